From an optimization exercise on the open Yosys and OpenROAD flow, aimed at small area, a short achievable clock period and few clock cycles per item; shortcuts taken in it are not production practice. At most, simulation tests tie the RTL to the original design; equivalence was not proved. Order is by start time. A run may have started before the one above it ended, and the first run may already hold edits. Not every run is shown, and edits may drop behaviour that the tests do not exercise. For runs 1 and 2, only the layout was checked, not whether the RTL still works. Power is estimated from default activity; no workload was simulated.

**design/flow/run.sh**
```bash
#!/bin/bash
# synth_recipe.tcl (not shown) runs the flow's synth.tcl, then flattens the netlist and writes it again
# the make line also repeats each setting of config.mk as NAME=value (left out here)
make -C /OpenROAD-flow-scripts/flow DESIGN_CONFIG=/design/flow/config.mk WORK_HOME=/design/flow/orfs CLKGATE_MAP_FILE= SYNTH_SCRIPT=/design/flow/synth_recipe.tcl finish
```
**design/flow/config.mk**
```make
export PLATFORM = sky130hd
export DESIGN_NAME = fft_peak16
export DESIGN_NICKNAME = fft_peak16
export VERILOG_FILES = /design/flow/design.v
export SDC_FILE = /design/flow/constraint.sdc
export NUM_CORES = 4
export LEC_CHECK = 0
export CAP_MARGIN = 20
export CORE_MARGIN = 2
export CORE_UTILIZATION = 40
export PLACE_DENSITY = 0.6
export SLEW_MARGIN = 20
```
**design/flow/constraint.sdc**
```tcl
create_clock -name core_clock -period 70.0 [get_ports {clk}]
set_input_delay 14.0000 -clock core_clock [delete_from_list [all_inputs] [get_ports {clk}]]
set_output_delay 14.0000 -clock core_clock [all_outputs]
set_load 0.01 [all_outputs]
```
**design/flow/design.v**
```verilog
module pk_sq (
    input  wire [14:0] x,
    output reg  [14:0] y,
    output wire        nan
);
    wire [4:0]  e = x[14:10];
    wire [10:0] m = {1'b1, x[9:0]};
    wire [21:0] p = m * m;
    wire        hi = p[21];
    wire        e_max = (e == 5'h1F);
    assign nan = e_max && (x[9:0] != 10'd0);
    wire [5:0]  be0 = {e, 1'b0} - 6'd15 + {5'd0, hi};
    reg  [10:0] kept;
    reg         g, st;
    reg  [14:0] base;
    always @(*) begin
        case (e)
            5'd1:    begin kept = 11'd0;               g = 1'b0;  st = 1'b1;          end
            5'd2:    begin kept = 11'd0;               g = p[21]; st = 1'b1;          end
            5'd3:    begin kept = {9'd0, p[21:20]};    g = p[19]; st = 1'b1;          end
            5'd4:    begin kept = {7'd0, p[21:18]};    g = p[17]; st = |m[8:0];       end
            5'd5:    begin kept = {5'd0, p[21:16]};    g = p[15]; st = |m[7:0];       end
            5'd6:    begin kept = {3'd0, p[21:14]};    g = p[13]; st = |m[6:0];       end
            5'd7:    begin kept = {1'd0, p[21:12]};    g = p[11]; st = |m[5:0];       end
            default: begin
                kept = hi ? p[21:11] : p[20:10];
                g    = hi ? p[10] : p[9];
                st   = |m[4:0];
            end
        endcase
        base = (e >= 5'd8) ? {be0[4:0], kept[9:0]} : {5'd0, kept[9:0]};
        if (e == 5'd0)
            y = 15'd0;
        else if (e_max || e >= 5'd23)
            y = 15'h7C00;
        else
            y = base + {14'd0, g & (st | kept[0])};
    end
endmodule
module pk_add (
    input  wire [14:0] a,
    input  wire [14:0] b,
    output reg  [14:0] y
);
    wire        swap = b > a;
    wire [14:0] x = swap ? b : a;
    wire [14:0] z = swap ? a : b;
    wire [10:0] mx = {(x[14:10] != 5'd0), x[9:0]};
    wire [10:0] mz = {(z[14:10] != 5'd0), z[9:0]};
    wire [4:0]  ex = (x[14:10] == 5'd0) ? 5'd1 : x[14:10];
    wire [4:0]  ez = (z[14:10] == 5'd0) ? 5'd1 : z[14:10];
    wire [4:0]  d  = ex - ez;
    reg  [12:0] zs;
    reg         jam;
    reg  [13:0] s;
    reg  [10:0] kept;
    reg         g, st, c;
    reg  [4:0]  f;
    integer i;
    always @(*) begin
        zs  = {mz, 2'b00} >> d;
        jam = 1'b0;
        for (i = 0; i < 11; i = i + 1)
            if (i + 2 < d) jam = jam | mz[i];
        zs[0] = zs[0] | jam;
        s = {1'b0, mx, 2'b00} + {1'b0, zs};
        c = s[13];
        kept = c ? s[13:3] : s[12:2];
        g    = c ? s[2] : s[1];
        st   = c ? (s[1] | s[0]) : s[0];
        f = kept[10] ? ex + {4'd0, c} : 5'd0;
        if (x == 15'h7C00)
            y = 15'h7C00;
        else if (f == 5'h1F)
            y = 15'h7C00;
        else
            y = {f, kept[9:0]} + {14'd0, g & (st | kept[0])};
    end
endmodule
module pk_div (
    input  wire        clk,
    input  wire        load,      
    input  wire        fin,       
    input  wire [8:0]  n_int,     
    input  wire [15:0] si,
    output reg  [15:0] q          
);
    reg  [11:0] r;
    reg  [3:0]  lzn, lzd;
    reg  [8:0]  nn;
    reg  [10:0] dd;
    wire [4:0]  es = si[14:10];
    wire [10:0] ms = {(es != 5'd0), si[9:0]};
    integer i;
    always @(*) begin
        lzn = 4'd0;
        lzd = 4'd0;
        for (i = 0; i < 9; i = i + 1)
            if (n_int[i]) lzn = 4'd8 - i[3:0];
        for (i = 0; i < 11; i = i + 1)
            if (ms[i]) lzd = 4'd10 - i[3:0];
        nn = n_int << lzn;
        dd = ms << lzd;
    end
    wire [11:0] rin  = load ? {1'b0, nn, 2'b00} : r;
    wire [12:0] diff = {1'b0, rin} - {2'b00, dd};
    wire        qb   = !diff[12];
    wire [11:0] rn   = qb ? diff[11:0] : rin;
    wire [12:0] qa = {q[11:0], qb};
    wire        sticky = (rn != 12'd0);
    wire        q0 = qa[12];
    wire [4:0]  esx = (es == 5'd0) ? 5'd1 : es;
    wire signed [7:0] be1 = 8'sd28 + $signed({4'd0, lzd}) - $signed({4'd0, lzn}) - $signed({3'd0, esx});
    wire signed [7:0] be  = q0 ? be1 : be1 - 8'sd1;
    wire [12:0] v = q0 ? {qa[12:1], qa[0] | sticky} : {qa[11:0], sticky};
    reg  [12:0] vs;
    reg  [14:0] enc;
    reg  [15:0] res;
    wire        s = si[15];
    wire        si_nan  = (es == 5'h1F) && (si[9:0] != 10'd0);
    wire        si_zero = (si[14:0] == 15'd0);
    wire        n_zero  = (n_int == 9'd0);
    always @(*) begin
        if (be == 8'sd0)
            vs = {1'b0, v[12:2], v[1] | v[0]};
        else if (be == -8'sd1)
            vs = {2'b00, v[12:3], v[2] | v[1] | v[0]};
        else
            vs = v;
        enc = {(be >= 8'sd1) ? be[4:0] : 5'd0, vs[11:2]} + {14'd0, vs[1] & (vs[0] | vs[2])};
        if (si_nan || (n_zero && si_zero))
            res = 16'h7E00;
        else if (n_zero || es >= 5'd21)
            res = {s, 15'd0};
        else if (si_zero || be >= 8'sd31)
            res = {s, 15'h7C00};
        else
            res = {s, enc};
    end
    always @(posedge clk) begin
        r <= {rn[10:0], 1'b0};
        q <= fin ? res : {q[14:0], qb};
    end
endmodule
module fft_peak16 (
    input  wire        clk,
    input  wire        rst,
    input  wire        in_valid,
    output wire        in_ready,
    input  wire [15:0] in_re,
    input  wire [15:0] in_im,
    input  wire [15:0] in_si,
    output reg         out_valid,
    output wire [8:0]  out_bin,
    output wire [15:0] out_mag,
    output wire [15:0] out_freq
);
    reg        rdy;
    reg  [8:0] cnt;        
    reg  [3:0] st;         
    reg        s1_v, s1_first;
    reg [14:0] s1_re, s1_im;
    reg [15:0] si;
    reg  [8:0] best;
    reg [14:0] bestv;
    assign in_ready = rdy;
    wire acc = in_valid && rdy;
    always @(posedge clk) begin
        s1_re    <= in_re[14:0];
        s1_im    <= in_im[14:0];
        s1_first <= (cnt == 9'd0);
        if (rdy) si <= in_si;
        if (rst) begin
            rdy       <= 1'b1;
            cnt       <= 9'd0;
            st        <= 4'd0;
            s1_v      <= 1'b0;
            out_valid <= 1'b0;
        end else begin
            s1_v      <= acc;
            out_valid <= (st == 4'd14);
            if (acc) cnt <= cnt + 9'd1;
            if (acc && cnt == 9'd511) begin
                rdy <= 1'b0;
                st  <= 4'd1;
            end else if (st != 4'd0) begin
                st <= (st == 4'd14) ? 4'd0 : st + 4'd1;
                if (st == 4'd13) rdy <= 1'b1;
            end
        end
    end
    wire [14:0] re2, im2, mag;
    wire        re_nan, im_nan;
    pk_sq  u_re2 (.x(s1_re), .y(re2), .nan(re_nan));
    pk_sq  u_im2 (.x(s1_im), .y(im2), .nan(im_nan));
    pk_add u_mag (.a(re2), .b(im2), .y(mag));
    wire        mag_nan = re_nan || im_nan;
    wire        take = s1_first || (!mag_nan && (mag > bestv));
    always @(posedge clk) begin
        if (s1_v && take) begin
            best  <= cnt - 9'd1;
            bestv <= mag_nan ? 15'h7E00 : mag;
        end
    end
    pk_div u_div (
        .clk(clk), .load(st == 4'd2), .fin(st == 4'd14),
        .n_int(best), .si(si), .q(out_freq)
    );
    assign out_bin = best;
    assign out_mag = {1'b0, bestv};
endmodule
```
==> results of run 1 <==
-- sequential cells by signal, indices dropped and copies added (netlist names), 4 cells and up --
name / flops
si: 16
u_div.q: 16
bestv: 15
s1_im: 15
s1_re: 15
u_div.r: 11
best: 9
cnt: 9
st: 4
-- routing by layer --
layer  track usage  up-vias  share of wire  wire length, um
li1              -     8808              -                -
met1         0.281     8785           0.45            24600
met2         0.375      490           0.48            26300
met3        0.0246       82          0.044             2390
met4        0.0702        0          0.024             1300
met5             0        -              0                0
-- area by class of cell --
cell class | count | share of cell area
repair buffers | 100 | 0.0448
flip-flops and latches | 114 | 0.123
inverters | 292 | 0.0504
clock inverters | 12 | 0.00546
clock buffers | 20 | 0.0201
well taps | 664 | 0.0382
multi-input cells | 1977 | 0.718
-- metrics by stage --
stage                     worst slack [ns]  instances  instance area [um2]  hold WS (ns)
final                                49.35       3179                21800         0.499
after global placement               49.83       3147                21200         0.489
after floorplan                      51.73       2476                19800         0.436
after detailed placement             49.55       3147                21200         0.491
after CTS                            49.47       3179                21800         0.499
after global routing                 47.52       3179                21800         0.522
-- worst max-delay path by stage --
stage | startpoint | end | slack, ns | cells past startpoint
2_1_floorplan | s1_re[6] | best[0] | 51.73 | 90
3_3_place_gp | s1_re[6] | bestv[0] | 49.83 | 86
3_5_place_dp | s1_re[6] | bestv[0] | 49.55 | 90
4_1_cts | s1_re[6] | bestv[10] | 49.47 | 86
5_1_grt | s1_re[6] | bestv[7] | 47.52 | 91
6_report | s1_re[6] | bestv[10] | 49.35 | 86
-- logic make-up (layout without fill, tap and decap cells) --
family                     after synthesis  after routing  synth area share
AOI/OAI and AO/OA                      561            561             0.202
xor gates and xnor gates               114            114            0.0514
adders and majority gates              330            330             0.259
buffers and inverters                  385            424            0.0764
DFF                                    114            114             0.135
muxes                                   92             92            0.0518
other                                    1              1          0.000189
and+or+nand+nor                        879            879             0.224
-- critical path, delay by kind of cell, from the launching register on --
family / cells / cell delay [ns]
flops: 1 / 0.68
xor+xnor: 1 / 0.16
fa+ha+maj: 13 / 5.30
buf+inv: 12 / 2.42
simple gates: 25 / 4.22
compound gates: 35 / 7.55
-- synthesized netlist by cell type, types with 9 or more instances --
master and count:
inv_1 285, nand2_1 242, nor2_1 222, ha_1 195, fa_1 134, a21oi_1 132, o21ai_0 87, dfxtp_1 74
nand3_1 69, xnor2_1 68, mux2i_1 67, nor3_1 59, clkbuf_1 55, xor2_1 44, edfxtp_1 40, nand4_1 38
and2_1 36, o21a_1 34, a21o_1 31, and3_1 27, nor4_1 27, buf_2 25, or3_1 25, nand2b_1 24
o211ai_1 23, or2_2 22, a22o_1 20, nor2b_1 20, a211oi_1 17, mux2_2 17, o21ai_1 16, a22oi_1 15
o21bai_1 14, a221oi_1 13, a31oi_1 11, nor3b_1 10, o221ai_1 9
==> flow_summary.json, run 1 <==
{
  "ys.warnings.count": 4,
  "reg2reg_depth": 86,
  "fin_skew_ns": 0.0129,
  "fin_crit_sh": 0.295,
  "htree_levels": 4,
  "yosysUniqueCellTypes": 120,
  "placementRows": 81,
  "path_common_cell": "a21oi_1",
  "clockBufferDepth": 2,
  "arrival_ns": 20.78,
  "setup_viol": 0,
  "numCtsBuffers": 17,
  "firstDrtPassIters": 5,
  "drc": 0,
  "drive_above_1_share": 0.0596,
  "min_from": "cnt[1]",
  "avgRoutedWirePerCell_um": 17.2,
  "startpoint_type": "flip-flop",
  "portBuffers": 90,
  "hold_path_end": "cnt[1]",
  "max_freq_ghz": 0.0484,
  "drv_slew": 0,
  "die_h_um": 227,
  "ys_ff_latch": 114,
  "outcome": "finished clean",
  "synth_top_area_cell": "fa_1",
  "rrSetupSlack_ns": 49.35,
  "cts_tree": "built",
  "fp.dieW_um": 227,
  "layout_commonest_cell": "inv_1",
  "layout_common_cells": "285 x inv_1, 242 x nand2_1, 222 x nor2_1, 195 x ha_1, 134 x fa_1",
  "yosysSeqAreaShare": 0.135,
  "post_drt_via_cell_ratio": 5.71,
  "synthCells": 2476,
  "grt.total_usage": 0.217,
  "cp_max_fo": 19,
  "hold_path_depth": 2,
  "clock-sinks": 114,
  "syn_to_final_growth_pct": 9.82,
  "grt_pass1_vias": 18353,
  "required_ns": 70.12,
  "vias": 18165,
  "clk_pin_slew_ns": 0.05,
  "seqCellArea_um2": 2680,
  "design.die.area_um2": 51300,
  "n_antenna_cell": 0,
  "initial_core_util": 0.405,
  "core_area_um2": 49000,
  "drtIter0Drc": 1404,
  "gp_congestion": 0.898,
  "post-route-util": 0.445,
  "setup-tns-final_ns": 0,
  "max-cap-violations": 0,
  "multi_input_area_um2": 15600,
  "ys.flop_type": "dfxtp_1",
  "rsz0062_at_grt": "false",
  "critPathSlowestCell": "a211oi_1",
  "synth.top_cells.by_area": "fa_1 14%, ha_1 12%, dfxtp_1 7.5%",
  "antenna_left": 0,
  "fin_crit_ns": 20.65,
  "synthArstFlopShare": 0,
  "syn-num-nets": 2856,
  "cpPeakStageDelay_ns": 0.73,
  "slew_headroom": 0.298,
  "fillers": 4875,
  "synth_area_um2": 19800,
  "crit_path_end_kind": "flip-flop",
  "nets": 2882,
  "clk_latency_ns": 0.44,
  "io_pins": 94,
  "hold_buffers": 0,
  "grt_pass1_wl_um": 90700,
  "postCtsResizedCells": 0,
  "r2r-end": "bestv[10]",
  "grt_overflow": 0,
  "routed_wl_um": 54600,
  "timing.final.hold_violations": 0,
  "hpwl_um": 44100,
  "syn_avg_cell_area_um2": 8.00,
  "antenna_found_initial": 0,
  "hold_class": "reg2reg",
  "synth-edff-count": 40,
  "post-cts-setup-buffers": 0,
  "grt_max_degree": 25,
  "yosys.area.top_type_share": 0.135,
  "reg2reg_from": "s1_re[6]",
  "critPathKind": "reg2reg",
  "cts_root_buf": "clkbuf_16",
  "worst_pin_slew_ns": 1.05
}
Power of run 1 is left out: the tool's default activity adds up to more than one toggle a clock period on the data nets, which glitch-free logic cannot reach.
==> inputs of run 2 (changes only) <==
==> design/flow/design.v (replaced) <==
module pk_sq (
    input  wire [14:0] x,
    output reg  [14:0] y,
    output wire        nan
);
    wire [4:0]  e = x[14:10];
    wire [10:0] m = {1'b1, x[9:0]};
    wire [21:0] p;
    pk_sq_core u_core (.f(x[9:0]), .p(p));
    wire        hi = p[21];
    wire        e_max = (e == 5'h1F);
    assign nan = e_max && (x[9:0] != 10'd0);
    wire [5:0]  be0 = {e, hi} - 6'd15;
    reg  [10:0] kept;
    reg         g, st;
    reg  [14:0] base, inc;
    reg         c;
    integer i;
    always @(*) begin
        case (e)
            5'd1:    begin kept = 11'd0;               g = 1'b0;  st = 1'b1;          end
            5'd2:    begin kept = 11'd0;               g = p[21]; st = 1'b1;          end
            5'd3:    begin kept = {9'd0, p[21:20]};    g = p[19]; st = 1'b1;          end
            5'd4:    begin kept = {7'd0, p[21:18]};    g = p[17]; st = |m[8:0];       end
            5'd5:    begin kept = {5'd0, p[21:16]};    g = p[15]; st = |m[7:0];       end
            5'd6:    begin kept = {3'd0, p[21:14]};    g = p[13]; st = |m[6:0];       end
            5'd7:    begin kept = {1'd0, p[21:12]};    g = p[11]; st = |m[5:0];       end
            default: begin
                kept = hi ? p[21:11] : p[20:10];
                g    = hi ? p[10] : p[9];
                st   = |m[4:0];
            end
        endcase
        base = (e >= 5'd8) ? {be0[4:0], kept[9:0]} : {5'd0, kept[9:0]};
        c = g & (st | kept[0]);
        for (i = 0; i < 15; i = i + 1) begin
            inc[i] = base[i] ^ c;
            c      = base[i] & c;
        end
        if (e == 5'd0)
            y = 15'd0;
        else if (e_max || e >= 5'd23)
            y = 15'h7C00;
        else
            y = inc;
    end
endmodule
module pk_add (
    input  wire [14:0] a,
    input  wire [14:0] b,
    output reg  [14:0] y
);
    reg         swap, gt, c;
    reg  [14:0] x, z;
    reg  [10:0] mx, mz;
    reg  [4:0]  ex, ez, d, f;
    reg  [12:0] zs;
    reg         jam;
    reg  [13:0] s;
    reg  [10:0] kept;
    reg  [14:0] base, inc;
    reg         g, st, cy, bw;
    integer i;
    always @(*) begin
        gt = 1'b0;
        for (i = 10; i < 15; i = i + 1)
            gt = (b[i] & ~a[i]) | (~(b[i] ^ a[i]) & gt);
        swap = gt;
        x  = swap ? b : a;
        z  = swap ? a : b;
        mx = {(x[14:10] != 5'd0), x[9:0]};
        mz = {(z[14:10] != 5'd0), z[9:0]};
        ex = {x[14:11], x[10] | (x[14:10] == 5'd0)};
        ez = {z[14:11], z[10] | (z[14:10] == 5'd0)};
        bw = 1'b0;
        for (i = 0; i < 5; i = i + 1) begin
            d[i] = ex[i] ^ ez[i] ^ bw;
            bw   = (~ex[i] & ez[i]) | (~(ex[i] ^ ez[i]) & bw);
        end
        zs  = {mz, 2'b00};
        jam = 1'b0;
        if (d[4]) begin jam = |zs;        zs = 13'd0;         end
        if (d[3]) begin jam = jam | (|zs[7:0]); zs = zs >> 8; end
        if (d[2]) begin jam = jam | (|zs[3:0]); zs = zs >> 4; end
        if (d[1]) begin jam = jam | (|zs[1:0]); zs = zs >> 2; end
        if (d[0]) begin jam = jam | zs[0];      zs = zs >> 1; end
        zs[0] = zs[0] | jam;
        cy = 1'b0;
        for (i = 0; i < 13; i = i + 1) begin
            s[i] = (i >= 2 ? mx[i - 2] : 1'b0) ^ zs[i] ^ cy;
            cy   = ((i >= 2 ? mx[i - 2] : 1'b0) & zs[i]) | (cy & ((i >= 2 ? mx[i - 2] : 1'b0) ^ zs[i]));
        end
        s[13] = cy;
        c    = s[13];
        kept = c ? s[13:3] : s[12:2];
        g    = c ? s[2] : s[1];
        st   = c ? (s[1] | s[0]) : s[0];
        f = kept[10] ? ex + {4'd0, c} : 5'd0;
        base = {f, kept[9:0]};
        cy = g & (st | kept[0]);
        for (i = 0; i < 15; i = i + 1) begin
            inc[i] = base[i] ^ cy;
            cy     = base[i] & cy;
        end
        if (x[14:10] == 5'h1F || f == 5'h1F)
            y = 15'h7C00;
        else
            y = inc;
    end
endmodule
module pk_div (
    input  wire        clk,
    input  wire        load,      
    input  wire        fin,       
    input  wire [8:0]  n_int,     
    input  wire [15:0] si,
    output reg  [15:0] q          
);
    reg  [11:0] r;
    reg  [3:0]  lzn, lzd;
    reg  [8:0]  nn;
    reg  [10:0] dd;
    wire [4:0]  es = si[14:10];
    wire [10:0] ms = {(es != 5'd0), si[9:0]};
    integer i;
    always @(*) begin
        lzn = 4'd0;
        lzd = 4'd0;
        for (i = 0; i < 9; i = i + 1)
            if (n_int[i]) lzn = 4'd8 - i[3:0];
        for (i = 0; i < 11; i = i + 1)
            if (ms[i]) lzd = 4'd10 - i[3:0];
        nn = n_int << lzn;
        dd = ms << lzd;
    end
    wire [11:0] rin = load ? {1'b0, nn, 2'b00} : r;
    reg  [11:0] diff, rn;
    reg         bw, qb;
    always @(*) begin
        bw = 1'b0;
        for (i = 0; i < 12; i = i + 1) begin
            diff[i] = rin[i] ^ (i < 11 ? dd[i] : 1'b0) ^ bw;
            bw      = (~rin[i] & (i < 11 ? dd[i] : 1'b0)) | (~(rin[i] ^ (i < 11 ? dd[i] : 1'b0)) & bw);
        end
        qb = !bw;
        rn = qb ? diff : rin;
    end
    wire [12:0] qa = {q[11:0], qb};
    wire        sticky = (rn != 12'd0);
    wire        q0 = qa[12];
    wire [4:0]  esx = {es[4:1], es[0] | (es == 5'd0)};
    wire signed [7:0] be1 = 8'sd28 + $signed({4'd0, lzd}) - $signed({4'd0, lzn}) - $signed({3'd0, esx});
    wire signed [7:0] be  = q0 ? be1 : be1 - 8'sd1;
    wire [12:0] v = q0 ? {qa[12:1], qa[0] | sticky} : {qa[11:0], sticky};
    reg  [12:0] vs;
    reg  [14:0] base, enc;
    reg  [15:0] res;
    reg         cy;
    wire        s = si[15];
    wire        si_nan  = (es == 5'h1F) && (si[9:0] != 10'd0);
    wire        si_zero = (si[14:0] == 15'd0);
    wire        n_zero  = (n_int == 9'd0);
    always @(*) begin
        if (be == 8'sd0)
            vs = {1'b0, v[12:2], v[1] | v[0]};
        else if (be == -8'sd1)
            vs = {2'b00, v[12:3], v[2] | v[1] | v[0]};
        else
            vs = v;
        base = {(be >= 8'sd1) ? be[4:0] : 5'd0, vs[11:2]};
        cy = vs[1] & (vs[0] | vs[2]);
        for (i = 0; i < 15; i = i + 1) begin
            enc[i] = base[i] ^ cy;
            cy     = base[i] & cy;
        end
        if (si_nan || (n_zero && si_zero))
            res = 16'h7E00;
        else if (n_zero || es >= 5'd21)
            res = {s, 15'd0};
        else if (si_zero || be >= 8'sd31)
            res = {s, 15'h7C00};
        else
            res = {s, enc};
    end
    always @(posedge clk) begin
        r <= {rn[10:0], 1'b0};
        q <= fin ? res : {q[14:0], qb};
    end
endmodule
module fft_peak16 (
    input  wire        clk,
    input  wire        rst,
    input  wire        in_valid,
    output wire        in_ready,
    input  wire [15:0] in_re,
    input  wire [15:0] in_im,
    input  wire [15:0] in_si,
    output reg         out_valid,
    output wire [8:0]  out_bin,
    output wire [15:0] out_mag,
    output wire [15:0] out_freq
);
    reg        rdy;
    reg  [8:0] cnt;        
    reg  [3:0] st;         
    reg        s1_v, s2_v, s2_nan;
    reg [14:0] s1_re, s1_im, s2_a, s2_b;
    reg [15:0] si;
    reg  [8:0] best;
    reg [14:0] bestv;
    assign in_ready = rdy;
    wire acc = in_valid && rdy;
    wire [14:0] re2, im2;
    wire        re_nan, im_nan;
    pk_sq u_re2 (.x(s1_re), .y(re2), .nan(re_nan));
    pk_sq u_im2 (.x(s1_im), .y(im2), .nan(im_nan));
    always @(posedge clk) begin
        s1_re  <= in_re[14:0];
        s1_im  <= in_im[14:0];
        s2_a   <= re2;
        s2_b   <= im2;
        s2_nan <= re_nan || im_nan;
        if (rdy) si <= in_si;
        if (rst) begin
            rdy       <= 1'b1;
            cnt       <= 9'd0;
            st        <= 4'd0;
            s1_v      <= 1'b0;
            s2_v      <= 1'b0;
            out_valid <= 1'b0;
        end else begin
            s1_v      <= acc;
            s2_v      <= s1_v;
            out_valid <= (st == 4'd15);
            if (acc) cnt <= cnt + 9'd1;
            if (acc && cnt == 9'd511) begin
                rdy <= 1'b0;
                st  <= 4'd1;
            end else if (st != 4'd0) begin
                st <= st + 4'd1;
                if (st == 4'd14) rdy <= 1'b1;
            end
        end
    end
    wire [14:0] mag;
    pk_add u_mag (.a(s2_a), .b(s2_b), .y(mag));
    wire [8:0]  bin2 = cnt + {8'hFF, ~s1_v};
    reg         gt;
    integer i;
    always @(*) begin
        gt = 1'b0;
        for (i = 0; i < 15; i = i + 1)
            gt = (mag[i] & ~bestv[i]) | (~(mag[i] ^ bestv[i]) & gt);
    end
    wire        take = (bin2 == 9'd0) || (!s2_nan && gt);
    always @(posedge clk) begin
        if (s2_v && take) begin
            best  <= bin2;
            bestv <= s2_nan ? 15'h7E00 : mag;
        end
    end
    pk_div u_div (
        .clk(clk), .load(st == 4'd3), .fin(st == 4'd15),
        .n_int(best), .si(si), .q(out_freq)
    );
    assign out_bin = best;
    assign out_mag = {1'b0, bestv};
endmodule
module pk_sq_core (
    input  wire [9:0]  f,
    output wire [21:0] p
);
    wire t1 = (f[0] & f[7]) ^ (f[1] & f[6]);
    wire t2 = (f[0] & f[7]) & (f[1] & f[6]);
    wire t3 = (f[0] & f[8]) ^ (f[1] & f[7]);
    wire t4 = (f[0] & f[8]) & (f[1] & f[7]);
    wire t5 = (f[0] & f[9]) ^ (f[1] & f[8]) ^ (f[2] & f[7]);
    wire t6 = ((f[0] & f[9]) & (f[1] & f[8])) | ((f[2] & f[7]) & ((f[0] & f[9]) ^ (f[1] & f[8])));
    wire t7 = (f[3] & f[6]) ^ (f[4] & f[5]);
    wire t8 = (f[3] & f[6]) & (f[4] & f[5]);
    wire t9 = f[0] ^ (f[1] & f[9]) ^ (f[2] & f[8]);
    wire t10 = (f[0] & (f[1] & f[9])) | ((f[2] & f[8]) & (f[0] ^ (f[1] & f[9])));
    wire t11 = (f[3] & f[7]) ^ (f[4] & f[6]);
    wire t12 = (f[3] & f[7]) & (f[4] & f[6]);
    wire t13 = f[1] ^ (f[2] & f[9]) ^ (f[3] & f[8]);
    wire t14 = (f[1] & (f[2] & f[9])) | ((f[3] & f[8]) & (f[1] ^ (f[2] & f[9])));
    wire t15 = (f[4] & f[7]) ^ (f[5] & f[6]) ^ f[6];
    wire t16 = ((f[4] & f[7]) & (f[5] & f[6])) | (f[6] & ((f[4] & f[7]) ^ (f[5] & f[6])));
    wire t17 = f[2] ^ (f[3] & f[9]) ^ (f[4] & f[8]);
    wire t18 = (f[2] & (f[3] & f[9])) | ((f[4] & f[8]) & (f[2] ^ (f[3] & f[9])));
    wire t19 = f[3] ^ (f[4] & f[9]) ^ (f[5] & f[8]);
    wire t20 = (f[3] & (f[4] & f[9])) | ((f[5] & f[8]) & (f[3] ^ (f[4] & f[9])));
    wire t21 = (f[0] & f[5]) ^ (f[1] & f[4]);
    wire t22 = (f[0] & f[5]) & (f[1] & f[4]);
    wire t23 = (f[0] & f[6]) ^ (f[1] & f[5]);
    wire t24 = (f[0] & f[6]) & (f[1] & f[5]);
    wire t25 = t1 ^ (f[2] & f[5]) ^ (f[3] & f[4]);
    wire t26 = (t1 & (f[2] & f[5])) | ((f[3] & f[4]) & (t1 ^ (f[2] & f[5])));
    wire t27 = t3 ^ (f[2] & f[6]) ^ (f[3] & f[5]);
    wire t28 = (t3 & (f[2] & f[6])) | ((f[3] & f[5]) & (t3 ^ (f[2] & f[6])));
    wire t29 = t5 ^ t7 ^ f[5];
    wire t30 = (t5 & t7) | (f[5] & (t5 ^ t7));
    wire t31 = t9 ^ t11 ^ t6;
    wire t32 = (t9 & t11) | (t6 & (t9 ^ t11));
    wire t33 = t13 ^ t15 ^ t10;
    wire t34 = (t13 & t15) | (t10 & (t13 ^ t15));
    wire t35 = t17 ^ (f[5] & f[7]) ^ t14;
    wire t36 = (t17 & (f[5] & f[7])) | (t14 & (t17 ^ (f[5] & f[7])));
    wire t37 = t19 ^ (f[6] & f[7]) ^ f[7];
    wire t38 = (t19 & (f[6] & f[7])) | (f[7] & (t19 ^ (f[6] & f[7])));
    wire t39 = f[4] ^ (f[5] & f[9]) ^ (f[6] & f[8]);
    wire t40 = (f[4] & (f[5] & f[9])) | ((f[6] & f[8]) & (f[4] ^ (f[5] & f[9])));
    wire t41 = f[5] ^ (f[6] & f[9]) ^ (f[7] & f[8]);
    wire t42 = (f[5] & (f[6] & f[9])) | ((f[7] & f[8]) & (f[5] ^ (f[6] & f[9])));
    wire t43 = (f[0] & f[3]) ^ (f[1] & f[2]);
    wire t44 = (f[0] & f[3]) & (f[1] & f[2]);
    wire t45 = (f[0] & f[4]) ^ (f[1] & f[3]);
    wire t46 = (f[0] & f[4]) & (f[1] & f[3]);
    wire t47 = t21 ^ (f[2] & f[3]) ^ f[3];
    wire t48 = (t21 & (f[2] & f[3])) | (f[3] & (t21 ^ (f[2] & f[3])));
    wire t49 = t23 ^ (f[2] & f[4]) ^ t22;
    wire t50 = (t23 & (f[2] & f[4])) | (t22 & (t23 ^ (f[2] & f[4])));
    wire t51 = t25 ^ f[4] ^ t24;
    wire t52 = (t25 & f[4]) | (t24 & (t25 ^ f[4]));
    wire t53 = t27 ^ t2 ^ t26;
    wire t54 = (t27 & t2) | (t26 & (t27 ^ t2));
    wire t55 = t29 ^ t4 ^ t28;
    wire t56 = (t29 & t4) | (t28 & (t29 ^ t4));
    wire t57 = t31 ^ t8 ^ t30;
    wire t58 = (t31 & t8) | (t30 & (t31 ^ t8));
    wire t59 = t33 ^ t12 ^ t32;
    wire t60 = (t33 & t12) | (t32 & (t33 ^ t12));
    wire t61 = t35 ^ t16 ^ t34;
    wire t62 = (t35 & t16) | (t34 & (t35 ^ t16));
    wire t63 = t37 ^ t18 ^ t36;
    wire t64 = (t37 & t18) | (t36 & (t37 ^ t18));
    wire t65 = t39 ^ t20 ^ t38;
    wire t66 = (t39 & t20) | (t38 & (t39 ^ t20));
    wire t67 = t41 ^ f[8] ^ t40;
    wire t68 = (t41 & f[8]) | (t40 & (t41 ^ f[8]));
    wire t69 = f[6] ^ (f[7] & f[9]) ^ t42;
    wire t70 = (f[6] & (f[7] & f[9])) | (t42 & (f[6] ^ (f[7] & f[9])));
    wire t71 = f[7] ^ (f[8] & f[9]) ^ f[9];
    wire t72 = (f[7] & (f[8] & f[9])) | (f[9] & (f[7] ^ (f[8] & f[9])));
    wire t73 = (f[0] & f[1]) ^ f[1];
    wire t74 = (f[0] & f[1]) & f[1];
    wire t75 = (f[0] & f[2]) ^ t74;
    wire t76 = (f[0] & f[2]) & t74;
    wire t77 = t43 ^ f[2] ^ t76;
    wire t78 = (t43 & f[2]) | (t76 & (t43 ^ f[2]));
    wire t79 = t45 ^ t44 ^ t78;
    wire t80 = (t45 & t44) | (t78 & (t45 ^ t44));
    wire t81 = t47 ^ t46 ^ t80;
    wire t82 = (t47 & t46) | (t80 & (t47 ^ t46));
    wire t83 = t49 ^ t48 ^ t82;
    wire t84 = (t49 & t48) | (t82 & (t49 ^ t48));
    wire t85 = t51 ^ t50 ^ t84;
    wire t86 = (t51 & t50) | (t84 & (t51 ^ t50));
    wire t87 = t53 ^ t52 ^ t86;
    wire t88 = (t53 & t52) | (t86 & (t53 ^ t52));
    wire t89 = t55 ^ t54 ^ t88;
    wire t90 = (t55 & t54) | (t88 & (t55 ^ t54));
    wire t91 = t57 ^ t56 ^ t90;
    wire t92 = (t57 & t56) | (t90 & (t57 ^ t56));
    wire t93 = t59 ^ t58 ^ t92;
    wire t94 = (t59 & t58) | (t92 & (t59 ^ t58));
    wire t95 = t61 ^ t60 ^ t94;
    wire t96 = (t61 & t60) | (t94 & (t61 ^ t60));
    wire t97 = t63 ^ t62 ^ t96;
    wire t98 = (t63 & t62) | (t96 & (t63 ^ t62));
    wire t99 = t65 ^ t64 ^ t98;
    wire t100 = (t65 & t64) | (t98 & (t65 ^ t64));
    wire t101 = t67 ^ t66 ^ t100;
    wire t102 = (t67 & t66) | (t100 & (t67 ^ t66));
    wire t103 = t69 ^ t68 ^ t102;
    wire t104 = (t69 & t68) | (t102 & (t69 ^ t68));
    wire t105 = t71 ^ t70 ^ t104;
    wire t106 = (t71 & t70) | (t104 & (t71 ^ t70));
    wire t107 = f[8] ^ t72 ^ t106;
    wire t108 = (f[8] & t72) | (t106 & (f[8] ^ t72));
    wire t109 = 1'b1 ^ f[9] ^ t108;
    wire t110 = (1'b1 & f[9]) | (t108 & (1'b1 ^ f[9]));
    assign p = {t110, t109, t107, t105, t103, t101, t99, t97, t95, t93, t91, t89, t87, t85, t83, t81, t79, t77, t75, t73, 1'b0, f[0]};
endmodule
--- a/design/flow/config.mk
+++ b/design/flow/config.mk
@@ -5,8 +5,9 @@
 export SDC_FILE = /design/flow/constraint.sdc
 export NUM_CORES = 4
 export LEC_CHECK = 0
+export ABC_AREA = 1
 export CAP_MARGIN = 20
 export CORE_MARGIN = 2
-export CORE_UTILIZATION = 40
-export PLACE_DENSITY = 0.6
+export CORE_UTILIZATION = 55
+export PLACE_DENSITY = 0.7
 export SLEW_MARGIN = 20
==> run 2 against run 1 <==
  * Die area fell by 48%
  * Register-to-register slack improved by 7.1 ns
  * Area after synthesis fell by 30%
  * Count of clock-buffer cells in the layout fell by 2
  * Hold slack got worse by 0.045 ns
  * Design area fell by 28%
  * Clock skew rose by 0.0041 ns
  * Maximum frequency rose by 29%
  * Routed wire length fell by 44%
==> flow_summary.json, run 2 <==
{
  "arrival_ns": 2.00,
  "numCtsBuffers": 17,
  "antenna_found_initial": 0,
  "syn-num-nets": 2205,
  "design.die.area_um2": 26500,
  "postCtsResizedCells": 0,
  "portBuffers": 90,
  "max_freq_ghz": 0.0625,
  "synthArstFlopShare": 0,
  "synth_top_area_cell": "dfxtp_1",
  "vias": 12161,
  "core_area_um2": 25000,
  "die_h_um": 163,
  "hold_class": "reg2reg",
  "drc": 0,
  "critPathSlowestCell": "dfxtp_1",
  "reg2reg_depth": 68,
  "placed_cells": 2289,
  "initial_core_util": 0.556,
  "syn_avg_cell_area_um2": 7.21,
  "grt_pass1_wl_um": 53300,
  "grt_overflow": 0,
  "antenna_left": 0,
  "fp.dieW_um": 163,
  "fin_crit_sh": 0.229,
  "clk_pin_slew_ns": 0.07,
  "worst_pin_slew_ns": 1.02,
  "grt_max_degree": 45,
  "setup-tns-final_ns": 0,
  "fin_hold_ws_ns": 0.454,
  "post_drt_via_cell_ratio": 5.24,
  "nets": 2256,
  "critPathKind": "reg2out",
  "routed_wl_um": 30700,
  "crit_path_end_kind": "output port",
  "max-cap-violations": 0,
  "outcome": "finished clean",
  "grt_pass1_vias": 11531,
  "grt.total_usage": 0.244,
  "slew_headroom": 0.319,
  "n_antenna_cell": 0,
  "layout_commonest_cell": "nand2_1",
  "fin_crit_ns": 16.00,
  "dpl_cell_area_um2": 15000,
  "p_total_uw": 577,
  "reg2reg_from": "s2_a[11]",
  "min_from": "s1_v",
  "placementRows": 58,
  "fin_skew_ns": 0.0171,
  "synth_common_cells": "425 x nand2_1, 406 x inv_1, 166 x nor2_1, 134 x o21ai_0, 126 x ha_1",
  "reg_top3": "si (16), u_div.q (16)",
  "clock-sinks": 145,
  "setup_viol": 0,
  "irDropWorstVdd_mv": 0.0173,
  "ys_ff_latch": 145,
  "cp_max_fo": 28,
  "yosys.area.top_type_share": 0.151,
  "synth.top_cells.by_area": "dfxtp_1 15%, fa_1 15%, nand2_1 11%",
  "fin_cells": 2321,
  "synthCells": 1927,
  "rsz0062_at_grt": "false",
  "syn_to_final_growth_pct": 12.1,
  "power_density_nw_per_um2": 37.1,
  "drtIter0Drc": 885,
  "io_pins": 94,
  "p_leak_uw": 0.00802,
  "ys.flop_type": "dfxtp_1",
  "hpwl_um": 24200,
  "cts_root_buf": "clkbuf_16",
  "rrSetupSlack_ns": 56.47,
  "startpoint_type": "flip-flop",
  "drv_slew": 0,
  "yosysUniqueCellTypes": 61,
  "clk_latency_ns": 0.44,
  "seqCellArea_um2": 3300,
  "avgRoutedWirePerCell_um": 13.2,
  "hold_path_end": "s2_v",
  "ys.warnings.count": 4,
  "cpPeakStageDelay_ns": 0.89,
  "drive_above_1_share": 0.0357,
  "cts_tree": "built",
  "firstDrtPassIters": 10,
  "hold_buffers": 0,
  "required_ns": 56.00,
  "multi_input_area_um2": 8750,
  "timing.final.hold_violations": 0,
  "crit_chain": "clkdlybuf4s50_1",
  "cp_num_buf_inv": 1,
  "gp_congestion": 0.939,
  "fin_area_um2": 15600,
  "htree_levels": 4,
  "clockBufferDepth": 2,
  "hold_path_depth": 2,
  "r2r-end": "bestv[9]",
  "yosysMostFrequentCell": "nand2_1",
  "post-cts-setup-buffers": 0,
  "fillers": 2371,
  "layout_common_cells": "425 x nand2_1, 406 x inv_1, 166 x nor2_1, 134 x o21ai_0, 126 x ha_1",
  "yosysSeqAreaShare": 0.238,
  "cpLargestDelayFamily": "flip-flops",
  "synth_area_um2": 13900,
  "synth-edff-count": 40
}
-- run 2: through the flow --
step,utilization,setup slack [ns]
after global routing,0.624,53.89
final,0.624,54.00
after detailed placement,0.599,54.23
after global placement,0.599,54.27
after floorplan,-,54.94
after CTS,0.624,53.99
-- run 2: logic make-up (layout without fill, tap and decap cells) --
group	count (synthesis)	count (layout)	synth area share
simple gates	755	755	0.227
buf+inv	477	541	0.132
compound gates	290	290	0.122
fa+ha+maj	227	227	0.259
flops	145	145	0.238
xor+xnor	23	23	0.0145
mux	9	9	0.00685
other cells	1	1	0.000270
-- run 2: final cells by class --
class | instances | share of cell area
multi-input combinational | 1305 | 0.562
sequential | 145 | 0.212
inverter | 414 | 0.100
timing repair buffer | 95 | 0.0603
clock buffer | 18 | 0.0276
tap | 330 | 0.0265
clock inverter | 14 | 0.0114
-- run 2: power breakdown --
part           leakage (uW)  internal (uW)  switching [uW]
clock network      0.000281           56.6            39.5
logic               0.00648            142             213
registers           0.00127            111            15.2
total               0.00802            309             268
-- run 2: how the worst max path moves through the flow --
stage,start,endpoint,cells past startpoint,slack [ns]
floorplan,in_valid,cnt[7],9,54.94
global placement,in_valid,cnt[7],10,54.27
detailed placement,in_valid,cnt[7],10,54.23
CTS,u_div.q[11],out_freq[11],1,53.99
global route,u_div.q[11],out_freq[11],1,53.89
finish,u_div.q[11],out_freq[11],1,54.00
-- run 2: routing by layer --
metal / global-route usage / vias to the layer above / wire length [um]
li1: - / 6185 / -
met1: 0.323 / 5610 / 13800
met2: 0.423 / 325 / 14900
met3: 0.0323 / 41 / 1440
met4: 0.0603 / 0 / 540
met5: 0 / - / 0
==> inputs of run 3 (changes only) <==
==> design/flow/design.v (replaced) <==
module pk_sq_core (
    input  wire [9:0]  f,
    output wire [21:0] p
);
    wire t1 = (f[0] & f[7]) ^ (f[1] & f[6]);
    wire t2 = (f[0] & f[7]) & (f[1] & f[6]);
    wire t3 = (f[0] & f[8]) ^ (f[1] & f[7]);
    wire t4 = (f[0] & f[8]) & (f[1] & f[7]);
    wire t5 = (f[0] & f[9]) ^ (f[1] & f[8]) ^ (f[2] & f[7]);
    wire t6 = ((f[0] & f[9]) & (f[1] & f[8])) | ((f[2] & f[7]) & ((f[0] & f[9]) ^ (f[1] & f[8])));
    wire t7 = (f[3] & f[6]) ^ (f[4] & f[5]);
    wire t8 = (f[3] & f[6]) & (f[4] & f[5]);
    wire t9 = f[0] ^ (f[1] & f[9]) ^ (f[2] & f[8]);
    wire t10 = (f[0] & (f[1] & f[9])) | ((f[2] & f[8]) & (f[0] ^ (f[1] & f[9])));
    wire t11 = (f[3] & f[7]) ^ (f[4] & f[6]);
    wire t12 = (f[3] & f[7]) & (f[4] & f[6]);
    wire t13 = f[1] ^ (f[2] & f[9]) ^ (f[3] & f[8]);
    wire t14 = (f[1] & (f[2] & f[9])) | ((f[3] & f[8]) & (f[1] ^ (f[2] & f[9])));
    wire t15 = (f[4] & f[7]) ^ (f[5] & f[6]) ^ f[6];
    wire t16 = ((f[4] & f[7]) & (f[5] & f[6])) | (f[6] & ((f[4] & f[7]) ^ (f[5] & f[6])));
    wire t17 = f[2] ^ (f[3] & f[9]) ^ (f[4] & f[8]);
    wire t18 = (f[2] & (f[3] & f[9])) | ((f[4] & f[8]) & (f[2] ^ (f[3] & f[9])));
    wire t19 = f[3] ^ (f[4] & f[9]) ^ (f[5] & f[8]);
    wire t20 = (f[3] & (f[4] & f[9])) | ((f[5] & f[8]) & (f[3] ^ (f[4] & f[9])));
    wire t21 = (f[0] & f[5]) ^ (f[1] & f[4]);
    wire t22 = (f[0] & f[5]) & (f[1] & f[4]);
    wire t23 = (f[0] & f[6]) ^ (f[1] & f[5]);
    wire t24 = (f[0] & f[6]) & (f[1] & f[5]);
    wire t25 = t1 ^ (f[2] & f[5]) ^ (f[3] & f[4]);
    wire t26 = (t1 & (f[2] & f[5])) | ((f[3] & f[4]) & (t1 ^ (f[2] & f[5])));
    wire t27 = t3 ^ (f[2] & f[6]) ^ (f[3] & f[5]);
    wire t28 = (t3 & (f[2] & f[6])) | ((f[3] & f[5]) & (t3 ^ (f[2] & f[6])));
    wire t29 = t5 ^ t7 ^ f[5];
    wire t30 = (t5 & t7) | (f[5] & (t5 ^ t7));
    wire t31 = t9 ^ t11 ^ t6;
    wire t32 = (t9 & t11) | (t6 & (t9 ^ t11));
    wire t33 = t13 ^ t15 ^ t10;
    wire t34 = (t13 & t15) | (t10 & (t13 ^ t15));
    wire t35 = t17 ^ (f[5] & f[7]) ^ t14;
    wire t36 = (t17 & (f[5] & f[7])) | (t14 & (t17 ^ (f[5] & f[7])));
    wire t37 = t19 ^ (f[6] & f[7]) ^ f[7];
    wire t38 = (t19 & (f[6] & f[7])) | (f[7] & (t19 ^ (f[6] & f[7])));
    wire t39 = f[4] ^ (f[5] & f[9]) ^ (f[6] & f[8]);
    wire t40 = (f[4] & (f[5] & f[9])) | ((f[6] & f[8]) & (f[4] ^ (f[5] & f[9])));
    wire t41 = f[5] ^ (f[6] & f[9]) ^ (f[7] & f[8]);
    wire t42 = (f[5] & (f[6] & f[9])) | ((f[7] & f[8]) & (f[5] ^ (f[6] & f[9])));
    wire t43 = (f[0] & f[3]) ^ (f[1] & f[2]);
    wire t44 = (f[0] & f[3]) & (f[1] & f[2]);
    wire t45 = (f[0] & f[4]) ^ (f[1] & f[3]);
    wire t46 = (f[0] & f[4]) & (f[1] & f[3]);
    wire t47 = t21 ^ (f[2] & f[3]) ^ f[3];
    wire t48 = (t21 & (f[2] & f[3])) | (f[3] & (t21 ^ (f[2] & f[3])));
    wire t49 = t23 ^ (f[2] & f[4]) ^ t22;
    wire t50 = (t23 & (f[2] & f[4])) | (t22 & (t23 ^ (f[2] & f[4])));
    wire t51 = t25 ^ f[4] ^ t24;
    wire t52 = (t25 & f[4]) | (t24 & (t25 ^ f[4]));
    wire t53 = t27 ^ t2 ^ t26;
    wire t54 = (t27 & t2) | (t26 & (t27 ^ t2));
    wire t55 = t29 ^ t4 ^ t28;
    wire t56 = (t29 & t4) | (t28 & (t29 ^ t4));
    wire t57 = t31 ^ t8 ^ t30;
    wire t58 = (t31 & t8) | (t30 & (t31 ^ t8));
    wire t59 = t33 ^ t12 ^ t32;
    wire t60 = (t33 & t12) | (t32 & (t33 ^ t12));
    wire t61 = t35 ^ t16 ^ t34;
    wire t62 = (t35 & t16) | (t34 & (t35 ^ t16));
    wire t63 = t37 ^ t18 ^ t36;
    wire t64 = (t37 & t18) | (t36 & (t37 ^ t18));
    wire t65 = t39 ^ t20 ^ t38;
    wire t66 = (t39 & t20) | (t38 & (t39 ^ t20));
    wire t67 = t41 ^ f[8] ^ t40;
    wire t68 = (t41 & f[8]) | (t40 & (t41 ^ f[8]));
    wire t69 = f[6] ^ (f[7] & f[9]) ^ t42;
    wire t70 = (f[6] & (f[7] & f[9])) | (t42 & (f[6] ^ (f[7] & f[9])));
    wire t71 = f[7] ^ (f[8] & f[9]) ^ f[9];
    wire t72 = (f[7] & (f[8] & f[9])) | (f[9] & (f[7] ^ (f[8] & f[9])));
    wire t73 = (f[0] & f[1]) ^ f[1];
    wire t74 = (f[0] & f[1]) & f[1];
    wire t75 = (f[0] & f[2]) ^ t74;
    wire t76 = (f[0] & f[2]) & t74;
    wire t77 = t43 ^ f[2] ^ t76;
    wire t78 = (t43 & f[2]) | (t76 & (t43 ^ f[2]));
    wire t79 = t45 ^ t44 ^ t78;
    wire t80 = (t45 & t44) | (t78 & (t45 ^ t44));
    wire t81 = t47 ^ t46 ^ t80;
    wire t82 = (t47 & t46) | (t80 & (t47 ^ t46));
    wire t83 = t49 ^ t48 ^ t82;
    wire t84 = (t49 & t48) | (t82 & (t49 ^ t48));
    wire t85 = t51 ^ t50 ^ t84;
    wire t86 = (t51 & t50) | (t84 & (t51 ^ t50));
    wire t87 = t53 ^ t52 ^ t86;
    wire t88 = (t53 & t52) | (t86 & (t53 ^ t52));
    wire t89 = t55 ^ t54 ^ t88;
    wire t90 = (t55 & t54) | (t88 & (t55 ^ t54));
    wire t91 = t57 ^ t56 ^ t90;
    wire t92 = (t57 & t56) | (t90 & (t57 ^ t56));
    wire t93 = t59 ^ t58 ^ t92;
    wire t94 = (t59 & t58) | (t92 & (t59 ^ t58));
    wire t95 = t61 ^ t60 ^ t94;
    wire t96 = (t61 & t60) | (t94 & (t61 ^ t60));
    wire t97 = t63 ^ t62 ^ t96;
    wire t98 = (t63 & t62) | (t96 & (t63 ^ t62));
    wire t99 = t65 ^ t64 ^ t98;
    wire t100 = (t65 & t64) | (t98 & (t65 ^ t64));
    wire t101 = t67 ^ t66 ^ t100;
    wire t102 = (t67 & t66) | (t100 & (t67 ^ t66));
    wire t103 = t69 ^ t68 ^ t102;
    wire t104 = (t69 & t68) | (t102 & (t69 ^ t68));
    wire t105 = t71 ^ t70 ^ t104;
    wire t106 = (t71 & t70) | (t104 & (t71 ^ t70));
    wire t107 = f[8] ^ t72 ^ t106;
    wire t108 = (f[8] & t72) | (t106 & (f[8] ^ t72));
    wire t109 = 1'b1 ^ f[9] ^ t108;
    wire t110 = (1'b1 & f[9]) | (t108 & (1'b1 ^ f[9]));
    assign p = {t110, t109, t107, t105, t103, t101, t99, t97, t95, t93, t91, t89, t87, t85, t83, t81, t79, t77, t75, t73, 1'b0, f[0]};
endmodule
module pk_sq (
    input  wire [14:0] x,
    output reg  [14:0] y,
    output wire        nan
);
    function automatic [7:0] pk_add8(input [7:0] a, input [7:0] b, input ci);
        integer i;
        reg c;
        begin
            c = ci;
            for (i = 0; i < 8; i = i + 1) begin
                pk_add8[i] = a[i] ^ b[i] ^ c;
                c = (a[i] & b[i]) | (c & (a[i] ^ b[i]));
            end
        end
    endfunction
    wire [4:0]  e = x[14:10];
    wire [10:0] m = {1'b1, x[9:0]};
    wire [21:0] p;
    pk_sq_core u_core (.f(x[9:0]), .p(p));
    wire        hi = p[21];
    wire        e_max = (e == 5'h1F);
    assign nan = e_max && (x[9:0] != 10'd0);
    wire [5:0]  be0 = pk_add8({2'd0, e, hi}, 8'd49, 1'b0);   
    reg  [10:0] kept;
    reg         g, st;
    reg  [14:0] base, inc;
    reg         c;
    integer i;
    always @(*) begin
        case (e)
            5'd1:    begin kept = 11'd0;               g = 1'b0;  st = 1'b1;          end
            5'd2:    begin kept = 11'd0;               g = p[21]; st = 1'b1;          end
            5'd3:    begin kept = {9'd0, p[21:20]};    g = p[19]; st = 1'b1;          end
            5'd4:    begin kept = {7'd0, p[21:18]};    g = p[17]; st = |m[8:0];       end
            5'd5:    begin kept = {5'd0, p[21:16]};    g = p[15]; st = |m[7:0];       end
            5'd6:    begin kept = {3'd0, p[21:14]};    g = p[13]; st = |m[6:0];       end
            5'd7:    begin kept = {1'd0, p[21:12]};    g = p[11]; st = |m[5:0];       end
            default: begin
                kept = hi ? p[21:11] : p[20:10];
                g    = hi ? p[10] : p[9];
                st   = |m[4:0];
            end
        endcase
        base = (e[4] | e[3]) ? {be0[4:0], kept[9:0]} : {5'd0, kept[9:0]};
        c = g & (st | kept[0]);
        for (i = 0; i < 15; i = i + 1) begin
            inc[i] = base[i] ^ c;
            c      = base[i] & c;
        end
        if (e == 5'd0)
            y = 15'd0;
        else if (e[4] && (e[3] || e[2:0] == 3'd7))   
            y = 15'h7C00;
        else
            y = inc;
    end
endmodule
module pk_add (
    input  wire [14:0] x,
    input  wire [14:0] z,
    output reg  [14:0] base,
    output reg         rup,
    output reg         inf,
    output reg  [14:0] y
);
    function automatic [7:0] pk_add8(input [7:0] a, input [7:0] b, input ci);
        integer i;
        reg c;
        begin
            c = ci;
            for (i = 0; i < 8; i = i + 1) begin
                pk_add8[i] = a[i] ^ b[i] ^ c;
                c = (a[i] & b[i]) | (c & (a[i] ^ b[i]));
            end
        end
    endfunction
    reg  [10:0] mx, mz;
    reg  [4:0]  ex, ez, d, f;
    reg  [12:0] zs;
    reg         jam;
    reg  [13:0] s;
    reg  [10:0] kept;
    reg         g, st, c, cy, bw;
    integer i;
    always @(*) begin
        mx = {(x[14:10] != 5'd0), x[9:0]};
        mz = {(z[14:10] != 5'd0), z[9:0]};
        ex = {x[14:11], x[10] | (x[14:10] == 5'd0)};
        ez = {z[14:11], z[10] | (z[14:10] == 5'd0)};
        bw = 1'b0;
        for (i = 0; i < 5; i = i + 1) begin
            d[i] = ex[i] ^ ez[i] ^ bw;
            bw   = (~ex[i] & ez[i]) | (~(ex[i] ^ ez[i]) & bw);
        end
        zs  = {mz, 2'b00};
        jam = 1'b0;
        if (d[4]) begin jam = |zs;                zs = 13'd0;   end
        if (d[3]) begin jam = jam | (|zs[7:0]); zs = zs >> 8; end
        if (d[2]) begin jam = jam | (|zs[3:0]); zs = zs >> 4; end
        if (d[1]) begin jam = jam | (|zs[1:0]); zs = zs >> 2; end
        if (d[0]) begin jam = jam | zs[0];      zs = zs >> 1; end
        zs[0] = zs[0] | jam;
        cy = 1'b0;
        for (i = 0; i < 13; i = i + 1) begin
            s[i] = (i >= 2 ? mx[i - 2] : 1'b0) ^ zs[i] ^ cy;
            cy   = ((i >= 2 ? mx[i - 2] : 1'b0) & zs[i]) | (cy & ((i >= 2 ? mx[i - 2] : 1'b0) ^ zs[i]));
        end
        s[13] = cy;
        c    = s[13];
        kept = c ? s[13:3] : s[12:2];
        g    = c ? s[2] : s[1];
        st   = c ? (s[1] | s[0]) : s[0];
        f    = kept[10] ? pk_add8({3'd0, ex}, 8'd0, c) : 5'd0;
        base = {f, kept[9:0]};
        rup  = g & (st | kept[0]);
        inf  = (x[14:10] == 5'h1F) || (f == 5'h1F);
        cy = rup;
        for (i = 0; i < 15; i = i + 1) begin
            y[i] = inf ? (i >= 10) : base[i] ^ cy;
            cy   = base[i] & cy;
        end
    end
endmodule
module pk_div (
    input  wire        load,      
    input  wire [10:0] r,         
    input  wire [11:0] q,         
    input  wire        q0,        
    input  wire [8:0]  n_int,     
    input  wire [15:0] si,
    output wire [10:0] r_n,
    output reg         qb,
    output reg         hit,
    output wire        special,   
    output reg  [15:0] res
);
    function automatic [7:0] pk_add8(input [7:0] a, input [7:0] b, input ci);
        integer i;
        reg c;
        begin
            c = ci;
            for (i = 0; i < 8; i = i + 1) begin
                pk_add8[i] = a[i] ^ b[i] ^ c;
                c = (a[i] & b[i]) | (c & (a[i] ^ b[i]));
            end
        end
    endfunction
    reg  [3:0]  lzn, lzd;
    reg  [8:0]  nn;
    reg  [10:0] dd;
    wire [4:0]  es = si[14:10];
    wire [10:0] ms = {(es != 5'd0), si[9:0]};
    integer i;
    always @(*) begin
        lzn = 4'd0;
        lzd = 4'd0;
        for (i = 0; i < 9; i = i + 1)
            if (n_int[i]) lzn = 4'd8 - i[3:0];
        for (i = 0; i < 11; i = i + 1)
            if (ms[i]) lzd = 4'd10 - i[3:0];
        nn = n_int << lzn;
        dd = ms << lzd;
    end
    wire [11:0] rin = load ? {1'b0, nn, 2'b00} : {r, 1'b0};
    reg  [11:0] diff, rn;
    reg         bw;
    always @(*) begin
        bw = 1'b0;
        for (i = 0; i < 12; i = i + 1) begin
            diff[i] = rin[i] ^ (i < 11 ? dd[i] : 1'b0) ^ bw;
            bw      = (~rin[i] & (i < 11 ? dd[i] : 1'b0)) | (~(rin[i] ^ (i < 11 ? dd[i] : 1'b0)) & bw);
        end
        qb = !bw;
        rn = qb ? diff : rin;
    end
    assign r_n = rn[10:0];
    wire [4:0]  esx = {es[4:1], es[0] | (es == 5'd0)};
    wire [7:0]  be = pk_add8(pk_add8({4'd0, lzd}, ~{4'd0, lzn}, 1'b1),
                             pk_add8(8'd27, ~{3'd0, esx}, q0), 1'b1);
    wire        es_ovf = es[4] && (es[3] || (es[2] && es[1:0] != 2'd0));   
    wire        s       = si[15];
    wire        si_nan  = (es == 5'h1F) && (si[9:0] != 10'd0);
    wire        si_zero = (si[14:0] == 15'd0);
    wire        n_zero  = (n_int == 9'd0);
    assign special = si_nan || si_zero || n_zero || es_ovf;
    reg  [14:0] base, enc;
    reg         cy;
    always @(*) begin
        if (!be[7] && be != 8'd0)
            hit = q[10] && !q[11];
        else if (be == 8'd0)
            hit = q[9] && q[11:10] == 2'b00;
        else
            hit = q[8] && q[11:9] == 3'b000;
        base = {q[10] ? be[4:0] : 5'd0, q[9:0]};
        cy = qb & ((rn != 12'd0) | q[0]);
        for (i = 0; i < 15; i = i + 1) begin
            enc[i] = base[i] ^ cy;
            cy     = base[i] & cy;
        end
        if (si_nan || (n_zero && si_zero))
            res = 16'h7E00;
        else if (n_zero || es_ovf)
            res = {s, 15'd0};
        else if (si_zero || (!be[7] && (be[6:5] != 2'd0 || be[4:0] == 5'h1F)))   
            res = {s, 15'h7C00};
        else
            res = {s, enc};
    end
endmodule
module fft_peak16 (
    input  wire        clk,
    input  wire        rst,
    input  wire        in_valid,
    output wire        in_ready,
    input  wire [15:0] in_re,
    input  wire [15:0] in_im,
    input  wire [15:0] in_si,
    output reg         out_valid,
    output wire [8:0]  out_bin,
    output wire [15:0] out_mag,
    output wire [15:0] out_freq
);
    function automatic pk_gt15(input [14:0] a, input [14:0] b, input eq);
        integer i;
        reg g;
        begin
            g = eq;
            for (i = 0; i < 15; i = i + 1)
                g = (a[i] & ~b[i]) | ((a[i] | ~b[i]) & g);
            pk_gt15 = g;
        end
    endfunction
    function automatic [8:0] pk_inc9(input [8:0] a);
        integer i;
        reg c;
        begin
            c = 1'b1;
            for (i = 0; i < 9; i = i + 1) begin
                pk_inc9[i] = a[i] ^ c;
                c = a[i] & c;
            end
        end
    endfunction
    reg        rdy;
    reg  [8:0] cnt;
    reg        busy;
    reg        s1_v, s2_v, s2_nan;
    reg [14:0] s1_re, s1_im, s2_x, s2_z;
    reg [15:0] si;
    reg  [8:0] best;
    reg [14:0] bestv;
    assign in_ready = rdy;
    wire at511 = s1_v ? (s2_v ? cnt == 9'd509 : cnt == 9'd510)
                      : (s2_v ? cnt == 9'd510 : cnt == 9'd511);
    always @(posedge clk) begin
        s1_re <= in_re[14:0];
        s1_im <= in_im[14:0];
        if (rdy && at511) si <= in_si;
        if (rst) begin
            rdy       <= 1'b1;
            s1_v      <= 1'b0;
            s2_v      <= 1'b0;
        end else begin
            s1_v <= in_valid && rdy;
            s2_v <= s1_v;
            if (in_valid && rdy && at511)
                rdy <= 1'b0;
            else if (busy && cnt == 9'd10)
                rdy <= 1'b1;
        end
    end
    wire        swap = pk_gt15(s1_im, s1_re, 1'b0);
    wire [14:0] xin = swap ? s1_im : s1_re;
    wire [14:0] zin = swap ? s1_re : s1_im;
    wire [14:0] x2, z2;
    wire        x_nan, z_nan;
    pk_sq u_x2 (.x(xin), .y(x2), .nan(x_nan));
    pk_sq u_z2 (.x(zin), .y(z2), .nan(z_nan));
    wire        fin  = busy && cnt[3:2] == 2'b11;   
    wire        dv   = busy && !fin;
    wire        load = busy && cnt[3:0] == 4'd0;
    wire [10:0] r_n;
    wire        qb, hit, special;
    wire [15:0] res;
    always @(posedge clk) begin
        s2_x   <= dv ? {3'd0, load ? qb : s2_x[11], r_n} : x2;
        s2_z   <= dv ? {load ? 14'd0 : s2_z[13:0], qb} : z2;
        s2_nan <= x_nan || z_nan;
    end
    wire [14:0] base, mag;
    wire        rup, inf;
    pk_add u_mag (.x(s2_x), .z(s2_z), .base(base), .rup(rup), .inf(inf), .y(mag));
    wire        gt = inf ? (bestv[14:10] != 5'h1F) : pk_gt15(base, bestv, rup);
    wire        take = (cnt == 9'd0) || (!s2_nan && gt);
    always @(posedge clk) begin
        if (s2_v && take) begin
            best  <= cnt;
            bestv <= s2_nan ? 15'h7E00 : mag;
        end
        if (rst) begin
            cnt       <= 9'd0;
            busy      <= 1'b0;
            out_valid <= 1'b0;
        end else begin
            if (fin)
                cnt <= 9'd0;
            else if (s2_v || busy)
                cnt <= pk_inc9(cnt);
            out_valid <= fin;
            if (s2_v && cnt == 9'd511)
                busy <= 1'b1;
            else if (fin)
                busy <= 1'b0;
        end
    end
    pk_div u_div (
        .load(load), .r(s2_x[10:0]), .q(s2_z[11:0]), .q0(s2_x[11]),
        .n_int(best), .si(si), .r_n(r_n), .qb(qb), .hit(hit), .special(special),
        .res(res)
    );
    reg [15:0] freq;
    always @(posedge clk)
        if (busy && (hit || (fin && special))) freq <= res;
    assign out_freq = freq;
    assign out_bin = best;
    assign out_mag = {1'b0, bestv};
endmodule
==> design/flow/flow/run.sh (new file) <==
#!/bin/bash
# The standard layout flow (standard.sh: standard synthesis, floorplan,
# placement, CTS, routing), except that the buffers put on the input and
# output ports are sky130_fd_sc_hd__buf_1 instead of the delay buffer the
# placer picks by default. The make output goes to standard.log; each ORFS
# step keeps its own log under orfs/logs/.
set -euo pipefail
bash standard.sh BUFFER_PORTS_ARGS="-buffer_cell sky130_fd_sc_hd__buf_1" finish > standard.log 2>&1
==> design/flow/standard.sh (new file) <==
#!/bin/bash
# synth_recipe.tcl (not shown) runs the flow's synth.tcl, then flattens the netlist and writes it again
# the make line also repeats each setting of config.mk as NAME=value (left out here)
make -C /OpenROAD-flow-scripts/flow DESIGN_CONFIG=/design/flow/config.mk WORK_HOME=/design/flow/orfs CLKGATE_MAP_FILE= SYNTH_SCRIPT=/design/flow/synth_recipe.tcl "${@:-finish}"
--- a/design/flow/config.mk
+++ b/design/flow/config.mk
@@ -8,6 +8,6 @@
 export ABC_AREA = 1
 export CAP_MARGIN = 20
 export CORE_MARGIN = 2
-export CORE_UTILIZATION = 55
-export PLACE_DENSITY = 0.7
+export CORE_UTILIZATION = 45
+export PLACE_DENSITY = 0.65
 export SLEW_MARGIN = 20
removed: design/flow/run.sh
==> run 3 against run 2 <==
  * Still clean on timing, DRC and antenna
  * Synthesized cell count shrank 9.3%
  * Sequential share of layout area grew 1.0 points
  * First-iteration DRC count shrank 19%
  * Count of clock-buffer cells in the layout grew 1
  * Critical path type unchanged
  * Critical endpoint is now out_bin[1]
==> flow_summary.json, run 3 <==
{
  "outcome": "finished clean",
  "reg2reg_from": "s1_im[1]",
  "syn-num-nets": 2016,
  "post_drt_via_cell_ratio": 5.18,
  "crit_chain": "buf_1",
  "rrSetupSlack_ns": 56.88,
  "multi_input_area_um2": 8370,
  "setup_viol": 0,
  "reg_top3": "freq (16), si (16)",
  "drive_above_1_share": 0.0560,
  "hold_path_depth": 2,
  "layout_common_cells": "374 x nand2_1, 341 x inv_1, 186 x nor2_1, 119 x o21ai_0, 111 x ha_1",
  "drv_slew": 0,
  "ys_ff_latch": 131,
  "core_area_um2": 28600,
  "yosys.area.top_type_share": 0.164,
  "p_leak_uw": 0.00704,
  "power_density_nw_per_um2": 39.9,
  "fin_hold_ws_ns": 0.464,
  "routed.top_layer": "met4",
  "firstDrtPassIters": 7,
  "critPathKind": "reg2out",
  "yosysUniqueCellTypes": 60,
  "syn_to_final_growth_pct": 9.71,
  "fin_crit_ns": 15.06,
  "crit_path_end_kind": "output port",
  "worst_pin_slew_ns": 0.968,
  "critPathSlowestCell": "edfxtp_1",
  "synth-edff-count": 57,
  "cts_tree": "built",
  "numCtsBuffers": 17,
  "ys.flop_type": "dfxtp_1",
  "syn_avg_cell_area_um2": 7.48,
  "vias": 11500,
  "slew_headroom": 0.352,
  "rsz0062_at_grt": "false",
  "setup-tns-final_ns": 0,
  "post-route-util": 0.501,
  "drc": 0,
  "irDropWorstVdd_mv": 0.0203,
  "die_h_um": 174,
  "nets": 2094,
  "antenna_found_initial": 0,
  "startpoint": "best[1]",
  "yosysMostFrequentCell": "nand2_1",
  "synth_common_cells": "374 x nand2_1, 341 x inv_1, 186 x nor2_1, 120 x o21ai_0, 111 x ha_1",
  "ys.warnings.count": 4,
  "clock-sinks": 131,
  "grt_max_degree": 52,
  "hpwl_um": 25200,
  "postCtsResizedCells": 0,
  "fin_crit_sh": 0.215,
  "layout_commonest_cell": "nand2_1",
  "io_pins": 94,
  "r2r-end": "s2_x[13]",
  "synthCells": 1747,
  "fp.dieW_um": 174,
  "grt.total_usage": 0.218,
  "fin_skew_ns": 0.00914,
  "max_freq_ghz": 0.0664,
  "cp_num_buf_inv": 1,
  "clk_latency_ns": 0.44,
  "route.met2.wl_um": 14700,
  "gp_congestion": 0.883,
  "placementRows": 62,
  "portBuffers": 90,
  "n_antenna_cell": 0,
  "wl_met3_um": 1580,
  "synth_area_um2": 13100,
  "grt_pass1_wl_um": 53900,
  "grt_overflow": 0,
  "avgRoutedWirePerCell_um": 14.2,
  "synth_top_area_cell": "fa_1",
  "routed_wl_um": 31600,
  "required_ns": 56.00,
  "min_from": "s1_v",
  "seqCellArea_um2": 3190,
  "design.die.area_um2": 30400,
  "htree_levels": 4,
  "drtIter0Drc": 720,
  "synthArstFlopShare": 0,
  "m1WireLength_um": 14600,
  "initial_core_util": 0.457,
  "cpLargestDelayFamily": "flip-flops",
  "reg2reg_depth": 65,
  "placed_cells": 2190,
  "clockBufferDepth": 2,
  "hold_buffers": 0,
  "hold_path_end": "s2_v",
  "cpPeakStageDelay_ns": 0.46,
  "yosysSeqAreaShare": 0.244,
  "fin_cells": 2222,
  "startpoint_type": "flip-flop",
  "synth.top_cells.by_area": "fa_1 16%, edfxtp_1 13%, dfxtp_1 11%",
  "clk_pin_slew_ns": 0.06,
  "fillers": 2832,
  "antenna_left": 0,
  "timing.final.hold_violations": 0,
  "post-cts-setup-buffers": 0,
  "cts_root_buf": "clkbuf_16",
  "p_total_uw": 572,
  "hold_class": "reg2reg",
  "grt_pass1_vias": 11200,
  "max-cap-violations": 0,
  "arrival_ns": 1.06,
  "cp_max_fo": 5
}
==> run 3: where the power goes <==
group / switching [uW] / internal [uW]
combinational: 232 / 139
sequential: 10.3 / 95.2
clock: 38.4 / 56.8
total: 281 / 291
==> run 3: logic make-up after synthesis <==
kind of cell             after synthesis  share of synthesized area
multiplexers                           5                    0.00383
other                                  1                   0.000287
buffers and inverters                388                      0.116
adder cells (fa/ha/maj)              218                      0.270
AND/OR/NAND/NOR                      740                      0.242
flip-flops                           131                      0.244
XOR/XNOR                               5                    0.00335
AO/OA/AOI/OAI                        259                      0.120
==> run 3: worst max-delay path by stage <==
stage	cells after the start	slack, ns	end
floorplan	0	55.56	out_bin[1]
global placement	4	55.15	cnt[8]
detailed placement	4	55.13	cnt[8]
CTS	1	54.94	out_bin[2]
global route	1	54.89	out_bin[2]
finish	1	54.94	out_bin[1]
==> run 3: routing by layer <==
| layer | vias up | GRT usage |
|---|---|---|
| li1 | 5734 | - |
| met5 | - | 0 |
| met1 | 5396 | 0.298 |
| met2 | 312 | 0.357 |
| met3 | 58 | 0.0282 |
| met4 | 0 | 0.0718 |
==> run 3: cell type report <==
type	instances	share of cell area
Tap cell	384	0.0335
Clock inverter	13	0.0120
Inverter	353	0.0924
Sequential cell	131	0.223
Multi-Input combinational cell	1228	0.584
Clock buffer	19	0.0302
Timing Repair Buffer	94	0.0256
==> run 3: through the flow <==
step	setup WS [ns]	instance area, um2
global route	54.89	14300
detailed placement	55.13	13700
floorplan	55.56	13100
CTS	54.94	14300
global placement	55.15	13700
finish	54.94	14300
==> run 3: worst reg2reg max path, delay by kind of cell, from the launching register on <==
| family | cells | cell delay [ns] |
|---|---|---|
| AO/OA/AOI/OAI | 6 | 0.88 |
| AND/OR/NAND/NOR | 24 | 2.34 |
| buffers and inverters | 6 | 0.89 |
| flip-flops | 1 | 0.35 |
| adder cells (fa/ha/maj) | 29 | 8.56 |
Testbench counts for the RTL of run 3, summed over its fixed seeds: cycles 33,624, items 64.
==> inputs of run 4 (changes only) <==
--- a/design/flow/design.v
+++ b/design/flow/design.v
@@ -117,6 +117,7 @@
 module pk_sq (
     input  wire [14:0] x,
     output reg  [14:0] y,
+    output reg         rup,
     output wire        nan
 );
     function automatic [7:0] pk_add8(input [7:0] a, input [7:0] b, input ci);
@@ -140,9 +141,7 @@
     wire [5:0]  be0 = pk_add8({2'd0, e, hi}, 8'd49, 1'b0);   
     reg  [10:0] kept;
     reg         g, st;
-    reg  [14:0] base, inc;
-    reg         c;
-    integer i;
+    reg  [14:0] base;
     always @(*) begin
         case (e)
             5'd1:    begin kept = 11'd0;               g = 1'b0;  st = 1'b1;          end
@@ -159,22 +158,22 @@
             end
         endcase
         base = (e[4] | e[3]) ? {be0[4:0], kept[9:0]} : {5'd0, kept[9:0]};
-        c = g & (st | kept[0]);
-        for (i = 0; i < 15; i = i + 1) begin
-            inc[i] = base[i] ^ c;
-            c      = base[i] & c;
+        rup = g & (st | kept[0]);
+        y   = base;
+        if (e == 5'd0) begin
+            y   = 15'd0;
+            rup = 1'b0;
+        end else if (e[4] && (e[3] || e[2:0] == 3'd7)) begin   
+            y   = 15'h7C00;
+            rup = 1'b0;
         end
-        if (e == 5'd0)
-            y = 15'd0;
-        else if (e[4] && (e[3] || e[2:0] == 3'd7))   
-            y = 15'h7C00;
-        else
-            y = inc;
     end
 endmodule
 module pk_add (
-    input  wire [14:0] x,
-    input  wire [14:0] z,
+    input  wire [14:0] xb,
+    input  wire        xr,
+    input  wire [14:0] zb,
+    input  wire        zr,
     output reg  [14:0] base,
     output reg         rup,
     output reg         inf,
@@ -192,45 +191,56 @@
         end
     endfunction
     reg  [10:0] mx, mz;
-    reg  [4:0]  ex, ez, d, f;
-    reg  [12:0] zs;
+    reg  [11:0] mz1;
+    reg  [4:0]  ex, ez, d;
+    reg  [7:0]  f;
+    reg  [13:0] zs;
     reg         jam;
-    reg  [13:0] s;
+    reg  [14:0] s;
     reg  [10:0] kept;
-    reg         g, st, c, cy, bw;
+    reg         g, st, c, c14, cy, bw;
     integer i;
     always @(*) begin
-        mx = {(x[14:10] != 5'd0), x[9:0]};
-        mz = {(z[14:10] != 5'd0), z[9:0]};
-        ex = {x[14:11], x[10] | (x[14:10] == 5'd0)};
-        ez = {z[14:11], z[10] | (z[14:10] == 5'd0)};
+        mx = {(xb[14:10] != 5'd0), xb[9:0]};
+        mz = {(zb[14:10] != 5'd0), zb[9:0]};
+        ex = {xb[14:11], xb[10] | (xb[14:10] == 5'd0)};
+        ez = {zb[14:11], zb[10] | (zb[14:10] == 5'd0)};
         bw = 1'b0;
         for (i = 0; i < 5; i = i + 1) begin
             d[i] = ex[i] ^ ez[i] ^ bw;
             bw   = (~ex[i] & ez[i]) | (~(ex[i] ^ ez[i]) & bw);
         end
-        zs  = {mz, 2'b00};
+        cy = zr;
+        for (i = 0; i < 11; i = i + 1) begin
+            mz1[i] = mz[i] ^ cy;
+            cy     = mz[i] & cy;
+        end
+        mz1[11] = cy;
+        zs  = {mz1, 2'b00};
         jam = 1'b0;
-        if (d[4]) begin jam = |zs;                zs = 13'd0;   end
+        if (d[4]) begin jam = |zs;                zs = 14'd0;   end
         if (d[3]) begin jam = jam | (|zs[7:0]); zs = zs >> 8; end
         if (d[2]) begin jam = jam | (|zs[3:0]); zs = zs >> 4; end
         if (d[1]) begin jam = jam | (|zs[1:0]); zs = zs >> 2; end
         if (d[0]) begin jam = jam | zs[0];      zs = zs >> 1; end
         zs[0] = zs[0] | jam;
-        cy = 1'b0;
-        for (i = 0; i < 13; i = i + 1) begin
-            s[i] = (i >= 2 ? mx[i - 2] : 1'b0) ^ zs[i] ^ cy;
-            cy   = ((i >= 2 ? mx[i - 2] : 1'b0) & zs[i]) | (cy & ((i >= 2 ? mx[i - 2] : 1'b0) ^ zs[i]));
+        s[1:0] = zs[1:0];
+        cy = xr;
+        for (i = 2; i < 14; i = i + 1) begin
+            s[i] = (i < 13 ? mx[i - 2] : 1'b0) ^ zs[i] ^ cy;
+            cy   = ((i < 13 ? mx[i - 2] : 1'b0) & zs[i]) | (cy & ((i < 13 ? mx[i - 2] : 1'b0) ^ zs[i]));
         end
-        s[13] = cy;
+        s[14] = cy;
+        c14  = s[14];
         c    = s[13];
         kept = c ? s[13:3] : s[12:2];
+        kept[10] = kept[10] | c14;
         g    = c ? s[2] : s[1];
         st   = c ? (s[1] | s[0]) : s[0];
-        f    = kept[10] ? pk_add8({3'd0, ex}, 8'd0, c) : 5'd0;
-        base = {f, kept[9:0]};
+        f    = pk_add8({3'd0, ex}, {6'd0, c14, c}, 1'b0);
+        base = {kept[10] ? f[4:0] : 5'd0, kept[9:0]};
         rup  = g & (st | kept[0]);
-        inf  = (x[14:10] == 5'h1F) || (f == 5'h1F);
+        inf  = (xb[14:10] == 5'h1F) || (kept[10] && (f[5] || f[4:0] == 5'h1F));
         cy = rup;
         for (i = 0; i < 15; i = i + 1) begin
             y[i] = inf ? (i >= 10) : base[i] ^ cy;
@@ -364,6 +374,7 @@
     reg        busy;
     reg        s1_v, s2_v, s2_nan;
     reg [14:0] s1_re, s1_im, s2_x, s2_z;
+    reg        s2_xr, s2_zr;
     reg [15:0] si;
     reg  [8:0] best;
     reg [14:0] bestv;
@@ -391,9 +402,9 @@
     wire [14:0] xin = swap ? s1_im : s1_re;
     wire [14:0] zin = swap ? s1_re : s1_im;
     wire [14:0] x2, z2;
-    wire        x_nan, z_nan;
-    pk_sq u_x2 (.x(xin), .y(x2), .nan(x_nan));
-    pk_sq u_z2 (.x(zin), .y(z2), .nan(z_nan));
+    wire        x2r, z2r, x_nan, z_nan;
+    pk_sq u_x2 (.x(xin), .y(x2), .rup(x2r), .nan(x_nan));
+    pk_sq u_z2 (.x(zin), .y(z2), .rup(z2r), .nan(z_nan));
     wire        fin  = busy && cnt[3:2] == 2'b11;   
     wire        dv   = busy && !fin;
     wire        load = busy && cnt[3:0] == 4'd0;
@@ -403,11 +414,14 @@
     always @(posedge clk) begin
         s2_x   <= dv ? {3'd0, load ? qb : s2_x[11], r_n} : x2;
         s2_z   <= dv ? {load ? 14'd0 : s2_z[13:0], qb} : z2;
+        s2_xr  <= x2r;
+        s2_zr  <= z2r;
         s2_nan <= x_nan || z_nan;
     end
     wire [14:0] base, mag;
     wire        rup, inf;
-    pk_add u_mag (.x(s2_x), .z(s2_z), .base(base), .rup(rup), .inf(inf), .y(mag));
+    pk_add u_mag (.xb(s2_x), .xr(s2_xr), .zb(s2_z), .zr(s2_zr),
+                  .base(base), .rup(rup), .inf(inf), .y(mag));
     wire        gt = inf ? (bestv[14:10] != 5'h1F) : pk_gt15(base, bestv, rup);
     wire        take = (cnt == 9'd0) || (!s2_nan && gt);
     always @(posedge clk) begin
==> run 4 against run 3 <==
  * Synthesized cell count decreased by 0.52%
  * Still clean on timing, DRC and antenna
  * Area after synthesis decreased by 1.8%
  * Hold slack got worse by 0.0014 ns
  * Global-route usage increased by 0.21 points
  * Sequential cell count increased by 2
  * Count of clock-buffer cells in the layout increased by 4
==> flow_summary.json, run 4 <==
{
  "max-cap-violations": 0,
  "drive_above_1_share": 0.0507,
  "synthArstFlopShare": 0,
  "design.die.area_um2": 29900,
  "pwr-share-comb": 0.656,
  "p_seq_frac": 0.188,
  "post-route-util": 0.506,
  "setup_viol": 0,
  "seqCellArea_um2": 3230,
  "yosysSeqAreaShare": 0.252,
  "synth_xor_area_frac": 0.00205,
  "n_antenna_cell": 0,
  "antenna_left": 0,
  "max_freq_ghz": 0.0664,
  "cpLargestDelayFamily": "flip-flops",
  "fin_skew_ns": 0.0150,
  "cpPeakStageDelay_ns": 0.46,
  "switchingPower_uw": 289,
  "critPathSlowestCell": "edfxtp_1",
  "cp_max_fo": 6,
  "fillers": 2834,
  "clkPwrFrac": 0.156,
  "slew_headroom": 0.370,
  "timing.final.hold_violations": 0,
  "post_drt_via_cell_ratio": 5.16,
  "grt_pass1_vias": 10807,
  "crit_path_end_kind": "output port",
  "synth_compound_area_frac": 0.117,
  "synthAdderAreaFrac": 0.265,
  "startpoint_type": "flip-flop",
  "outcome": "finished clean",
  "ys.warnings.count": 4,
  "numCtsBuffers": 17,
  "io_pins": 94,
  "grt_max_degree": 53,
  "reg_top3": "freq (16), si (16)",
  "startpoint": "best[3]",
  "htree_levels": 4,
  "multi_input_area_um2": 8220,
  "required_ns": 56.00,
  "die_h_um": 173,
  "muxShareOfSynthArea": 0.00390,
  "synth.top_cells.by_area": "fa_1 17%, edfxtp_1 13%, nand2_1 13%",
  "synth_area_um2": 12800,
  "synth_top_area_cell": "fa_1",
  "initial_core_util": 0.459,
  "reg2reg_from": "s2_x[11]",
  "power_density_nw_per_um2": 41.5,
  "route.met2.wl_um": 14300,
  "setup-tns-final_ns": 0,
  "clk_pin_slew_ns": 0.06,
  "postCtsResizedCells": 0,
  "antenna_found_initial": 0,
  "portBuffers": 90,
  "cts_root_buf": "clkbuf_16",
  "p_sw_frac": 0.494,
  "vias": 11410,
  "hold_class": "reg2reg",
  "synth_common_cells": "443 x nand2_1, 317 x inv_1, 179 x nor2_1, 109 x fa_1, 106 x o21ai_0",
  "grt.total_usage": 0.220,
  "routed_wl_um": 32100,
  "layout_commonest_cell": "nand2_1",
  "critPathKind": "reg2out",
  "post-cts-setup-buffers": 0,
  "nets": 2079,
  "crit_chain": "buf_1",
  "p_leak_uw": 0.00697,
  "synth-simple-area-share": 0.252,
  "clock-sinks": 133,
  "routed.top_layer": "met4",
  "irDropWorstVdd_mv": 0.0204,
  "fin_crit_ns": 15.06,
  "firstDrtPassIters": 7,
  "ys_ff_latch": 133,
  "fin_crit_sh": 0.215,
  "hpwl_um": 25900,
  "synth-edff-count": 57,
  "avgRoutedWirePerCell_um": 14.5,
  "rsz0062_at_grt": "false",
  "syn_avg_cell_area_um2": 7.38,
  "core_area_um2": 27900,
  "synthCells": 1738,
  "hold_buffers": 0,
  "wl_met3_um": 1830,
  "p_int_uw": 297,
  "cts_tree": "built",
  "worst_pin_slew_ns": 0.946,
  "drv_slew": 0,
  "syn-num-nets": 1995,
  "gp_congestion": 0.926,
  "clockBufferDepth": 2,
  "fp.dieW_um": 173,
  "ys.flop_type": "dfxtp_1",
  "min_from": "rdy",
  "clk_latency_ns": 0.44,
  "synth_comb_area_leader": "adder cells",
  "drc": 0,
  "yosysUniqueCellTypes": 53,
  "yosysMostFrequentCell": "nand2_1",
  "syn_to_final_growth_pct": 10.1,
  "grt_overflow": 0,
  "m1WireLength_um": 15400,
  "yosys.area.top_type_share": 0.170,
  "layout_common_cells": "443 x nand2_1, 317 x inv_1, 179 x nor2_1, 109 x fa_1, 105 x o21ai_0",
  "cp_num_buf_inv": 1,
  "grt_pass1_wl_um": 53500,
  "drtIter0Drc": 903,
  "placementRows": 61,
  "arrival_ns": 1.06
}
[run 4: changes by cell type in the layout (fill, tap and decap cells not counted), moves of 4 or more]
cell and delta:
a31oi_1 +4, a41oi_1 -5, ha_1 -14, inv_1 -24, inv_2 -4, inv_6 -6
nand2_1 +69, nor2_1 -7, o2111ai_1 +4, o211ai_1 +12, o21ai_0 -14, o21ai_2 +8
o22ai_1 -10
[run 4: kinds of logic after synthesis]
logic type | Yosys count
flip-flops | 133
multiplexers | 5
other | 1
adder cells (fa/ha/maj) | 206
XOR/XNOR | 3
buffers and inverters | 359
AND/OR/NAND/NOR | 782
AO/OA/AOI/OAI | 249
[run 4: power groups by stage]
| stage | logic [uW] | clock network (uW) | registers [uW] |
|---|---|---|---|
| final | 385 | 91.5 | 110 |
| after global routing | 446 | 96.3 | 112 |
| after CTS | 385 | 92.8 | 110 |
| after detailed placement | 384 | 0 | 112 |
| after global placement | 378 | 0 | 112 |
| after floorplan | 292 | 0 | 109 |
[run 4: worst paths after layout]
path	slack (ns)	to	cells after the start
min	0.46	s1_v	2
max reg2reg	57.53	bestv[13]	55
max	54.94	out_bin[3]	1
min reg2reg	0.46	s1_v	2
[run 4: layout make-up]
type	count	area share
clock inverters	9	0.00425
inverters	329	0.0874
multi-input cells	1246	0.582
flip-flops and latches	133	0.229
well taps	378	0.0335
repair buffers	95	0.0266
clock buffers	23	0.0376
[run 4: tightest hold or removal path, cell delays in order (launching register included)]
cell and delay (ns):
dfxtp_1 0.32, nand2_1 0.06, nor2_1 0.04
[run 4: per-layer routing]
metal  vias up  global-route usage
met3        44              0.0341
met2       347               0.348
met4         0              0.0544
met5         -                   0
li1       5711                   -
met1      5308               0.316
[run 4: through the flow]
stage          worst slack (ns)  power, uW  area [um2]  hold slack, ns  cells
2_1_floorplan             55.54        401       12800           0.430   1738
3_5_place_dp              55.18        496       13500           0.451   2181
3_3_place_gp              55.18        489       13500           0.450   2181
5_1_grt                   54.89        654       14100           0.487   2213
4_1_cts                   54.93        588       14100           0.460   2213
6_report                  54.94        586       14100           0.462   2213
Testbench counts for the RTL of run 4, summed over its fixed seeds: cycles 33,624, items 64.
==> inputs of run 5 (changes only) <==
==> design/flow/design.v: back to that of run 3 <==
--- a/design/flow/config.mk
+++ b/design/flow/config.mk
@@ -9,5 +9,6 @@
 export CAP_MARGIN = 20
 export CORE_MARGIN = 2
 export CORE_UTILIZATION = 45
+export CTS_BUF_LIST = sky130_fd_sc_hd__clkbuf_8
 export PLACE_DENSITY = 0.65
 export SLEW_MARGIN = 20
==> run 5 against run 4 <==
  * Die area grew 1.8%
  * Register-to-register slack lost 0.64 ns
  * Combinational power shrank 4%
  * Critical path type unchanged
==> flow_summary.json, run 5 <==
{
  "vias": 11408,
  "grt_pass1_vias": 11133,
  "yosysSeqAreaShare": 0.244,
  "setup-tns-final_ns": 0,
  "avgRoutedWirePerCell_um": 14.1,
  "hold_class": "reg2reg",
  "n_antenna_cell": 0,
  "post-cts-setup-buffers": 0,
  "grt.total_usage": 0.216,
  "numCtsBuffers": 17,
  "cp_num_buf_inv": 1,
  "layout_common_cells": "374 x nand2_1, 343 x inv_1, 186 x nor2_1, 119 x o21ai_0, 111 x ha_1",
  "reg_top3": "freq (16), si (16)",
  "critPathSlowestCell": "edfxtp_1",
  "arrival_ns": 1.12,
  "yosysMostFrequentCell": "nand2_1",
  "syn-num-nets": 2016,
  "cts_root_buf": "clkbuf_8",
  "worst_pin_slew_ns": 0.999,
  "timing.final.hold_violations": 0,
  "clock-sinks": 131,
  "synth_compound_area_frac": 0.120,
  "max_freq_ghz": 0.0661,
  "cts_tree": "built",
  "synth_top_area_cell": "fa_1",
  "clockBufferDepth": 2,
  "routed_wl_um": 31300,
  "drtIter0Drc": 694,
  "cpLargestDelayFamily": "flip-flops",
  "crit_path_end_kind": "output port",
  "critPathKind": "reg2out",
  "ys_ff_latch": 131,
  "setup_viol": 0,
  "synth_common_cells": "374 x nand2_1, 341 x inv_1, 186 x nor2_1, 120 x o21ai_0, 111 x ha_1",
  "postCtsResizedCells": 0,
  "portBuffers": 90,
  "io_pins": 94,
  "yosysUniqueCellTypes": 60,
  "antenna_found_initial": 0,
  "rsz0062_at_grt": "false",
  "grt_overflow": 0,
  "syn_avg_cell_area_um2": 7.48,
  "synthArstFlopShare": 0,
  "synthCells": 1747,
  "crit_chain": "buf_1",
  "muxShareOfSynthArea": 0.00383,
  "design.die.area_um2": 30400,
  "fin_skew_ns": 0.0166,
  "layout_commonest_cell": "nand2_1",
  "hpwl_um": 25200,
  "startpoint_type": "flip-flop",
  "fp.dieW_um": 174,
  "fin_crit_ns": 15.12,
  "gp_congestion": 0.883,
  "synth_xor_area_frac": 0.00335,
  "max-cap-violations": 0,
  "cp_max_fo": 4,
  "fin_crit_sh": 0.216,
  "outcome": "finished clean",
  "synth-edff-count": 57,
  "cpPeakStageDelay_ns": 0.47,
  "core_area_um2": 28600,
  "initial_core_util": 0.457,
  "firstDrtPassIters": 8,
  "drv_slew": 0,
  "htree_levels": 4,
  "synthAdderAreaFrac": 0.270,
  "drc": 0,
  "yosys.area.top_type_share": 0.164,
  "nets": 2094,
  "p_leak_uw": 0.00696,
  "hold_buffers": 0,
  "dp_slack_ns": 55.13,
  "synth_comb_area_leader": "adder cells",
  "syn_to_final_growth_pct": 8.24,
  "antenna_left": 0,
  "required_ns": 56.00,
  "synth_area_um2": 13100,
  "irDropWorstVdd_mv": 0.0204,
  "fin_ws_ns": 54.88,
  "grt_pass1_wl_um": 53400,
  "drive_above_1_share": 0.0560,
  "die_h_um": 174,
  "power_density_nw_per_um2": 38.7,
  "post_drt_via_cell_ratio": 5.13,
  "ys.flop_type": "dfxtp_1",
  "synth-simple-area-share": 0.242,
  "slew_headroom": 0.332,
  "placementRows": 62,
  "grt_max_degree": 52,
  "synth.top_cells.by_area": "fa_1 16%, edfxtp_1 13%, dfxtp_1 11%",
  "clk_pin_slew_ns": 0.09,
  "clk_latency_ns": 0.49,
  "ys.warnings.count": 4
}
[run 5: area by class of cell]
cell class	instances	area, um2
sequential	131	3190
inverter	353	1330
timing repair buffer	94	368
clock buffer	17	234
fill	2859	14500
clock inverter	15	179
tap	384	480
multi-input combinational	1228	8370
[run 5: power breakdown]
part           internal (uW)  switching (uW)  total [uW]
combinational            139             232         371
sequential              95.1            10.3         105
clock                   35.7            35.5        71.2
total                    270             278         547
[run 5: per-stage QoR]
step	hold WS, ns	cell area (um2)	instances	power [uW]	util
3_5_place_dp	0.447	13700	2190	476	0.480
2_1_floorplan	0.430	13100	1747	387	-
6_report	0.459	14100	2222	547	0.494
5_1_grt	0.478	14100	2222	614	0.494
4_1_cts	0.466	14100	2222	550	0.494
3_3_place_gp	0.440	13700	2190	469	0.480
[run 5: cells by family after synthesis]
family,count (synthesis)
adder cells (fa/ha/maj),218
AND/OR/NAND/NOR,740
buffers and inverters,388
other,1
XOR/XNOR,5
multiplexers,5
AO/OA/AOI/OAI,259
flip-flops,131
[run 5: worst paths after layout]
| path | from | end | slack, ns | cells past startpoint |
|---|---|---|---|---|
| worst max-delay path | best[2] | out_bin[2] | 54.88 | 1 |
| worst min-delay path | s1_v | s2_v | 0.46 | 2 |
| worst max register to register | s1_im[1] | s2_x[13] | 56.89 | 65 |
| worst min register to register | s1_v | s2_v | 0.46 | 2 |
[run 5: layer usage]
layer / wire (um) / up-vias / GRT usage
met5: 0 / - / 0
met4: 584 / 0 / 0.0609
met3: 1350 / 45 / 0.0322
met2: 14500 / 258 / 0.358
met1: 14800 / 5386 / 0.293
li1: - / 5719 / -
[run 5: tightest hold or removal path, cell delays in order, from the launching register on]
cell and delay [ns]:
dfxtp_1 0.34, inv_1 0.05, nor2_1 0.03
Testbench counts for the RTL of run 5, summed over its fixed seeds: cycles 33,624, items 64.
==> inputs of run 6 (changes only) <==
--- a/design/flow/design.v
+++ b/design/flow/design.v
@@ -117,6 +117,7 @@
 module pk_sq (
     input  wire [14:0] x,
     output reg  [14:0] y,
+    output reg         rup,
     output wire        nan
 );
     function automatic [7:0] pk_add8(input [7:0] a, input [7:0] b, input ci);
@@ -140,9 +141,7 @@
     wire [5:0]  be0 = pk_add8({2'd0, e, hi}, 8'd49, 1'b0);   
     reg  [10:0] kept;
     reg         g, st;
-    reg  [14:0] base, inc;
-    reg         c;
-    integer i;
+    reg  [14:0] base;
     always @(*) begin
         case (e)
             5'd1:    begin kept = 11'd0;               g = 1'b0;  st = 1'b1;          end
@@ -159,22 +158,22 @@
             end
         endcase
         base = (e[4] | e[3]) ? {be0[4:0], kept[9:0]} : {5'd0, kept[9:0]};
-        c = g & (st | kept[0]);
-        for (i = 0; i < 15; i = i + 1) begin
-            inc[i] = base[i] ^ c;
-            c      = base[i] & c;
+        rup = g & (st | kept[0]);
+        y   = base;
+        if (e == 5'd0) begin
+            y   = 15'd0;
+            rup = 1'b0;
+        end else if (e[4] && (e[3] || e[2:0] == 3'd7)) begin   
+            y   = 15'h7C00;
+            rup = 1'b0;
         end
-        if (e == 5'd0)
-            y = 15'd0;
-        else if (e[4] && (e[3] || e[2:0] == 3'd7))   
-            y = 15'h7C00;
-        else
-            y = inc;
     end
 endmodule
 module pk_add (
-    input  wire [14:0] x,
-    input  wire [14:0] z,
+    input  wire [14:0] xb,
+    input  wire        xr,
+    input  wire [14:0] zb,
+    input  wire        zr,
     output reg  [14:0] base,
     output reg         rup,
     output reg         inf,
@@ -192,45 +191,56 @@
         end
     endfunction
     reg  [10:0] mx, mz;
-    reg  [4:0]  ex, ez, d, f;
-    reg  [12:0] zs;
+    reg  [11:0] mz1;
+    reg  [4:0]  ex, ez, d;
+    reg  [7:0]  f;
+    reg  [13:0] zs;
     reg         jam;
-    reg  [13:0] s;
+    reg  [14:0] s;
     reg  [10:0] kept;
-    reg         g, st, c, cy, bw;
+    reg         g, st, c, c14, cy, bw;
     integer i;
     always @(*) begin
-        mx = {(x[14:10] != 5'd0), x[9:0]};
-        mz = {(z[14:10] != 5'd0), z[9:0]};
-        ex = {x[14:11], x[10] | (x[14:10] == 5'd0)};
-        ez = {z[14:11], z[10] | (z[14:10] == 5'd0)};
+        mx = {(xb[14:10] != 5'd0), xb[9:0]};
+        mz = {(zb[14:10] != 5'd0), zb[9:0]};
+        ex = {xb[14:11], xb[10] | (xb[14:10] == 5'd0)};
+        ez = {zb[14:11], zb[10] | (zb[14:10] == 5'd0)};
         bw = 1'b0;
         for (i = 0; i < 5; i = i + 1) begin
             d[i] = ex[i] ^ ez[i] ^ bw;
             bw   = (~ex[i] & ez[i]) | (~(ex[i] ^ ez[i]) & bw);
         end
-        zs  = {mz, 2'b00};
+        cy = zr;
+        for (i = 0; i < 11; i = i + 1) begin
+            mz1[i] = mz[i] ^ cy;
+            cy     = mz[i] & cy;
+        end
+        mz1[11] = cy;
+        zs  = {mz1, 2'b00};
         jam = 1'b0;
-        if (d[4]) begin jam = |zs;                zs = 13'd0;   end
+        if (d[4]) begin jam = |zs;                zs = 14'd0;   end
         if (d[3]) begin jam = jam | (|zs[7:0]); zs = zs >> 8; end
         if (d[2]) begin jam = jam | (|zs[3:0]); zs = zs >> 4; end
         if (d[1]) begin jam = jam | (|zs[1:0]); zs = zs >> 2; end
         if (d[0]) begin jam = jam | zs[0];      zs = zs >> 1; end
         zs[0] = zs[0] | jam;
-        cy = 1'b0;
-        for (i = 0; i < 13; i = i + 1) begin
-            s[i] = (i >= 2 ? mx[i - 2] : 1'b0) ^ zs[i] ^ cy;
-            cy   = ((i >= 2 ? mx[i - 2] : 1'b0) & zs[i]) | (cy & ((i >= 2 ? mx[i - 2] : 1'b0) ^ zs[i]));
+        s[1:0] = zs[1:0];
+        cy = xr;
+        for (i = 2; i < 14; i = i + 1) begin
+            s[i] = (i < 13 ? mx[i - 2] : 1'b0) ^ zs[i] ^ cy;
+            cy   = ((i < 13 ? mx[i - 2] : 1'b0) & zs[i]) | (cy & ((i < 13 ? mx[i - 2] : 1'b0) ^ zs[i]));
         end
-        s[13] = cy;
+        s[14] = cy;
+        c14  = s[14];
         c    = s[13];
         kept = c ? s[13:3] : s[12:2];
+        kept[10] = kept[10] | c14;
         g    = c ? s[2] : s[1];
         st   = c ? (s[1] | s[0]) : s[0];
-        f    = kept[10] ? pk_add8({3'd0, ex}, 8'd0, c) : 5'd0;
-        base = {f, kept[9:0]};
+        f    = pk_add8({3'd0, ex}, {6'd0, c14, c}, 1'b0);
+        base = {kept[10] ? f[4:0] : 5'd0, kept[9:0]};
         rup  = g & (st | kept[0]);
-        inf  = (x[14:10] == 5'h1F) || (f == 5'h1F);
+        inf  = (xb[14:10] == 5'h1F) || (kept[10] && (f[5] || f[4:0] == 5'h1F));
         cy = rup;
         for (i = 0; i < 15; i = i + 1) begin
             y[i] = inf ? (i >= 10) : base[i] ^ cy;
@@ -325,6 +335,36 @@
             res = {s, enc};
     end
 endmodule
+module pk_order (
+    input  wire [14:0] a,
+    input  wire [14:0] b,
+    output wire [14:0] x,
+    output wire [14:0] z
+);
+    function automatic ge425(input [9:0] f);
+        integer i;
+        reg g;
+        reg [9:0] k;
+        begin
+            k = 10'd424;
+            g = 1'b0;
+            for (i = 0; i < 10; i = i + 1)
+                g = (f[i] & ~k[i]) | ((f[i] | ~k[i]) & g);
+            ge425 = g;
+        end
+    endfunction
+    wire [5:0] ka = {a[14:10], ge425(a[9:0])};
+    wire [5:0] kb = {b[14:10], ge425(b[9:0])};
+    reg        g;
+    integer    i;
+    always @(*) begin
+        g = 1'b0;
+        for (i = 0; i < 6; i = i + 1)
+            g = (kb[i] & ~ka[i]) | ((kb[i] | ~ka[i]) & g);
+    end
+    assign x = g ? b : a;
+    assign z = g ? a : b;
+endmodule
 module fft_peak16 (
     input  wire        clk,
     input  wire        rst,
@@ -364,7 +404,9 @@
     reg        busy;
     reg        s1_v, s2_v, s2_nan;
     reg [14:0] s1_re, s1_im, s2_x, s2_z;
-    reg [15:0] si;
+    reg        s2_xr, s2_zr;
+    reg [15:0] freq;       
+    reg        done;       
     reg  [8:0] best;
     reg [14:0] bestv;
     assign in_ready = rdy;
@@ -373,7 +415,6 @@
     always @(posedge clk) begin
         s1_re <= in_re[14:0];
         s1_im <= in_im[14:0];
-        if (rdy && at511) si <= in_si;
         if (rst) begin
             rdy       <= 1'b1;
             s1_v      <= 1'b0;
@@ -387,13 +428,12 @@
                 rdy <= 1'b1;
         end
     end
-    wire        swap = pk_gt15(s1_im, s1_re, 1'b0);
-    wire [14:0] xin = swap ? s1_im : s1_re;
-    wire [14:0] zin = swap ? s1_re : s1_im;
+    wire [14:0] xin, zin;
+    pk_order u_order (.a(s1_re), .b(s1_im), .x(xin), .z(zin));
     wire [14:0] x2, z2;
-    wire        x_nan, z_nan;
-    pk_sq u_x2 (.x(xin), .y(x2), .nan(x_nan));
-    pk_sq u_z2 (.x(zin), .y(z2), .nan(z_nan));
+    wire        x2r, z2r, x_nan, z_nan;
+    pk_sq u_x2 (.x(xin), .y(x2), .rup(x2r), .nan(x_nan));
+    pk_sq u_z2 (.x(zin), .y(z2), .rup(z2r), .nan(z_nan));
     wire        fin  = busy && cnt[3:2] == 2'b11;   
     wire        dv   = busy && !fin;
     wire        load = busy && cnt[3:0] == 4'd0;
@@ -403,11 +443,14 @@
     always @(posedge clk) begin
         s2_x   <= dv ? {3'd0, load ? qb : s2_x[11], r_n} : x2;
         s2_z   <= dv ? {load ? 14'd0 : s2_z[13:0], qb} : z2;
+        s2_xr  <= x2r;
+        s2_zr  <= z2r;
         s2_nan <= x_nan || z_nan;
     end
     wire [14:0] base, mag;
     wire        rup, inf;
-    pk_add u_mag (.x(s2_x), .z(s2_z), .base(base), .rup(rup), .inf(inf), .y(mag));
+    pk_add u_mag (.xb(s2_x), .xr(s2_xr), .zb(s2_z), .zr(s2_zr),
+                  .base(base), .rup(rup), .inf(inf), .y(mag));
     wire        gt = inf ? (bestv[14:10] != 5'h1F) : pk_gt15(base, bestv, rup);
     wire        take = (cnt == 9'd0) || (!s2_nan && gt);
     always @(posedge clk) begin
@@ -433,12 +476,19 @@
     end
     pk_div u_div (
         .load(load), .r(s2_x[10:0]), .q(s2_z[11:0]), .q0(s2_x[11]),
-        .n_int(best), .si(si), .r_n(r_n), .qb(qb), .hit(hit), .special(special),
+        .n_int(best), .si(freq), .r_n(r_n), .qb(qb), .hit(hit), .special(special),
         .res(res)
     );
-    reg [15:0] freq;
-    always @(posedge clk)
-        if (busy && (hit || (fin && special))) freq <= res;
+    always @(posedge clk) begin
+        if (rdy && at511)
+            freq <= in_si;
+        else if (busy && !load && !done && (hit || (fin && special)))
+            freq <= res;
+        if (load)
+            done <= 1'b0;
+        else if (busy && (hit || fin))
+            done <= 1'b1;
+    end
     assign out_freq = freq;
     assign out_bin = best;
     assign out_mag = {1'b0, bestv};
==> design/flow/flow/run.sh (replaced) <==
#!/bin/bash
# The standard layout flow (standard.sh: standard synthesis, floorplan,
# placement, CTS, routing), except for two settings:
# - the buffers put on the input and output ports are sky130_fd_sc_hd__buf_1
#   instead of the delay buffer the placer picks by default;
# - clock tree synthesis uses clkbuf_16 at the root and clkbuf_8 elsewhere,
#   and adds no dummy loads (they only pad the lightly loaded leaf buffers).
# The make output goes to standard.log; each ORFS step keeps its own log
# under orfs/logs/.
set -euo pipefail
bash standard.sh BUFFER_PORTS_ARGS="-buffer_cell sky130_fd_sc_hd__buf_1" \
    "CTS_ARGS=-sink_clustering_enable -repair_clock_nets -root_buf sky130_fd_sc_hd__clkbuf_16 -buf_list sky130_fd_sc_hd__clkbuf_8 -dont_use_dummy_load" \
    finish > standard.log 2>&1
==> run 6 against run 5 <==
  * Hold slack worse by 0.025 ns
  * Combinational power is 4% lower
  * Routed wire length is 2.7% higher
  * Sequential cell count is 13 lower
  * Clock power is 33% lower
  * Worst setup slack better by 0.071 ns
  * Global-route usage is 1.4 points higher
  * First-iteration DRC count is 42% higher
  * Critical path type unchanged
  * Critical endpoint is now out_freq[0]
==> flow_summary.json, run 6 <==
{
  "outcome": "finished clean",
  "grt.total_usage": 0.230,
  "post-cts-setup-buffers": 0,
  "cpPeakStageDelay_ns": 0.50,
  "muxShareOfSynthArea": 0.00802,
  "busiest_layer": "met2",
  "synth_common_cells": "429 x nand2_1, 324 x inv_1, 162 x nor2_1, 116 x o21ai_0, 109 x fa_1",
  "critPathSlowestCell": "edfxtp_1",
  "portBuffers": 90,
  "r2r-end": "bestv[13]",
  "crit_chain": "buf_1",
  "max-cap-violations": 0,
  "irDropWorstVdd_mv": 0.0206,
  "reg2reg_depth": 58,
  "drv_slew": 0,
  "crit_cells": 1,
  "fin_crit_sh": 0.215,
  "synth_top_area_cell": "fa_1",
  "yosysSeqAreaShare": 0.222,
  "antenna_found_initial": 0,
  "firstDrtPassIters": 6,
  "fin_crit_ns": 15.05,
  "clockBufferDepth": 2,
  "grtUsageMet2": 0.387,
  "fin_skew_ns": 0.0389,
  "initial_core_util": 0.460,
  "crit_path_end_kind": "output port",
  "drtIter0Drc": 988,
  "synthAdderAreaFrac": 0.272,
  "layout_common_cells": "429 x nand2_1, 324 x inv_1, 162 x nor2_1, 116 x o21ai_0, 109 x fa_1",
  "synth-simple-area-share": 0.246,
  "arrival_ns": 1.05,
  "grt_max_degree": 62,
  "synthArstFlopShare": 0,
  "gr-usage-met3": 0.0333,
  "avgRoutedWirePerCell_um": 14.7,
  "timing.final.hold_violations": 0,
  "rrSetupSlack_ns": 56.97,
  "synth_area_um2": 12500,
  "fin_cells": 2177,
  "syn_avg_cell_area_um2": 7.23,
  "synth_compound_area_frac": 0.134,
  "design.die.area_um2": 29100,
  "grt_pass1_vias": 10821,
  "cts_tree": "built",
  "synthCells": 1726,
  "die_h_um": 171,
  "worst_pin_slew_ns": 0.882,
  "reg2reg_from": "s2_x[11]",
  "yosysMostFrequentCell": "nand2_1",
  "yosysUniqueCellTypes": 49,
  "htree_levels": 4,
  "power_density_nw_per_um2": 37.5,
  "dpl_cell_area_um2": 13200,
  "yosys.area.top_type_share": 0.175,
  "placementRows": 60,
  "setup_viol": 0,
  "startpoint": "freq[0]",
  "hpwl_um": 26300,
  "nets": 2064,
  "rsz0062_at_grt": "false",
  "layout_commonest_cell": "nand2_1",
  "cts_root_buf": "clkbuf_16",
  "fp.dieW_um": 171,
  "critPathKind": "reg2out",
  "worstSetupEndpoint": "out_freq[0]",
  "drc": 0,
  "grtUsageMet1": 0.308,
  "synth.top_cells.by_area": "fa_1 17%, nand2_1 13%, dfxtp_1 12%",
  "ys_ff_latch": 118,
  "synth-edff-count": 41,
  "startpoint_type": "flip-flop",
  "syn_to_final_growth_pct": 7.38,
  "max_freq_ghz": 0.0665,
  "gp_congestion": 0.928,
  "placed_cells": 2160,
  "postCtsResizedCells": 0,
  "clk_latency_ns": 0.38,
  "hold_path_depth": 2,
  "grt_overflow": 0,
  "largest_reg_flops": 16,
  "clock-sinks": 118,
  "core_area_um2": 27100,
  "ys.warnings.count": 5,
  "routed_wl_um": 32100,
  "top_register": "freq",
  "grt_pass1_wl_um": 53200,
  "antenna_left": 0,
  "synth_comb_area_leader": "adder cells",
  "cp_num_buf_inv": 1,
  "syn-num-nets": 1983,
  "drive_above_1_share": 0.0416,
  "n_antenna_cell": 0,
  "p_leak_uw": 0.00661,
  "ys.flop_type": "dfxtp_1",
  "hold_buffers": 0,
  "io_pins": 94,
  "fin_area_um2": 13400,
  "setup-tns-final_ns": 0,
  "required_ns": 56.00,
  "synth_xor_area_frac": 0.00281,
  "numCtsBuffers": 17,
  "slew_headroom": 0.405,
  "vias": 11155,
  "cp_max_fo": 5,
  "post_drt_via_cell_ratio": 5.12,
  "clk_pin_slew_ns": 0.08,
  "hold_class": "reg2reg",
  "cpLargestDelayFamily": "flip-flops"
}
==> run 6: area by class of cell <==
| cell class | count | area, um2 |
|---|---|---|
| clock buffer | 17 | 245 |
| multi-input combinational | 1239 | 8280 |
| tap | 372 | 465 |
| timing repair buffer | 94 | 368 |
| inverter | 337 | 1260 |
| sequential | 118 | 2770 |
| fill | 2773 | 13700 |
==> run 6: worst min-delay path by stage <==
stage / slack, ns / startpoint / end
after floorplan: 0.44 / s1_v / s2_v
after global placement: 0.45 / s1_v / s2_v
after detailed placement: 0.45 / s1_v / s2_v
after CTS: 0.44 / s1_v / s2_v
after global routing: 0.48 / s1_v / s2_v
final: 0.43 / s1_v / s2_v
==> run 6: per-layer routing <==
layer	share of wire	wire length (um)
met5	0	0
met1	0.46	14900
met2	0.48	15300
met4	0.020	632
met3	0.040	1280
==> run 6: where the power goes <==
group / leakage (uW) / internal [uW] / total [uW] / switching (uW)
logic: 0.00546 / 133 / 356 / 223
clock network: 0.000127 / 22.8 / 47.7 / 24.9
registers: 0.00102 / 87.4 / 98.8 / 11.4
total: 0.00661 / 243 / 502 / 259
==> run 6: per-stage QoR <==
stage | setup slack (ns) | utilization | hold WS (ns) | total power (uW)
finish | 54.95 | 0.494 | 0.435 | 502
global route | 54.93 | 0.494 | 0.483 | 564
CTS | 54.95 | 0.494 | 0.435 | 504
detailed placement | 55.24 | 0.485 | 0.452 | 455
global placement | 55.25 | 0.485 | 0.452 | 446
floorplan | 55.52 | - | 0.436 | 366
==> run 6: worst reg2reg max path, delay by kind of cell (launching register included) <==
family / cells / cell delay, ns
adder cells (fa/ha/maj): 29 / 8.06
AO/OA/AOI/OAI: 5 / 1.31
buffers and inverters: 6 / 0.50
flip-flops: 1 / 0.50
AND/OR/NAND/NOR: 18 / 2.42
==> run 6: cell families after synthesis <==
kind of cell             after synthesis
multiplexers                          10
flip-flops                           118
buffers and inverters                369
other                                  1
adder cells (fa/ha/maj)              206
AND/OR/NAND/NOR                      747
AO/OA/AOI/OAI                        271
XOR/XNOR                               4
Testbench counts for the RTL of run 6, summed over its fixed seeds: cycles 33,624, items 64.
==> inputs of run 7 (changes only) <==
--- a/design/flow/config.mk
+++ b/design/flow/config.mk
@@ -8,7 +8,7 @@
 export ABC_AREA = 1
 export CAP_MARGIN = 20
 export CORE_MARGIN = 2
-export CORE_UTILIZATION = 45
+export CORE_UTILIZATION = 60
 export CTS_BUF_LIST = sky130_fd_sc_hd__clkbuf_8
-export PLACE_DENSITY = 0.65
+export PLACE_DENSITY = 0.8
 export SLEW_MARGIN = 20
==> run 7 against run 6 <==
  * Synthesized cell count unchanged
  * Total power shrank 1.0%
  * Sequential share of layout area is 0.21 points higher
  * Critical path type unchanged
  * Largest power group unchanged
==> flow_summary.json, run 7 <==
{
  "crit_chain": "buf_1",
  "ys_ff_latch": 118,
  "postCtsResizedCells": 0,
  "rrSetupSlack_ns": 57.23,
  "post_drt_via_cell_ratio": 5.48,
  "layout_commonest_cell": "nand2_1",
  "max_freq_ghz": 0.0666,
  "outcome": "finished clean",
  "arrival_ns": 1.02,
  "pwr-share-comb": 0.707,
  "synth_area_um2": 12500,
  "vias": 11356,
  "cts_root_buf": "clkbuf_16",
  "hold_buffers": 0,
  "crit_path_end_kind": "output port",
  "cts_tree": "built",
  "fin_ws_ns": 54.98,
  "irDropWorstVdd_mv": 0.0225,
  "antenna_left": 0,
  "p_sw_frac": 0.512,
  "yosysSeqAreaShare": 0.222,
  "drc": 0,
  "grt_pass1_wl_um": 49900,
  "fin_crit_sh": 0.215,
  "post-cts-setup-buffers": 0,
  "synth.top_cells.by_area": "fa_1 17%, nand2_1 13%, dfxtp_1 12%",
  "ys.flop_type": "dfxtp_1",
  "rsz0062_at_grt": "false",
  "startpoint": "best[1]",
  "dp_slack_ns": 55.25,
  "htree_levels": 4,
  "yosys.area.top_type_share": 0.175,
  "numCtsBuffers": 17,
  "yosysUniqueCellTypes": 49,
  "placementRows": 52,
  "portBuffers": 90,
  "gp_congestion": 1.02,
  "fin_skew_ns": 0.0338,
  "drtIter0Drc": 839,
  "hold_path_depth": 2,
  "drive_above_1_share": 0.0410,
  "p_int_uw": 243,
  "fin_hold_ws_ns": 0.460,
  "clk_latency_ns": 0.38,
  "design.die.area_um2": 22000,
  "grt_max_degree": 62,
  "routed_wl_um": 30100,
  "clk_pin_slew_ns": 0.08,
  "io_pins": 94,
  "cpPeakStageDelay_ns": 0.47,
  "p_seq_frac": 0.198,
  "cp_max_fo": 5,
  "p_total_uw": 497,
  "max-cap-violations": 0,
  "core_area_um2": 20300,
  "setup-tns-final_ns": 0,
  "fin_crit_ns": 15.02,
  "setup_viol": 0,
  "required_ns": 56.00,
  "p_leak_uw": 0.00661,
  "grt.total_usage": 0.280,
  "nets": 2063,
  "r2r-end": "bestv[13]",
  "grt_overflow": 0,
  "slew_headroom": 0.358,
  "reg2reg_depth": 58,
  "min_from": "done",
  "yosysMostFrequentCell": "nand2_1",
  "fp.dieW_um": 148,
  "hold_path_end": "done",
  "clockBufferDepth": 2,
  "top_register": "freq",
  "initial_core_util": 0.615,
  "timing.final.hold_violations": 0,
  "ys.warnings.count": 5,
  "clock-sinks": 118,
  "drv_slew": 0,
  "layout_common_cells": "429 x nand2_1, 324 x inv_1, 162 x nor2_1, 116 x o21ai_0, 109 x fa_1",
  "synthArstFlopShare": 0,
  "synth_top_area_cell": "fa_1",
  "critPathSlowestCell": "edfxtp_1",
  "critPathKind": "reg2out",
  "power_density_nw_per_um2": 37.5,
  "startpoint_type": "flip-flop",
  "avgRoutedWirePerCell_um": 14.5,
  "antenna_found_initial": 0,
  "synthCells": 1726,
  "cpLargestDelayFamily": "flip-flops",
  "cp_num_buf_inv": 1,
  "dpl_cell_area_um2": 13000,
  "hold_class": "reg2reg",
  "synth_common_cells": "429 x nand2_1, 324 x inv_1, 162 x nor2_1, 116 x o21ai_0, 109 x fa_1",
  "reg2reg_from": "s2_x[11]",
  "syn-num-nets": 1983,
  "switchingPower_uw": 254,
  "worst_pin_slew_ns": 0.962,
  "fin_area_um2": 13300,
  "syn_avg_cell_area_um2": 7.23,
  "firstDrtPassIters": 6,
  "clkPwrFrac": 0.095,
  "grt_pass1_vias": 10903,
  "die_h_um": 148,
  "largest_reg_flops": 16,
  "hpwl_um": 24600,
  "synth-edff-count": 41,
  "syn_to_final_growth_pct": 6.30,
  "n_antenna_cell": 0
}
-- run 7: cell counts after synthesis --
No cell type changed its count.
-- run 7: power groups by stage --
| stage | combinational [uW] | sequential, uW | clock, uW |
|---|---|---|---|
| floorplan | 269 | 96.5 | 0 |
| global placement | 341 | 99.8 | 0 |
| detailed placement | 348 | 100 | 0 |
| CTS | 350 | 98.5 | 47.8 |
| global route | 404 | 99.6 | 50.1 |
| finish | 351 | 98.6 | 47.1 |
-- run 7: final cells by class --
cell class	count	area (um2)
Multi-Input combinational cell	1239	8280
Fill cell	1838	7030
Sequential cell	118	2770
Inverter	337	1260
Timing Repair Buffer	93	360
Tap cell	270	338
Clock buffer	17	245
-- run 7: worst max path at each step --
stage	end	slack, ns	cells past startpoint
4_1_cts	out_bin[1]	54.97	1
5_1_grt	out_bin[1]	54.94	1
6_report	out_bin[1]	54.98	1
3_5_place_dp	cnt[8]	55.25	4
3_3_place_gp	cnt[8]	55.24	4
2_1_floorplan	out_freq[15]	55.52	1
-- run 7: tightest hold or removal path, stage by stage, from the launching register on --
cell and delay (ns):
dfxtp_1 0.29, inv_1 0.06, a21oi_1 0.06
-- run 7: logic make-up (layout without fill, tap and decap cells) --
logic type                 Yosys count  count (layout)  synth area share
AOI/OAI and AO/OA                  271             271             0.134
xor gates and xnor gates             4               4           0.00281
adders and majority gates          206             206             0.272
buffers and inverters              369             447             0.114
DFF                                118             118             0.222
muxes                               10              10           0.00802
other                                1               1          0.000300
and+or+nand+nor                    747             747             0.246
-- run 7: through the flow --
stage | util | cells
floorplan | - | 1726
global placement | 0.641 | 2057
detailed placement | 0.641 | 2057
CTS | 0.653 | 2074
global route | 0.653 | 2074
finish | 0.653 | 2074
-- run 7: routing by layer --
metal	up-vias	wire, um	global-route usage	part of all wire
met5	-	0	0	0
met2	386	14900	0.491	0.49
met1	5247	12800	0.352	0.42
met3	69	1500	0.0350	0.050
li1	5654	-	-	-
met4	0	943	0.114	0.031
==> inputs of run 8 (changes only) <==
--- a/design/flow/flow/run.sh
+++ b/design/flow/flow/run.sh
@@ -9,5 +9,5 @@
 # under orfs/logs/.
 set -euo pipefail
 bash standard.sh BUFFER_PORTS_ARGS="-buffer_cell sky130_fd_sc_hd__buf_1" \
-    "CTS_ARGS=-sink_clustering_enable -repair_clock_nets -root_buf sky130_fd_sc_hd__clkbuf_16 -buf_list sky130_fd_sc_hd__clkbuf_8 -dont_use_dummy_load" \
+    "CTS_ARGS=-repair_clock_nets -root_buf sky130_fd_sc_hd__clkbuf_16 -buf_list sky130_fd_sc_hd__clkbuf_8 -dont_use_dummy_load" \
     finish > standard.log 2>&1
--- a/design/flow/config.mk
+++ b/design/flow/config.mk
@@ -8,7 +8,7 @@
 export ABC_AREA = 1
 export CAP_MARGIN = 20
 export CORE_MARGIN = 2
-export CORE_UTILIZATION = 60
+export CORE_UTILIZATION = 45
 export CTS_BUF_LIST = sky130_fd_sc_hd__clkbuf_8
-export PLACE_DENSITY = 0.8
+export PLACE_DENSITY = 0.65
 export SLEW_MARGIN = 20
==> run 8 against run 7 <==
  * Worst setup slack got worse by 0.023 ns
  * Still clean on timing, DRC and antenna
  * Cell count rose by 5.0%
  * Clock power rose by 1%
  * Clock skew rose by 0.0050 ns
  * Largest cell class unchanged
  * Routed wire length rose by 6.5%
  * Global-route usage fell by 5.0 points
  * Critical path type unchanged
  * Sequential cell count did not move
  * Largest power group unchanged
==> flow_summary.json, run 8 <==
{
  "vias": 11155,
  "fp.dieW_um": 171,
  "p_leak_uw": 0.00661,
  "cts_root_buf": "clkbuf_16",
  "initial_core_util": 0.460,
  "htree_levels": 4,
  "ys_ff_latch": 118,
  "post-route-util": 0.494,
  "grt_overflow": 0,
  "ys.warnings.count": 5,
  "firstDrtPassIters": 6,
  "layout_commonest_cell": "nand2_1",
  "drv_slew": 0,
  "cpLargestDelayFamily": "flip-flops",
  "syn_to_final_growth_pct": 7.38,
  "cp_num_buf_inv": 1,
  "drive_above_1_share": 0.0416,
  "fin_crit_ns": 15.05,
  "grt_pass1_wl_um": 53200,
  "hold_path_depth": 2,
  "cpPeakStageDelay_ns": 0.50,
  "yosysMostFrequentCell": "nand2_1",
  "placementRows": 60,
  "hold_class": "reg2reg",
  "clockBufferDepth": 2,
  "fin_crit_sh": 0.215,
  "placed_cells": 2160,
  "slew_headroom": 0.405,
  "worst_pin_slew_ns": 0.882,
  "synthCells": 1726,
  "max_freq_ghz": 0.0665,
  "synthArstFlopShare": 0,
  "synth-edff-count": 41,
  "setup_viol": 0,
  "synth.top_cells.by_area": "fa_1 17%, nand2_1 13%, dfxtp_1 12%",
  "critPathSlowestCell": "edfxtp_1",
  "portBuffers": 90,
  "clk_pin_slew_ns": 0.08,
  "die_h_um": 171,
  "yosysSeqAreaShare": 0.222,
  "power_density_nw_per_um2": 37.5,
  "rrSetupSlack_ns": 56.97,
  "clock-sinks": 118,
  "design.die.area_um2": 29100,
  "syn-num-nets": 1983,
  "dp_slack_ns": 55.24,
  "core_area_um2": 27100,
  "irDropWorstVdd_mv": 0.0206,
  "antenna_found_initial": 0,
  "hold_buffers": 0,
  "clk_latency_ns": 0.38,
  "crit_cells": 1,
  "grt_max_degree": 62,
  "reg2reg_from": "s2_x[11]",
  "synth_common_cells": "429 x nand2_1, 324 x inv_1, 162 x nor2_1, 116 x o21ai_0, 109 x fa_1",
  "crit_path_end_kind": "output port",
  "numCtsBuffers": 17,
  "worstSetupEndpoint": "out_freq[0]",
  "routed_wl_um": 32100,
  "grt.total_usage": 0.230,
  "nets": 2064,
  "hpwl_um": 26300,
  "critPathKind": "reg2out",
  "n_antenna_cell": 0,
  "arrival_ns": 1.05,
  "reg2reg_depth": 58,
  "synth_area_um2": 12500,
  "yosysUniqueCellTypes": 49,
  "syn_avg_cell_area_um2": 7.23,
  "post-cts-setup-buffers": 0,
  "startpoint": "freq[0]",
  "outcome": "finished clean",
  "drc": 0,
  "fin_hold_ws_ns": 0.435,
  "layout_common_cells": "429 x nand2_1, 324 x inv_1, 162 x nor2_1, 116 x o21ai_0, 109 x fa_1",
  "fin_skew_ns": 0.0389,
  "synth_top_area_cell": "fa_1",
  "top_register": "freq",
  "rsz0062_at_grt": "false",
  "fin_cells": 2177,
  "fin_ws_ns": 54.95,
  "drtIter0Drc": 988,
  "grt_pass1_vias": 10821,
  "antenna_left": 0,
  "gp_congestion": 0.928,
  "ys.flop_type": "dfxtp_1",
  "post_drt_via_cell_ratio": 5.12,
  "timing.final.hold_violations": 0,
  "required_ns": 56.00,
  "crit_chain": "buf_1",
  "yosys.area.top_type_share": 0.175,
  "max-cap-violations": 0,
  "startpoint_type": "flip-flop",
  "avgRoutedWirePerCell_um": 14.7,
  "setup-tns-final_ns": 0,
  "io_pins": 94,
  "r2r-end": "bestv[13]",
  "largest_reg_flops": 16,
  "cts_tree": "built",
  "cp_max_fo": 5,
  "postCtsResizedCells": 0
}
run 8: cell counts after synthesis:
No cell type changed its count.
run 8: per-layer routing:
metal	up-vias	GRT usage	share of wire
met4	0	0.0661	0.020
met5	-	0	0
li1	5675	-	-
met1	5162	0.308	0.46
met2	275	0.387	0.48
met3	43	0.0333	0.040
run 8: worst min-delay path by stage:
stage | start | to | slack, ns
6_report | s1_v | s2_v | 0.43
5_1_grt | s1_v | s2_v | 0.48
4_1_cts | s1_v | s2_v | 0.44
3_5_place_dp | s1_v | s2_v | 0.45
3_3_place_gp | s1_v | s2_v | 0.45
2_1_floorplan | s1_v | s2_v | 0.44
run 8: layout make-up:
| class | count | area, um2 |
|---|---|---|
| Inverter | 337 | 1260 |
| Timing Repair Buffer | 94 | 368 |
| Clock buffer | 17 | 245 |
| Tap cell | 372 | 465 |
| Fill cell | 2773 | 13700 |
| Sequential cell | 118 | 2770 |
| Multi-Input combinational cell | 1239 | 8280 |
run 8: through the flow:
stage	total power, uW	cell area, um2
after floorplan	366	12500
final	502	13400
after detailed placement	455	13200
after CTS	504	13400
after global routing	564	13400
after global placement	446	13200
run 8: cell families after synthesis:
kind of cell	after synthesis	share of synthesized area
mux	10	0.00802
flops	118	0.222
compound gates	271	0.134
buf+inv	369	0.114
simple gates	747	0.246
xor+xnor	4	0.00281
other cells	1	0.000300
fa+ha+maj	206	0.272
run 8: report_power, final:
| group | internal [uW] | switching, uW | total [uW] |
|---|---|---|---|
| clock | 22.8 | 24.9 | 47.7 |
| sequential | 87.4 | 11.4 | 98.8 |
| combinational | 133 | 223 | 356 |
==> inputs of run 9 (changes only) <==
--- a/design/flow/flow/run.sh
+++ b/design/flow/flow/run.sh
@@ -9,5 +9,5 @@
 # under orfs/logs/.
 set -euo pipefail
 bash standard.sh BUFFER_PORTS_ARGS="-buffer_cell sky130_fd_sc_hd__buf_1" \
-    "CTS_ARGS=-repair_clock_nets -root_buf sky130_fd_sc_hd__clkbuf_16 -buf_list sky130_fd_sc_hd__clkbuf_8 -dont_use_dummy_load" \
+    "CTS_ARGS=-sink_clustering_enable -sink_clustering_size 30 -sink_clustering_max_diameter 150 -repair_clock_nets -root_buf sky130_fd_sc_hd__clkbuf_16 -buf_list sky130_fd_sc_hd__clkbuf_8 -dont_use_dummy_load" \
     finish > standard.log 2>&1
==> run 9 against run 8 <==
  * Area after synthesis stayed put
  * Still clean on timing, DRC and antenna
  * Die area is the same
  * Critical path type unchanged
  * Critical endpoint unchanged
  * Largest cell class unchanged
  * Clock power is essentially flat
  * Core utilization is the same
  * Hold slack unchanged
==> flow_summary.json, run 9 <==
{
  "yosys.area.top_type_share": 0.175,
  "numCtsBuffers": 17,
  "cpLargestDelayFamily": "flip-flops",
  "ys.warnings.count": 5,
  "syn_to_final_growth_pct": 7.38,
  "antenna_left": 0,
  "drtIter0Drc": 988,
  "post-cts-setup-buffers": 0,
  "hold_class": "reg2reg",
  "cpPeakStageDelay_ns": 0.50,
  "firstDrtPassIters": 6,
  "io_pins": 94,
  "hold_buffers": 0,
  "cts_root_buf": "clkbuf_16",
  "route.met2.wl_um": 15300,
  "drive_above_1_share": 0.0416,
  "layout_commonest_cell": "nand2_1",
  "design.die.area_um2": 29100,
  "startpoint_type": "flip-flop",
  "arrival_ns": 1.05,
  "worst_pin_slew_ns": 0.882,
  "ys.flop_type": "dfxtp_1",
  "crit_path_end_kind": "output port",
  "required_ns": 56.00,
  "layout_common_cells": "429 x nand2_1, 324 x inv_1, 162 x nor2_1, 116 x o21ai_0, 109 x fa_1",
  "syn-num-nets": 1983,
  "p_seq_frac": 0.197,
  "synth.top_cells.by_area": "fa_1 17%, nand2_1 13%, dfxtp_1 12%",
  "grt_overflow": 0,
  "cts_tree": "built",
  "synthCells": 1726,
  "rsz0062_at_grt": "false",
  "setup-tns-final_ns": 0,
  "clkPwrFrac": 0.095,
  "synth-edff-count": 41,
  "clock-sinks": 118,
  "p_int_uw": 243,
  "htree_levels": 4,
  "critPathSlowestCell": "edfxtp_1",
  "fillers": 2773,
  "initial_core_util": 0.460,
  "p_sw_frac": 0.516,
  "yosysMostFrequentCell": "nand2_1",
  "max_freq_ghz": 0.0665,
  "antenna_found_initial": 0,
  "n_antenna_cell": 0,
  "drv_slew": 0,
  "postCtsResizedCells": 0,
  "gp_congestion": 0.928,
  "wl_met3_um": 1280,
  "grt_pass1_vias": 10821,
  "grt_max_degree": 62,
  "cp_num_buf_inv": 1,
  "post_drt_via_cell_ratio": 5.12,
  "core_area_um2": 27100,
  "syn_avg_cell_area_um2": 7.23,
  "outcome": "finished clean",
  "ys_ff_latch": 118,
  "yosysUniqueCellTypes": 49,
  "hpwl_um": 26300,
  "rrSetupSlack_ns": 56.97,
  "pwr-share-comb": 0.708,
  "synthArstFlopShare": 0,
  "critPathKind": "reg2out",
  "max-cap-violations": 0,
  "setup_viol": 0,
  "clockBufferDepth": 2,
  "vias": 11155,
  "avgRoutedWirePerCell_um": 14.7,
  "synth_area_um2": 12500,
  "yosysSeqAreaShare": 0.222,
  "irDropWorstVdd_mv": 0.0206,
  "cp_max_fo": 5,
  "crit_chain": "buf_1",
  "timing.final.hold_violations": 0,
  "portBuffers": 90,
  "drc": 0,
  "clk_pin_slew_ns": 0.08,
  "synth_top_area_cell": "fa_1",
  "grt_pass1_wl_um": 53200,
  "nets": 2064,
  "routed_wl_um": 32100,
  "grt.total_usage": 0.230,
  "synth_common_cells": "429 x nand2_1, 324 x inv_1, 162 x nor2_1, 116 x o21ai_0, 109 x fa_1",
  "slew_headroom": 0.405,
  "m1WireLength_um": 14900,
  "fp.dieW_um": 171,
  "fin_skew_ns": 0.0389,
  "top_register": "freq",
  "p_leak_uw": 0.00661,
  "fin_crit_sh": 0.215,
  "placementRows": 60,
  "post-route-util": 0.494,
  "clk_latency_ns": 0.38,
  "routed.top_layer": "met4",
  "switchingPower_uw": 259,
  "fin_crit_ns": 15.05,
  "largest_reg_flops": 16,
  "power_density_nw_per_um2": 37.5,
  "die_h_um": 171
}
## run 9: cell counts after synthesis
Identical to the previous run, type by type.
## run 9: final timing paths
path         startpoint          end  cells after the start
max             freq[0]  out_freq[0]                      1
min                s1_v         s2_v                      2
max reg2reg    s2_x[11]    bestv[13]                     58
min reg2reg        s1_v         s2_v                      2
## run 9: metal layers
metal / GRT usage / vias up
met5: 0 / -
li1: - / 5675
met2: 0.387 / 275
met3: 0.0333 / 43
met1: 0.308 / 5162
met4: 0.0661 / 0
## run 9: layout make-up
cell class / count / area [um2] / area share
multi-input cells: 1239 / 8280 / 0.618
flip-flops and latches: 118 / 2770 / 0.207
inverters: 337 / 1260 / 0.0944
well taps: 372 / 465 / 0.0347
repair buffers: 94 / 368 / 0.0275
clock buffers: 17 / 245 / 0.0183
## run 9: cell families after synthesis
group / Yosys count / share of synthesized area
other cells: 1 / 0.000300
buf+inv: 369 / 0.114
simple gates: 747 / 0.246
mux: 10 / 0.00802
fa+ha+maj: 206 / 0.272
flops: 118 / 0.222
xor+xnor: 4 / 0.00281
compound gates: 271 / 0.134
## run 9: power groups by stage
stage | clock network, uW | logic (uW) | registers [uW]
4_1_cts | 49.1 | 356 | 98.8
3_5_place_dp | 0 | 355 | 100
3_3_place_gp | 0 | 346 | 100
6_report | 47.7 | 356 | 98.8
5_1_grt | 51.8 | 412 | 100
2_1_floorplan | 0 | 269 | 96.5
## run 9: tightest hold or removal path: stages (launching register included)
cell,delay (ns)
dfxtp_1,0.33
inv_1,0.06
nor2_1,0.03
## run 9: per-stage QoR
step	cell area [um2]	power, uW	setup slack [ns]	instances	hold slack [ns]
final	13400	502	54.95	2177	0.435
after global routing	13400	564	54.93	2177	0.483
after CTS	13400	504	54.95	2177	0.435
after detailed placement	13200	455	55.24	2160	0.452
after global placement	13200	446	55.25	2160	0.452
after floorplan	12500	366	55.52	1726	0.436
==> inputs of run 10 (changes only) <==
--- a/design/flow/design.v
+++ b/design/flow/design.v
@@ -116,21 +116,10 @@
 endmodule
 module pk_sq (
     input  wire [14:0] x,
-    output reg  [14:0] y,
+    output reg  [15:0] y,
     output reg         rup,
     output wire        nan
 );
-    function automatic [7:0] pk_add8(input [7:0] a, input [7:0] b, input ci);
-        integer i;
-        reg c;
-        begin
-            c = ci;
-            for (i = 0; i < 8; i = i + 1) begin
-                pk_add8[i] = a[i] ^ b[i] ^ c;
-                c = (a[i] & b[i]) | (c & (a[i] ^ b[i]));
-            end
-        end
-    endfunction
     wire [4:0]  e = x[14:10];
     wire [10:0] m = {1'b1, x[9:0]};
     wire [21:0] p;
@@ -138,10 +127,9 @@
     wire        hi = p[21];
     wire        e_max = (e == 5'h1F);
     assign nan = e_max && (x[9:0] != 10'd0);
-    wire [5:0]  be0 = pk_add8({2'd0, e, hi}, 8'd49, 1'b0);   
     reg  [10:0] kept;
     reg         g, st;
-    reg  [14:0] base;
+    reg  [15:0] base;
     always @(*) begin
         case (e)
             5'd1:    begin kept = 11'd0;               g = 1'b0;  st = 1'b1;          end
@@ -157,22 +145,22 @@
                 st   = |m[4:0];
             end
         endcase
-        base = (e[4] | e[3]) ? {be0[4:0], kept[9:0]} : {5'd0, kept[9:0]};
+        base = (e[4] | e[3]) ? {e, hi, kept[9:0]} : {6'd0, kept[9:0]};
         rup = g & (st | kept[0]);
         y   = base;
         if (e == 5'd0) begin
-            y   = 15'd0;
+            y   = 16'd0;
             rup = 1'b0;
         end else if (e[4] && (e[3] || e[2:0] == 3'd7)) begin   
-            y   = 15'h7C00;
+            y   = {6'd46, 10'd0};
             rup = 1'b0;
         end
     end
 endmodule
 module pk_add (
-    input  wire [14:0] xb,
+    input  wire [15:0] xb,
     input  wire        xr,
-    input  wire [14:0] zb,
+    input  wire [15:0] zb,
     input  wire        zr,
     output reg  [14:0] base,
     output reg         rup,
@@ -192,7 +180,7 @@
     endfunction
     reg  [10:0] mx, mz;
     reg  [11:0] mz1;
-    reg  [4:0]  ex, ez, d;
+    reg  [5:0]  ex, ez, d;
     reg  [7:0]  f;
     reg  [13:0] zs;
     reg         jam;
@@ -201,12 +189,12 @@
     reg         g, st, c, c14, cy, bw;
     integer i;
     always @(*) begin
-        mx = {(xb[14:10] != 5'd0), xb[9:0]};
-        mz = {(zb[14:10] != 5'd0), zb[9:0]};
-        ex = {xb[14:11], xb[10] | (xb[14:10] == 5'd0)};
-        ez = {zb[14:11], zb[10] | (zb[14:10] == 5'd0)};
+        mx = {(xb[15:14] != 2'd0), xb[9:0]};
+        mz = {(zb[15:14] != 2'd0), zb[9:0]};
+        ex = {xb[15], xb[14] | (xb[15:14] == 2'd0), xb[13:10]};
+        ez = {zb[15], zb[14] | (zb[15:14] == 2'd0), zb[13:10]};
         bw = 1'b0;
-        for (i = 0; i < 5; i = i + 1) begin
+        for (i = 0; i < 6; i = i + 1) begin
             d[i] = ex[i] ^ ez[i] ^ bw;
             bw   = (~ex[i] & ez[i]) | (~(ex[i] ^ ez[i]) & bw);
         end
@@ -237,10 +225,10 @@
         kept[10] = kept[10] | c14;
         g    = c ? s[2] : s[1];
         st   = c ? (s[1] | s[0]) : s[0];
-        f    = pk_add8({3'd0, ex}, {6'd0, c14, c}, 1'b0);
+        f    = pk_add8({2'd0, ex}, {6'b111100, c | c14, ~c}, 1'b0);
         base = {kept[10] ? f[4:0] : 5'd0, kept[9:0]};
         rup  = g & (st | kept[0]);
-        inf  = (xb[14:10] == 5'h1F) || (kept[10] && (f[5] || f[4:0] == 5'h1F));
+        inf  = (xb[15:10] == 6'd46) || (kept[10] && (f[5] || f[4:0] == 5'h1F));
         cy = rup;
         for (i = 0; i < 15; i = i + 1) begin
             y[i] = inf ? (i >= 10) : base[i] ^ cy;
@@ -403,7 +391,8 @@
     reg  [8:0] cnt;
     reg        busy;
     reg        s1_v, s2_v, s2_nan;
-    reg [14:0] s1_re, s1_im, s2_x, s2_z;
+    reg [14:0] s1_re, s1_im;
+    reg [15:0] s2_x, s2_z;
     reg        s2_xr, s2_zr;
     reg [15:0] freq;       
     reg        done;       
@@ -430,7 +419,7 @@
     end
     wire [14:0] xin, zin;
     pk_order u_order (.a(s1_re), .b(s1_im), .x(xin), .z(zin));
-    wire [14:0] x2, z2;
+    wire [15:0] x2, z2;
     wire        x2r, z2r, x_nan, z_nan;
     pk_sq u_x2 (.x(xin), .y(x2), .rup(x2r), .nan(x_nan));
     pk_sq u_z2 (.x(zin), .y(z2), .rup(z2r), .nan(z_nan));
@@ -441,8 +430,8 @@
     wire        qb, hit, special;
     wire [15:0] res;
     always @(posedge clk) begin
-        s2_x   <= dv ? {3'd0, load ? qb : s2_x[11], r_n} : x2;
-        s2_z   <= dv ? {load ? 14'd0 : s2_z[13:0], qb} : z2;
+        s2_x   <= dv ? {4'd0, load ? qb : s2_x[11], r_n} : x2;
+        s2_z   <= dv ? {load ? 15'd0 : s2_z[14:0], qb} : z2;
         s2_xr  <= x2r;
         s2_zr  <= z2r;
         s2_nan <= x_nan || z_nan;
--- a/design/flow/flow/run.sh
+++ b/design/flow/flow/run.sh
@@ -9,5 +9,5 @@
 # under orfs/logs/.
 set -euo pipefail
 bash standard.sh BUFFER_PORTS_ARGS="-buffer_cell sky130_fd_sc_hd__buf_1" \
-    "CTS_ARGS=-sink_clustering_enable -sink_clustering_size 30 -sink_clustering_max_diameter 150 -repair_clock_nets -root_buf sky130_fd_sc_hd__clkbuf_16 -buf_list sky130_fd_sc_hd__clkbuf_8 -dont_use_dummy_load" \
+    "CTS_ARGS=-sink_clustering_enable -repair_clock_nets -root_buf sky130_fd_sc_hd__clkbuf_16 -buf_list sky130_fd_sc_hd__clkbuf_8 -dont_use_dummy_load" \
     finish > standard.log 2>&1
==> run 10 against run 9 <==
  * Synthesized cell count decreased by 2.7%
  * Count of clock-buffer cells in the layout is the same
  * Cell count decreased by 3.6%
  * Highest routed layer unchanged
  * Total power fell by 6.5%
  * Design area is 1.1% lower
  * Critical path type unchanged
  * Area after synthesis is 0.83% lower
  * Clock power about the same
  * Routed wire length is 2.6% lower
  * Still clean on timing, DRC and antenna
  * Via count shrank 1.3%
  * Sequential power fell by 2.5%
  * Clock skew increased by 0.010 ns
  * Largest cell class unchanged
  * Core utilization is 0.29 points lower
==> flow_summary.json, run 10 <==
{
  "fin_skew_ns": 0.0491,
  "synth-edff-count": 41,
  "reg_top3": "freq (16), s2_x (16), s2_z (16)",
  "grt_pass1_wl_um": 52200,
  "yosysUniqueCellTypes": 56,
  "worst_pin_slew_ns": 0.937,
  "cts_root_buf": "clkbuf_16",
  "drv_slew": 0,
  "cp_num_buf_inv": 1,
  "firstDrtPassIters": 6,
  "fp.dieW_um": 170,
  "slew_headroom": 0.373,
  "routed_wl_um": 31300,
  "synth_area_um2": 12400,
  "io_pins": 94,
  "clockBufferDepth": 2,
  "grt_pass1_vias": 10495,
  "drive_above_1_share": 0.0677,
  "numCtsBuffers": 17,
  "max_freq_ghz": 0.0664,
  "startpoint": "best[3]",
  "gp_congestion": 0.954,
  "fin_crit_ns": 15.06,
  "grt_max_degree": 57,
  "yosysSeqAreaShare": 0.227,
  "hold_class": "reg2reg",
  "setup-tns-final_ns": 0,
  "irDropWorstVdd_mv": 0.0160,
  "r2r-end": "bestv[13]",
  "antenna_left": 0,
  "clock-sinks": 120,
  "ys_ff_latch": 120,
  "die_h_um": 170,
  "yosys.area.top_type_share": 0.176,
  "n_antenna_cell": 0,
  "cpLargestDelayFamily": "flip-flops",
  "synth.top_cells.by_area": "fa_1 18%, dfxtp_1 13%, nand2_1 12%",
  "critPathKind": "reg2out",
  "fin_area_um2": 13200,
  "crit_chain": "buf_1",
  "max-cap-violations": 0,
  "fillers": 2742,
  "dpl_cell_area_um2": 13000,
  "ys.warnings.count": 5,
  "setup_viol": 0,
  "hold_buffers": 0,
  "post-cts-setup-buffers": 0,
  "syn-num-nets": 1931,
  "hold_path_depth": 2,
  "rsz0062_at_grt": "false",
  "required_ns": 56.00,
  "startpoint_type": "flip-flop",
  "avgRoutedWirePerCell_um": 14.9,
  "nets": 2012,
  "syn_avg_cell_area_um2": 7.37,
  "cp_max_fo": 5,
  "portBuffers": 90,
  "initial_core_util": 0.459,
  "critPathSlowestCell": "edfxtp_1",
  "ys.flop_type": "dfxtp_1",
  "min_from": "s2_z[5]",
  "synthArstFlopShare": 0,
  "grt_overflow": 0,
  "fin_crit_sh": 0.215,
  "cts_tree": "built",
  "timing.final.hold_violations": 0,
  "htree_levels": 4,
  "hold_path_end": "s2_z[6]",
  "core_area_um2": 27000,
  "outcome": "finished clean",
  "rrSetupSlack_ns": 57.63,
  "yosysMostFrequentCell": "nand2_1",
  "clk_pin_slew_ns": 0.10,
  "seqCellArea_um2": 2810,
  "p_leak_uw": 0.00644,
  "grt.total_usage": 0.227,
  "synthCells": 1679,
  "hpwl_um": 26000,
  "synth_top_area_cell": "fa_1",
  "multi_input_area_um2": 8140,
  "clk_latency_ns": 0.38,
  "layout_commonest_cell": "nand2_1",
  "cpPeakStageDelay_ns": 0.52,
  "layout_common_cells": "382 x nand2_1, 290 x inv_1, 153 x nor2_1, 109 x fa_1, 108 x o21ai_0",
  "power_density_nw_per_um2": 35.4,
  "arrival_ns": 1.06,
  "dp_slack_ns": 55.25,
  "reg2reg_from": "s2_x[10]",
  "drtIter0Drc": 790,
  "antenna_found_initial": 0,
  "placementRows": 60,
  "fin_ws_ns": 54.94,
  "crit_path_end_kind": "output port",
  "postCtsResizedCells": 0,
  "drc": 0,
  "synth_common_cells": "382 x nand2_1, 290 x inv_1, 153 x nor2_1, 109 x fa_1, 108 x o21ai_0",
  "syn_to_final_growth_pct": 7.06,
  "vias": 11011,
  "post_drt_via_cell_ratio": 5.25,
  "design.die.area_um2": 28800,
  "reg2reg_depth": 48
}
## run 10: worst reg2reg max path, delay by kind of cell, from the launching register on
family	cells	cell delay (ns)
fa+ha+maj	29	8.29
simple gates	13	2.06
compound gates	4	1.20
flops	1	0.47
buf+inv	2	0.15
## run 10: area by class of cell
class                   count  area share
repair buffers             96      0.0289
well taps                 341      0.0322
multi-input cells        1196       0.615
clock buffers              17      0.0185
flip-flops and latches    120       0.212
inverters                 329      0.0936
## run 10: logic make-up (layout without fill, tap and decap cells)
family / count (synthesis) / after routing / synth area share
compound gates: 291 / 291 / 0.141
flops: 120 / 120 / 0.227
xor+xnor: 4 / 4 / 0.00283
other cells: 1 / 1 / 0.000303
buf+inv: 363 / 442 / 0.116
mux: 6 / 6 / 0.00485
simple gates: 693 / 693 / 0.238
fa+ha+maj: 201 / 201 / 0.269
## run 10: worst max-delay path by stage
stage | end | slack, ns | cells after the start
finish | out_bin[3] | 54.94 | 1
global route | out_bin[3] | 54.90 | 1
CTS | out_bin[3] | 54.92 | 1
detailed placement | cnt[4] | 55.25 | 4
global placement | cnt[0] | 55.25 | 4
floorplan | out_freq[15] | 55.52 | 1
## run 10: power by group
group	switching, uW	total, uW	internal, uW
Combinational	205	325	120
Clock	25.2	48.0	22.8
Sequential	9.71	96.3	86.6
Total	240	470	229
## run 10: layer usage
metal | track usage | part of all wire | routed length [um]
met1 | 0.312 | 0.47 | 14700
met2 | 0.378 | 0.46 | 14500
met3 | 0.0247 | 0.044 | 1360
met5 | 0 | 0 | 0
met4 | 0.0706 | 0.023 | 707
## run 10: per-stage QoR
step           hold slack, ns  total power, uW   util  cells
2_1_floorplan           0.430              342      -   1679
3_3_place_gp            0.450              418  0.482   2082
3_5_place_dp            0.461              422  0.482   2082
4_1_cts                 0.455              471  0.492   2099
5_1_grt                 0.454              528  0.492   2099
6_report                0.452              470  0.492   2099
Testbench counts for the RTL of run 10, summed over its fixed seeds: cycles 33,624, items 64.

==> what the ideal ports hide <==
How much do the figures lean on ideal ports? The routed layouts below were timed once more, with nothing changed but the port constraints.
Step 1, drivers: a clkbuf_16 drives clk and a buf_2 each remaining input, both assumed.
Step 2, shift: input delay + t, output delay - t, t = (earliest + latest rising clock arrival at the registers) / 2. This alone moves slack from input paths to output paths.
a / b / c = ideal / step 1 / step 2; a / b = the first two.
run	t (ns)	setup WS [ns]	pins driven straight from the clock port
run 1	0.484	49.346 / 49.346 / 49.346	1
run 2	0.476	54.000 / 53.951 / 54.218	1
run 3	0.482	54.941 / 54.891 / 55.128	1
run 4	0.484	54.939 / 54.888 / 55.187	1
run 5	0.524	54.882 / 54.836 / 55.136	1
run 6	0.412	54.954 / 54.905 / 55.224	1
run 7	0.412	54.977 / 54.930 / 55.226	1
run 8	0.412	54.954 / 54.905 / 55.224	1
run 9	0.412	54.954 / 54.905 / 55.224	1
run 10	0.408	54.940 / 54.889 / 55.234	1
After both steps every run listed still meets setup and hold.
